This design comes from an exercise in tuning for small area, a short achievable clock period and few clock cycles on the open sky130 flow, not from production work.
At most, simulation tests tie the RTL to the original design; equivalence was not proved.
Order is by start time. A run may have started before the one above it ended, and the first run may already hold edits.
Some runs may be left out. An edit can pass the tests and still lose a function that they never use.
Only the layout flow was run in run 1; the RTL was not checked for function there.
Power and IR drop assume default switching activity.

**flow/run.sh**
```bash
#!/bin/bash
# synth_recipe.tcl (not shown) runs the flow's synth.tcl, then flattens the netlist and writes it again
# the make line also repeats each setting of config.mk as NAME=value (left out here)
make -C /OpenROAD-flow-scripts/flow DESIGN_CONFIG=/design/flow/config.mk WORK_HOME=/design/flow/orfs CLKGATE_MAP_FILE= SYNTH_SCRIPT=/design/flow/synth_recipe.tcl finish
```
**flow/config.mk**
```make
export PLATFORM = sky130hd
export DESIGN_NAME = bqfp_frame_parser
export DESIGN_NICKNAME = bqfp_frame_parser
export VERILOG_FILES = /design/flow/design.v
export SDC_FILE = /design/flow/constraint.sdc
export NUM_CORES = 4
export LEC_CHECK = 0
export CAP_MARGIN = 20
export CORE_MARGIN = 2
export CORE_UTILIZATION = 40
export SETUP_SLACK_MARGIN = 0.3
export SLEW_MARGIN = 20
```
**flow/constraint.sdc**
```tcl
create_clock -name core_clock -period 7.0 [get_ports {clk}]
set_input_delay 1.4000 -clock core_clock [delete_from_list [all_inputs] [get_ports {clk}]]
set_output_delay 1.4000 -clock core_clock [all_outputs]
set_load 0.01 [all_outputs]
```
**flow/design.v**
```verilog
module bqfp_frame_parser (
    input  wire       clk,
    input  wire       rst,         
    input  wire       in_valid,
    input  wire [7:0] in_data,
    output wire       in_ready,
    output wire       out_valid,
    output wire [7:0] out_data,
    output wire       out_last,
    input  wire       out_ready
);
    localparam [2:0] ST_P1  = 3'd0,    
                     ST_P2  = 3'd1,    
                     ST_P3  = 3'd2,    
                     ST_CMD = 3'd3,    
                     ST_LEN = 3'd4,    
                     ST_CP  = 3'd5,    
                     ST_ER  = 3'd6;    
    localparam [7:0] PREAMBLE_1 = 8'h03;
    localparam [7:0] PREAMBLE_2 = 8'hAF;
    localparam [7:0] PREAMBLE_3 = 8'hEF;
    reg [2:0]  st;
    reg [7:0]  csum;
    reg [7:0]  plen;           
    reg [7:0]  idx;            
    reg [7:0]  data_mem [0:249];
    reg        pend;
    reg [15:0] pend_len;       
    reg [7:0]  rec_len;        
    reg [7:0]  opos;           
    wire take  = in_valid && in_ready;
    wire [7:0] csum_next = csum ^ in_data;
    wire [7:0] idx_next  = idx + 8'd1;
    assign in_ready = !pend;
    always @(posedge clk) begin
        if (rst) begin
            st       <= ST_P1;
            csum     <= 8'h00;
            plen     <= 8'd0;
            idx      <= 8'd0;
            pend     <= 1'b0;
            pend_len <= 16'd0;
            rec_len  <= 8'd0;
            opos     <= 8'd0;
        end else begin
            if (pend && out_ready) begin
                if (opos == rec_len - 8'd1) begin
                    pend <= 1'b0;
                    opos <= 8'd0;
                end else begin
                    opos <= opos + 8'd1;
                end
            end
            if (take) begin
                case (st)
                    ST_P1: begin
                        if (in_data == PREAMBLE_1) begin
                            csum <= PREAMBLE_1;
                            st   <= ST_P2;
                        end else begin
                            pend     <= 1'b1;
                            pend_len <= -16'sd1;
                            rec_len  <= 8'd2;
                            st       <= ST_ER;
                        end
                    end
                    ST_P2: begin
                        if (in_data == PREAMBLE_2) begin
                            csum <= csum_next;
                            st   <= ST_P3;
                        end else begin
                            pend     <= 1'b1;
                            pend_len <= -16'sd2;
                            rec_len  <= 8'd2;
                            st       <= ST_ER;
                        end
                    end
                    ST_P3: begin
                        if (in_data == PREAMBLE_3) begin
                            csum <= csum_next;
                            st   <= ST_CMD;
                        end else begin
                            pend     <= 1'b1;
                            pend_len <= -16'sd3;
                            rec_len  <= 8'd2;
                            st       <= ST_ER;
                        end
                    end
                    ST_CMD: begin
                        csum <= csum_next;
                        st   <= ST_LEN;
                    end
                    ST_LEN: begin
                        if (in_data >= 8'd6) begin
                            csum <= csum_next;
                            plen <= in_data;
                            idx  <= 8'd0;
                            st   <= ST_CP;
                        end else begin
                            pend     <= 1'b1;
                            pend_len <= -16'sd4;
                            rec_len  <= 8'd2;
                            st       <= ST_ER;
                        end
                    end
                    ST_CP: begin
                        data_mem[idx] <= in_data;
                        csum <= csum_next;
                        idx  <= idx_next;
                        if (idx_next == plen - 8'd5) begin
                            pend <= 1'b1;
                            if (csum_next == 8'h00) begin
                                pend_len <= {8'h00, plen};
                                rec_len  <= plen - 8'd3;
                            end else begin
                                pend_len <= -16'sd5;
                                rec_len  <= 8'd2;
                            end
                            st <= ST_P1;
                        end
                    end
                    ST_ER: begin
                        if (in_data == PREAMBLE_1) begin
                            csum <= PREAMBLE_1;
                            st   <= ST_P2;
                        end
                    end
                    default: st <= ST_P1;
                endcase
            end
        end
    end
    wire [7:0] data_pos = opos - 8'd2;
    assign out_valid = pend;
    assign out_data  = (opos == 8'd0) ? pend_len[15:8] :
                       (opos == 8'd1) ? pend_len[7:0]  :
                       data_mem[data_pos];
    assign out_last  = (opos == rec_len - 8'd1);
endmodule
```
==> reports/results.txt, run 1 <==
Post-Place Setup Slack: 0.5358 ns
Cell Pwr Density: 280.2 mW/mm²
Post-synth ARST share: 0
total power: 25.70 mW
drt pass-1 iters: 7
maximum fanout along the worst path: 21
Post-layout nets: 4026
routability cong.: 0.8634
worst path required time: 5.60 ns
Routed Antenna Nets: 0
placed cells: 6453
Max clock buf depth: 3
Worst Path Buf+Inv: 2
Chip Height: 454.3 µm
post-synthesis cell area: 0.08112 mm²
RSZ-0062 raised after global routing: false
relative slew slack: 0.2650
CP peak stage delay: 0.71 ns
routed wire length per instance: 29.01 µm
Leak Pwr: 27.50 nW
slowest stage cell, crit path: or4_4
largest net degree at the start of global routing: 180
Synth warnings: 1
Clock Root Buffer: clkbuf_16
Main synth FF type: edfxtp_1
TritonCTS clock tree: done
Fmax: 0.1503 GHz
antenna violations before repair: 2
Max Used Layer: met4
Seq cells post-synth: 2053
Hold Vio Cnt, Final: 0
Synth top cells by count: edfxtp_1 (2000), mux4_2 (554), nor2_1 (291)
die width: 454.3 µm
GR Util All Layers: 0.1921
DP Wirelength: 120.1 mm
Cell Rows: 165
vias per inst: 5.765
post-synthesis cell count: 3892
PortBufs: 22
status: complete, no violations
clk sinks: 2053
CP Launch Type: register
met1 WL: 83.11 mm
crit path capture type: primary output
worst slew pin tran: 1.101 ns
fraction of layout cells with a size suffix above 1: 0.2559
Yosys cell types: 77
die area: 0.2064 mm²
setup_tns: 0 ns
CP cell instances: or4_4 -> nand2_8 -> buf_16 -> mux2_2 -> a222oi_1 -> o311ai_1 -> nor3_2 -> o221ai_1 -> clkdlybuf4s50_1
Starting Density: 0.4018
number of synthesized flops with an enable pin: 2000
Hold WC Path Type: reg2reg
Synth area leader: edfxtp_1
metal3 WL: 13.30 mm
Setup Crit Path Kind: reg2out
top post-synthesis cells by area: edfxtp_1 (74%), mux4_2 (15%), nor2_1 (1.3%)
clock latency on the worst-skew pair: 0.83 ns
Avg Inst Size Synth: 20.84 µm²
vias in the first global route: 39329
setup ws final: 0.3452 ns
top-count cell post-synth: edfxtp_1
global route overflow: 0
vias: 39479
post-synth net total: 3916
max-cap viol count: 0
drt total wl: 198.7 mm
final setup fails: 0
first-pass GRT wire length: 286.8 mm
routed length on met2: 96.47 mm
hold_ws: 0.4783 ns
Area Growth Syn to Fin: 13.08%
Crit path arrival time: 5.25 ns
Final min period: 6.655 ns
clock-pin slew on the worst setup and hold paths: 0.06 ns
Pins Over Slew Limit: 0
# fillers: 16877
I/O pins: 23
DRC: 0
Worst Skew: 0.02742 ns
H-tree depth: 4
Synth top area share: 0.7404
non-filler instance count after layout: 6848
Worst VDD drop: 0.1969 mV
CORE AREA: 0.2019 mm²
# hold bufs at CTS: 0
initial DRC count: 4614
CP top delay family: simple AND/OR/NAND/NOR gates
TritonCTS Buffers: 207
final worst path period share: 0.9507
sequential-to-total area share from yosys stat: 0.7534
-- kinds of logic (layout without fill, tap and decap cells) --
kind of cell             count (synthesis)  count (layout)  synth area share
AND/OR/NAND/NOR                        575             576           0.03151
multiplexers                           669             669            0.1690
AO/OA/AOI/OAI                          281             281           0.02443
other                                    0               2                 0
adder cells (fa/ha/maj)                 12              12          0.001851
buffers and inverters                  256             537           0.01433
flip-flops                            2053            2053            0.7534
XOR/XNOR                                46              46          0.005476
-- routing by layer --
metal  GRT usage  vias to the layer above
met2      0.3075                     1465
li1            -                    16446
met5           0                        -
met3     0.03219                      275
met1      0.2717                    21293
met4     0.05660                        0
-- state kept, by name, summed over array words and instances, names as in the netlist --
signal / cells
st: 3
csum: 8
pend: 1
data_mem: 2000
idx: 8
pend_len: 9
rec_len: 8
plen: 8
opos: 8
-- final timing paths --
path	to	from	cells after the start	slack, ns
setup / recovery	out_data[4]	opos[2]	9	0.35
hold / removal	pend_len[1]	pend_len[1]	2	0.48
setup reg to reg	data_mem[92][3]	st[0]	7	3.11
hold reg to reg	pend_len[1]	pend_len[1]	2	0.48
-- area by class of cell --
cell class,count,area (µm²),area share
flip-flops and latches,2053,61130,0.6664
well taps,2672,3343,0.03645
clock inverters,138,1185,0.01292
diodes,2,5.005,0.00005456
inverters,24,90.09,0.0009821
repair buffers,132,1499,0.01634
multi-input cells,1584,19040,0.2076
clock buffers,243,5431,0.05921
-- cell usage in the layout (no fill, tap or decap), drive strengths merged, types with 16 or more instances in the layout --
master	netlist	layout
edfxtp	2000	2000
mux4	554	554
nor2	291	291
clkbuf	105	244
nand2	125	126
buf	127	116
clkinv	1	107
mux2	62	62
o21ai	59	59
mux2i	53	53
dfxtp	53	53
a21oi	46	46
a211oi	46	46
nand3	33	33
inv	23	33
xnor2	28	28
nor3	23	23
bufinv	0	18
and2	16	16
a22oi	16	16
-- power by group --
group / total (mW) / internal, mW / switching [mW]
combinational: 1.33 / 0.561 / 0.771
sequential: 13.5 / 13.5 / 0.0293
clock: 10.8 / 6.19 / 4.66
total: 25.7 / 20.2 / 5.46
-- worst min-delay path: stages (launching register included) --
cell and delay [ns]:
dfxtp_1 0.32, nand2_1 0.06, mux2i_1 0.06
-- through the flow --
| step | instance area, µm² | utilization |
|---|---|---|
| after floorplan | 81120 | - |
| after global placement | 84780 | 0.4199 |
| after detailed placement | 84780 | 0.4199 |
| after CTS | 91690 | 0.4541 |
| after global routing | 91720 | 0.4543 |
| final | 91730 | 0.4543 |
-- repair_timing --
item                                   in CTS  in global routing
pin swaps                                   7                  0
setup endpoints to repair                   8                  6
gates resized for setup                    26                  5
cloned                                      2                  0
setup buffers                               8                  2
endpoints found under the hold margin       0                  0
==> inputs of run 2 (changes only) <==
==> flow/design.v (replaced) <==
module bqfp_frame_parser (
    input  wire       clk,
    input  wire       rst,         
    input  wire       in_valid,
    input  wire [7:0] in_data,
    output wire       in_ready,
    output wire       out_valid,
    output wire [7:0] out_data,
    output wire       out_last,
    input  wire       out_ready
);
    localparam integer N  = 254;           
    localparam integer VQ = 16;            
    localparam integer VW = 4;             
    localparam [2:0] ST_P1  = 3'd0,    
                     ST_P2  = 3'd1,    
                     ST_P3  = 3'd2,    
                     ST_CMD = 3'd3,    
                     ST_LEN = 3'd4,    
                     ST_CP  = 3'd5,    
                     ST_ER  = 3'd6;    
    localparam [7:0] PREAMBLE_1 = 8'h03;
    localparam [7:0] PREAMBLE_2 = 8'hAF;
    localparam [7:0] PREAMBLE_3 = 8'hEF;
    reg  [9*N-1:0] cv;
    wire [8:0]     s0   = cv[8:0];
    wire [8:0]     stap = cv[9*(N-1)-1 -: 9];    
    wire [8:0]     send = cv[9*N-1 -: 9];        
    reg        rdy_r;       
    reg        took_r;      
    reg        rc;          
    reg        rcx;         
    reg        hv;          
    reg  [7:0] hd;
    reg  [7:0] warm_cnt;    
    wire       warm = (warm_cnt == N - 2);
    wire take = in_valid && rdy_r;
    assign in_ready = rdy_r;
    reg  [8:0] s0_next;
    reg        hv_next;
    reg  [7:0] hd_next;
    always @(*) begin
        hv_next = hv;
        hd_next = hd;
        if (rc) begin
            if (hv) begin
                s0_next = {1'b1, hd};
                hd_next = send[7:0];
            end else if (rcx) begin
                s0_next = 9'd0;
                hv_next = 1'b1;
                hd_next = send[7:0];
            end else begin
                s0_next = {1'b1, send[7:0]};
            end
        end else if (hv) begin
            s0_next = {1'b1, hd};
            hv_next = 1'b0;
        end else begin
            s0_next = {take, in_data};
        end
        if (rst) begin
            s0_next[8] = 1'b0;
            hv_next    = 1'b0;
        end
    end
    always @(posedge clk) begin
        cv <= {cv[9*(N-1)-1:0], s0_next};
        hd <= hd_next;
    end
    reg [2:0] ws;
    reg [7:0] wcs;
    reg [7:0] wrem;
    reg       vpush;
    reg       vbit;
    wire [7:0] wd = s0[7:0];
    wire [7:0] wcs_next = wcs ^ wd;
    always @(*) begin
        vpush = 1'b0;
        vbit  = 1'b0;
        if (took_r) begin
            if (ws == ST_LEN && wd < 8'd6) begin
                vpush = 1'b1;
            end
            if (ws == ST_CP && wrem == 8'd1) begin
                vpush = 1'b1;
                vbit  = (wcs_next == 8'h00);
            end
        end
    end
    always @(posedge clk) begin
        if (rst) begin
            ws <= ST_P1;
        end else if (took_r) begin
            case (ws)
                ST_P1, ST_ER: if (wd == PREAMBLE_1) ws <= ST_P2;
                              else ws <= ST_ER;
                ST_P2:  ws <= (wd == PREAMBLE_2) ? ST_P3 : ST_ER;
                ST_P3:  ws <= (wd == PREAMBLE_3) ? ST_CMD : ST_ER;
                ST_CMD: ws <= ST_LEN;
                ST_LEN: ws <= (wd >= 8'd6) ? ST_CP : ST_ER;
                ST_CP:  if (wrem == 8'd1) ws <= ST_P1;
                default: ws <= ST_P1;
            endcase
        end
    end
    always @(posedge clk) begin
        if (took_r) begin
            case (ws)
                ST_P3:  wcs <= PREAMBLE_1 ^ PREAMBLE_2 ^ PREAMBLE_3;
                ST_CMD: wcs <= wcs_next;
                ST_LEN: begin wcs <= wcs_next; wrem <= wd - 8'd5; end
                ST_CP:  begin wcs <= wcs_next; wrem <= wrem - 8'd1; end
                default: ;
            endcase
        end
    end
    reg  [VQ-1:0] vq;
    reg  [VW-1:0] vq_wp, vq_rp;
    reg  [VW:0]   vq_n;
    wire          vq_head = vq[vq_rp];
    wire          vq_any  = (vq_n != 0);
    wire          vpop;
    always @(posedge clk) begin
        if (vpush) vq[vq_wp] <= vbit;
        if (rst) begin
            vq_wp <= 0;
            vq_rp <= 0;
            vq_n  <= 0;
        end else begin
            if (vpush) vq_wp <= vq_wp + 1'b1;
            if (vpop)  vq_rp <= vq_rp + 1'b1;
            vq_n <= vq_n + vpush - vpop;
        end
    end
    wire [VW:0] vq_n_next = vq_n + vpush - vpop;
    reg [2:0] rs;
    reg [7:0] rrem;
    reg       rok;
    reg       ov;  reg [7:0] od;  reg ol;
    reg       q1v; reg [7:0] q1d; reg q1l;
    reg       q2v; reg [1:0] q2e;      
    wire       tv = stap[8] && warm;
    wire [7:0] td = stap[7:0];
    reg  [1:0] np;           
    reg  [7:0] nb0;          
    reg        nl0;          
    reg  [1:0] ne;           
    reg  [2:0] rs_adv;       
    reg        need_v;       
    always @(*) begin
        np = 2'd0; nb0 = 8'hFF; nl0 = 1'b0; ne = 2'd0;
        rs_adv = rs; need_v = 1'b0;
        case (rs)
            ST_P1, ST_ER: begin
                if (td == PREAMBLE_1) rs_adv = ST_P2;
                else begin
                    rs_adv = ST_ER;
                    if (rs == ST_P1) begin np = 2'd2; ne = 2'd0; end
                end
            end
            ST_P2: if (td == PREAMBLE_2) rs_adv = ST_P3;
                   else begin rs_adv = ST_ER; np = 2'd2; ne = 2'd1; end
            ST_P3: if (td == PREAMBLE_3) rs_adv = ST_CMD;
                   else begin rs_adv = ST_ER; np = 2'd2; ne = 2'd2; end
            ST_CMD: begin
                need_v = 1'b1;
                np = 2'd1;
                nb0 = vq_head ? 8'h00 : 8'hFF;
                rs_adv = ST_LEN;
            end
            ST_LEN: begin
                np = 2'd1;
                if (td < 8'd6) begin
                    nb0 = 8'hFC; nl0 = 1'b1; rs_adv = ST_ER;
                end else begin
                    nb0 = rok ? td : 8'hFB; nl0 = !rok; rs_adv = ST_CP;
                end
            end
            ST_CP: begin
                np = {1'b0, rok};
                nb0 = td; nl0 = (rrem == 8'd1);
                if (rrem == 8'd1) rs_adv = ST_P1;
            end
            default: rs_adv = ST_P1;
        endcase
    end
    wire [1:0] qk    = {1'b0, ov} + {1'b0, q1v} + {1'b0, q2v};
    wire       room  = (np == 2'd0) || (qk <= 2'd1);
    wire       can   = room && (!need_v || vq_any);
    reg        fm;                          
    reg  [8:0] nu;                          
    reg  [8:0] nd;                          
    wire       cons  = tv && !fm && can;    
    wire       fail  = tv && !fm && !can;
    wire       pass  = tv && fm;
    assign vpop = cons && need_v;
    wire [8:0] nd_next = fm ? (nd + took_r - pass) : (nu + took_r - 1'b1);
    wire       fm_next = fm ? (nd_next != 0) : fail;
    wire pop = ov && out_ready;
    reg        p0v, p1v, p2v;
    reg  [7:0] p0d, p1d;
    reg        p0l, p1l;
    reg  [1:0] p2e;
    always @(*) begin
        p0v = ov;  p0d = od;  p0l = ol;
        p1v = q1v; p1d = q1d; p1l = q1l;
        p2v = q2v; p2e = q2e;
        if (cons && np != 2'd0) begin
            if (!ov) begin
                p0v = 1'b1; p0d = nb0; p0l = nl0;
                if (np == 2'd2) begin p1v = 1'b1; p1d = ~{6'd0, ne}; p1l = 1'b1; end
            end else begin
                p1v = 1'b1; p1d = nb0; p1l = nl0;
                if (np == 2'd2) begin p2v = 1'b1; p2e = ne; end
            end
        end
    end
    always @(posedge clk) begin
        if (rst) begin
            ov <= 1'b0; q1v <= 1'b0; q2v <= 1'b0;
        end else if (pop) begin
            ov <= p1v; od <= p1d; ol <= p1l;
            q1v <= p2v; q1d <= ~{6'd0, p2e}; q1l <= 1'b1;
            q2v <= 1'b0;
        end else begin
            ov <= p0v; od <= p0d; ol <= p0l;
            q1v <= p1v; q1d <= p1d; q1l <= p1l;
            q2v <= p2v; q2e <= p2e;
        end
    end
    always @(posedge clk) begin
        if (rst) begin
            rs <= ST_P1;
        end else if (cons) begin
            rs <= rs_adv;
            if (rs == ST_CMD) rok <= vq_head;
            if (rs == ST_LEN) rrem <= td - 8'd5;
            if (rs == ST_CP)  rrem <= rrem - 8'd1;
        end
    end
    always @(posedge clk) begin
        if (rst) begin
            warm_cnt <= 8'd0;
            took_r   <= 1'b0;
            rc       <= 1'b0;
            rcx      <= 1'b0;
            hv       <= 1'b0;
            fm       <= 1'b0;
            nu       <= 9'd0;
            nd       <= 9'd0;
            rdy_r    <= 1'b1;
        end else begin
            if (!warm) warm_cnt <= warm_cnt + 8'd1;
            took_r <= take;
            rc     <= tv && (fm || !can);
            rcx    <= fail;
            hv     <= hv_next;
            fm     <= fm_next;
            nd     <= nd_next;
            nu     <= nu + took_r - cons;
            rdy_r  <= !fm_next && !(tv && (fm || !can)) && !hv_next &&
                      (vq_n_next <= VQ - 2);
        end
    end
    assign out_valid = ov;
    assign out_data  = od;
    assign out_last  = ol;
endmodule
==> run 2 against run 1 <==
Against the previous run:
- still clean on timing, DRC and antenna
- clock skew shrank 0.012 ns
- register-to-register slack lost 0.39 ns
- non-clock buffer count fell by 107
- critical path depth rose by 7
- largest power group unchanged
==> reports/results.txt, run 2 <==
H-tree depth: 4 (unchanged)
Yosys cell types: 70 (-9.1%)
post-synthesis cell count: 3144 (-19%)
CP peak stage delay: 0.57 ns (-0.14 ns)
die width: 369.6 µm (-19%)
drt pass-1 iters: 5 (-2)
top-count cell post-synth: dfxtp_1
sequential-to-total area share from yosys stat: 0.9145 (+0.1611)
clk sinks: 2408 (+17%)
DP Wirelength: 30.06 mm (-75%)
final setup fails: 0 (unchanged)
flop2flop setup slack: 2.72 ns (-0.39 ns)
die area: 0.1366 mm² (-34%)
slowest stage cell, crit path: or3_1
TritonCTS clock tree: done
post-synthesis cell area: 0.05347 mm² (-34%)
Hold Vio Cnt, Final: 0 (unchanged)
placed inst area: 0.05575 mm² (-34%)
routed wire length per instance: 11.54 µm (-60%)
CORE AREA: 0.1331 mm² (-34%)
antenna diode count: 0 (-2)
PortBufs: 22 (unchanged)
status: complete, no violations
Hold WC Path Type: reg2reg
Max clock buf depth: 3 (unchanged)
Fmax: 0.2339 GHz (+56%)
Synth warnings: 1 (unchanged)
RSZ-0062 raised after global routing: false
most common cell after layout, fill and taps aside: dfxtp_1
worst slew pin tran: 0.9944 ns (-0.1069 ns)
Synth top cells by count: dfxtp_1 (2339), nor2_1 (96), a21oi_1 (70)
final core occ: 0.4720 (+0.01775)
Worst VDD drop: 0.2123 mV (+7.8%)
Final Cell Area: 0.06284 mm² (-31%)
Post-synth ARST share: 0 (unchanged)
Final min period: 4.275 ns (-2.380 ns)
top post-synthesis cells by area: dfxtp_1 (88%), edfxtp_1 (3.9%), ha_1 (0.89%)
Leak Pwr: 24.92 nW (-9.4%)
DRC: 0 (unchanged)
Worst Skew: 0.01591 ns (-0.01151 ns)
fraction of layout cells with a size suffix above 1: 0.1042 (-0.1517)
vias: 20710 (-48%)
Chip Height: 369.6 µm (-19%)
setup_tns: 0 ns (unchanged)
Cell Rows: 134 (-19%)
drt total wl: 61.08 mm (-69%)
Setup Crit Path Kind: reg2reg
CP cell instances: ha_1 -> or4b_4 -> o21ai_2 -> a31oi_1 -> or3_1 -> nor2_2 -> ha_1 -> inv_1 -> ha_1 -> inv_1 -> fa_1 -> xor2_1 -> nand2b_1 -> o311ai_0 -> a31oi_1 -> a21o_1
final worst path period share: 0.6108 (-0.3399)
post-CTS setup buffers: 0 (-8)
antenna violations before repair: 0 (-2)
crit path capture type: register
first-pass GRT wire length: 103.9 mm (-64%)
worst path required time: 7.66 ns (+2.06 ns)
Top reg by flops: cv
Avg Inst Size Synth: 17.01 µm² (-18%)
Clock Root Buffer: clkbuf_16
TritonCTS Buffers: 209 (+0.97%)
CP dominant cell by count: ha_1
Post-layout nets: 3394 (-16%)
PostCTS Resize Cnt: 0 (-100%)
I/O pins: 23 (unchanged)
Regs by FF count: cv: 2285 flops, vq: 16 flops
# hold bufs at CTS: 0 (unchanged)
Main synth FF type: dfxtp_1
maximum fanout along the worst path: 9 (-57%)
max-cap viol count: 0 (unchanged)
post-synth net total: 3196 (-18%)
relative slew slack: 0.3301 (+0.06512)
Cell Pwr Density: 407.1 mW/mm² (+45%)
global route overflow: 0 (unchanged)
Routed Antenna Nets: 0 (unchanged)
max reg flops: 2285 (+14%)
commonest non-fill, non-tap cells in the layout: dfxtp_1 (2339), clkbuf_16 (214), nor2_1 (96)
Seq cells post-synth: 2408 (+17%)
routability cong.: 0.8206 (-5.0%)
Starting Density: 0.4016 (about the same)
CP Launch Type: register
clock latency on the worst-skew pair: 0.77 ns (-0.06 ns)
Area Growth Syn to Fin: 17.53%
vias per inst: 3.914 (-32%)
GR Util All Layers: 0.09186 (-0.1003)
vias in the first global route: 20581 (-48%)
initial DRC count: 1118 (-76%)
largest net degree at the start of global routing: 60 (-67%)
Pins Over Slew Limit: 0 (unchanged)
clock-pin slew on the worst setup and hold paths: 0.06 ns (about the same)
number of synthesized flops with an enable pin: 69 (-97%)
Synth area leader: dfxtp_1
Synth top area share: 0.8758 (+0.1354)
Crit path arrival time: 4.94 ns (-0.31 ns)
==> run 2: cell count changes in the layout (fill, tap and decap cells not counted), sizes merged, moves of 42 or more <==
cell / before / now
buf: 116 / 4
clkbuf: 244 / 301
clkinv: 107 / 57
dfxtp: 53 / 2339
edfxtp: 2000 / 69
inv: 33 / 75
mux2: 62 / 5
mux4: 554 / 4
nand2: 126 / 53
nor2: 291 / 98
==> run 2: area by class of cell <==
cell class	count	area, µm²
Fill cell	11281	70280
Sequential cell	2408	48900
Clock buffer	301	6092
Multi-Input combinational cell	636	4172
Tap cell	1768	2212
Clock inverter	91	997.2
Timing Repair Buffer	25	237.7
Inverter	62	232.7
==> run 2: metrics by stage <==
step                power (mW)  setup WS [ns]  instances  hold slack [ns]
floorplan                14.41          3.298       3144           0.3096
global placement         14.47          2.825       4899           0.3100
detailed placement       14.47          2.715       4899           0.3121
CTS                      25.96          2.698       5291           0.3133
global route             26.55          2.373       5291           0.3194
finish                   25.58          2.725       5291           0.3164
==> run 2: final timing paths <==
check | start | cells after the start | end
max | cv[2269] | 16 | rdy_r
min | cv[824] | 0 | cv[833]
max reg2reg | cv[2269] | 16 | rdy_r
min reg2reg | cv[824] | 0 | cv[833]
==> run 2: per-layer routing <==
layer  track usage  wire length (µm)
met5             0                 0
met4       0.04651              1725
met3       0.02888              2913
met2        0.1167             22770
met1        0.1376             33670
==> run 2: report_power, final <==
group | switching, mW | internal [mW]
Clock | 4.74 | 6.67
Sequential | 0.0531 | 13.9
Combinational | 0.116 | 0.0834
==> run 2: critical path: cells and delay by family, from the launching register on <==
family          cells  cell delay [ns]
buf+inv             2             0.11
flops               1             0.44
fa+ha+maj           4             1.01
xor+xnor            1             0.17
compound gates      5             1.01
simple gates        4             1.41
==> run 2: cells by family (layout without fill, tap and decap cells) <==
group | after synthesis | in the layout | share of synthesized area
compound gates | 201 | 201 | 0.02286
xor+xnor | 74 | 74 | 0.01212
fa+ha+maj | 40 | 40 | 0.009642
buf+inv | 100 | 479 | 0.007442
flops | 2408 | 2408 | 0.9145
mux | 23 | 23 | 0.005359
simple gates | 298 | 298 | 0.02804
Testbench counts for the RTL of run 2, summed over its fixed seeds: cycles 82,071.
==> inputs of run 3 (changes only) <==
==> flow/design.v (replaced) <==
module bqfp_frame_parser (
    input  wire       clk,
    input  wire       rst,         
    input  wire       in_valid,
    input  wire [7:0] in_data,
    output wire       in_ready,
    output wire       out_valid,
    output wire [7:0] out_data,
    output wire       out_last,
    input  wire       out_ready
);
    localparam integer N  = 253;           
    localparam integer VQ = 16;            
    localparam integer VW = 4;             
    localparam [2:0] ST_P1  = 3'd0,    
                     ST_P2  = 3'd1,    
                     ST_P3  = 3'd2,    
                     ST_CMD = 3'd3,    
                     ST_LEN = 3'd4,    
                     ST_CP  = 3'd5,    
                     ST_ER  = 3'd6;    
    localparam [7:0] PREAMBLE_1 = 8'h03;
    localparam [7:0] PREAMBLE_2 = 8'hAF;
    localparam [7:0] PREAMBLE_3 = 8'hEF;
    reg  [9*N-1:0] cv;
    wire [8:0]     s0   = cv[8:0];
    wire [8:0]     stap = cv[9*(N-1)-1 -: 9];    
    wire [8:0]     send = cv[9*N-1 -: 9];        
    reg        rdy_r;       
    reg        took_r;      
    reg        rc;          
    reg        rcx;         
    reg        hv;          
    reg  [7:0] hd;
    reg  [7:0] warm_cnt;    
    reg        warm;        
    wire take = in_valid && rdy_r;
    assign in_ready = rdy_r;
    reg  [8:0] s0_next;
    reg        hv_next;
    reg  [7:0] hd_next;
    always @(*) begin
        hv_next = hv;
        hd_next = hd;
        if (rc) begin
            if (hv) begin
                s0_next = {1'b1, hd};
                hd_next = send[7:0];
            end else if (rcx) begin
                s0_next = 9'd0;
                hv_next = 1'b1;
                hd_next = send[7:0];
            end else begin
                s0_next = {1'b1, send[7:0]};
            end
        end else if (hv) begin
            s0_next = {1'b1, hd};
            hv_next = 1'b0;
        end else begin
            s0_next = {take, in_data};
        end
        if (rst) begin
            s0_next[8] = 1'b0;
            hv_next    = 1'b0;
        end
    end
    always @(posedge clk) begin
        cv <= {cv[9*(N-1)-1:0], s0_next};
        hd <= hd_next;
    end
    reg [2:0] ws;
    reg [7:0] wcs;
    reg [7:0] wrem;
    reg       vpush;
    reg       vbit;
    wire [7:0] wd = in_data;           
    wire [7:0] wcs_next = wcs ^ wd;
    always @(*) begin
        vpush = 1'b0;
        vbit  = 1'b0;
        if (take) begin
            if (ws == ST_LEN && wd < 8'd6) begin
                vpush = 1'b1;
            end
            if (ws == ST_CP && wrem == 8'd6) begin
                vpush = 1'b1;
                vbit  = (wcs_next == 8'h00);
            end
        end
    end
    always @(posedge clk) begin
        if (rst) begin
            ws <= ST_P1;
        end else if (take) begin
            case (ws)
                ST_P1, ST_ER: if (wd == PREAMBLE_1) ws <= ST_P2;
                              else ws <= ST_ER;
                ST_P2:  ws <= (wd == PREAMBLE_2) ? ST_P3 : ST_ER;
                ST_P3:  ws <= (wd == PREAMBLE_3) ? ST_CMD : ST_ER;
                ST_CMD: ws <= ST_LEN;
                ST_LEN: ws <= (wd >= 8'd6) ? ST_CP : ST_ER;
                ST_CP:  if (wrem == 8'd6) ws <= ST_P1;
                default: ws <= ST_P1;
            endcase
        end
    end
    always @(posedge clk) begin
        if (take) begin
            case (ws)
                ST_P3:  wcs <= PREAMBLE_1 ^ PREAMBLE_2 ^ PREAMBLE_3;
                ST_CMD: wcs <= wcs_next;
                ST_LEN: begin wcs <= wcs_next; wrem <= wd; end
                ST_CP:  begin wcs <= wcs_next; wrem <= wrem - 8'd1; end
                default: ;
            endcase
        end
    end
    reg  [VQ-1:0] vq;
    reg  [VW-1:0] vq_wp, vq_rp;
    reg  [VW:0]   vq_n;
    wire          vq_head = vq[vq_rp];
    wire          vq_any;
    wire          vpop;
    reg           vq_ne;         
    assign vq_any = vq_ne;
    always @(posedge clk) begin
        if (vpush) vq[vq_wp] <= vbit;
        if (rst) begin
            vq_wp <= 0;
            vq_rp <= 0;
            vq_n  <= 0;
            vq_ne <= 1'b0;
        end else begin
            if (vpush) vq_wp <= vq_wp + 1'b1;
            if (vpop)  vq_rp <= vq_rp + 1'b1;
            if (vpush && !vpop)      vq_n <= vq_n + 1'b1;
            else if (vpop && !vpush) vq_n <= vq_n - 1'b1;
            vq_ne <= vpop ? (vq_n > 1 || vpush) : (vq_ne || vpush);
        end
    end
    reg r_p1, r_p2, r_p3, r_cmd, r_len, r_cp, r_er;
    reg [7:0] rrem;
    reg       rok;
    reg       ov;  reg [7:0] od;  reg ol;
    reg       q1v; reg [7:0] q1d; reg q1l;
    reg       q2v; reg [1:0] q2e;      
    wire       tv = stap[8] && warm;
    wire [7:0] td = stap[7:0];
    wire [7:0] tpre = cv[9*(N-2)-2 -: 8];       
    reg        t03, tAF, tEF, tlt6;
    always @(posedge clk) begin
        t03  <= (tpre == PREAMBLE_1);
        tAF  <= (tpre == PREAMBLE_2);
        tEF  <= (tpre == PREAMBLE_3);
        tlt6 <= (tpre < 8'd6);
    end
    wire silent = (r_p1 && t03) || r_er || (r_p2 && tAF) || (r_p3 && tEF) ||
                  (r_cp && !rok);
    wire can  = (silent || !q1v) && (!r_cmd || vq_any);
    reg  fm;                                
    reg  [8:0] nu;                          
    reg  [8:0] nd;                          
    wire cons = tv && !fm && can;           
    wire fail = tv && !fm && !can;
    wire pass = tv && fm;
    wire rc_next = tv && (fm || !can);
    assign vpop = cons && r_cmd;
    wire       err2 = (r_p1 && !t03) || (r_p2 && !tAF) || (r_p3 && !tEF);
    wire [1:0] ne   = r_p1 ? 2'd0 : r_p2 ? 2'd1 : 2'd2;
    wire       rlast = (rrem == 8'd6);
    reg  [7:0] nb0;
    reg        nl0;
    always @(*) begin
        nb0 = 8'hFF; nl0 = 1'b0;
        if (r_cmd) begin
            nb0 = vq_head ? 8'h00 : 8'hFF;
        end else if (r_len) begin
            if (tlt6)     begin nb0 = 8'hFC; nl0 = 1'b1; end
            else if (rok) begin nb0 = td; end
            else          begin nb0 = 8'hFB; nl0 = 1'b1; end
        end else if (r_cp) begin
            nb0 = td; nl0 = rlast;
        end
    end
    wire       ndz_fm  = (took_r == pass) ? (nd == 9'd0) : (pass && nd == 9'd1);
    wire       fm_next = fm ? !ndz_fm : fail;
    wire pop  = ov && out_ready;
    wire push = cons && !silent;
    reg        p0v, p1v, p2v;
    reg  [7:0] p0d, p1d;
    reg        p0l, p1l;
    reg  [1:0] p2e;
    always @(*) begin
        p0v = ov;  p0d = od;  p0l = ol;
        p1v = q1v; p1d = q1d; p1l = q1l;
        p2v = q2v; p2e = q2e;
        if (push) begin
            if (!ov) begin
                p0v = 1'b1; p0d = nb0; p0l = nl0;
                if (err2) begin p1v = 1'b1; p1d = ~{6'd0, ne}; p1l = 1'b1; end
            end else begin
                p1v = 1'b1; p1d = nb0; p1l = nl0;
                if (err2) begin p2v = 1'b1; p2e = ne; end
            end
        end
    end
    always @(posedge clk) begin
        if (rst) begin
            ov <= 1'b0; q1v <= 1'b0; q2v <= 1'b0;
        end else if (pop) begin
            ov <= p1v; od <= p1d; ol <= p1l;
            q1v <= p2v; q1d <= ~{6'd0, p2e}; q1l <= 1'b1;
            q2v <= 1'b0;
        end else begin
            ov <= p0v; od <= p0d; ol <= p0l;
            q1v <= p1v; q1d <= p1d; q1l <= p1l;
            q2v <= p2v; q2e <= p2e;
        end
    end
    always @(posedge clk) begin
        if (rst) begin
            r_p1 <= 1'b1; r_p2 <= 1'b0; r_p3 <= 1'b0; r_cmd <= 1'b0;
            r_len <= 1'b0; r_cp <= 1'b0; r_er <= 1'b0;
        end else if (cons) begin
            r_p2  <= (r_p1 || r_er) && t03;
            r_p3  <= r_p2 && tAF;
            r_cmd <= r_p3 && tEF;
            r_len <= r_cmd;
            r_cp  <= (r_len && !tlt6) || (r_cp && !rlast);
            r_p1  <= r_cp && rlast;
            r_er  <= err2 || (r_len && tlt6) || (r_er && !t03);
        end
    end
    always @(posedge clk) begin
        if (cons) begin
            if (r_cmd) rok <= vq_head;
            if (r_len) rrem <= td;
            if (r_cp)  rrem <= rrem - 8'd1;
        end
    end
    always @(posedge clk) begin
        if (rst) begin
            warm_cnt <= 8'd0;
            warm     <= 1'b0;
            took_r   <= 1'b0;
            rc       <= 1'b0;
            rcx      <= 1'b0;
            hv       <= 1'b0;
            fm       <= 1'b0;
            nu       <= 9'd0;
            nd       <= 9'd0;
            rdy_r    <= 1'b1;
        end else begin
            if (!warm) warm_cnt <= warm_cnt + 8'd1;
            if (warm_cnt == N - 3) warm <= 1'b1;
            took_r <= take;
            rc     <= rc_next;
            rcx    <= fail;
            hv     <= hv_next;
            fm     <= fm_next;
            nd     <= fm ? (nd + took_r - pass) : (nu + took_r - 1'b1);
            nu     <= cons ? nu + took_r - 1'b1 : nu + took_r;
            rdy_r  <= !rc_next && !(fm && !ndz_fm) && !hv_next &&
                      (vq_n <= VQ - 2);
        end
    end
    assign out_valid = ov;
    assign out_data  = od;
    assign out_last  = ol;
endmodule
--- a/flow/config.mk
+++ b/flow/config.mk
@@ -6,7 +6,10 @@
 export NUM_CORES = 4
 export LEC_CHECK = 0
+export ABC_CLOCK_PERIOD_IN_PS = 2500
 export CAP_MARGIN = 20
 export CORE_MARGIN = 2
-export CORE_UTILIZATION = 40
-export SETUP_SLACK_MARGIN = 0.3
+export CORE_UTILIZATION = 70
+export CTS_CLUSTER_DIAMETER = 60
+export CTS_CLUSTER_SIZE = 20
+export SETUP_SLACK_MARGIN = 4.5
 export SLEW_MARGIN = 20
==> run 3 against run 2 <==
Against the previous run:
- still clean
- clock power is 28% lower
- die area is 43% lower
- synthesized cell count is 2.0% lower
- largest power group unchanged
==> reports/results.txt, run 3 <==
post-synthesis cell area: 0.05300 mm² (-0.88%)
Pins Over Slew Limit: 0 (unchanged)
die area: 0.07793 mm² (-43%)
top post-synthesis cells by area: dfxtp_1 (88%), edfxtp_1 (3.9%), ha_1 (0.76%)
clock-pin slew on the worst setup and hold paths: 0.11 ns (+0.05 ns)
sequential-to-total area share from yosys stat: 0.9230 (+0.008474)
layer with the highest usage: met2
Post-layout nets: 3285 (-3.2%)
TritonCTS Buffers: 141 (-33%)
maximum fanout along the worst path: 6 (-3)
Synth top area share: 0.8839 (+0.008131)
largest net degree at the start of global routing: 60 (unchanged)
Synth warnings: 1 (unchanged)
status: complete, no violations
I/O pins: 23 (unchanged)
RSZ-0062 raised after global routing: true
max reg flops: 2276 (-0.39%)
routed wire length per instance: 20.32 µm (+76%)
Post-synth ARST share: 0 (unchanged)
Cell Pwr Density: 380.5 mW/mm² (-6.5%)
worst path required time: 7.56 ns (-0.10 ns)
Avg Inst Size Synth: 17.20 µm² (+1.1%)
final worst path period share: 0.4154 (-0.1953)
antenna diode count: 0 (unchanged)
cell depth of the worst flop-to-flop path: 9 (-7)
Main synth FF type: dfxtp_1
area of the multi-input gates: 0.004131 mm² (-0.96%)
Worst VDD drop: 0.2790 mV (+31%)
CP Launch Type: primary input
clk sinks: 2409 (+0.042%)
vias in the first global route: 23380 (+14%)
relative slew slack: 0.4242 (+0.09415)
GR Util All Layers: 0.2308 (+0.1389)
final core occ: 0.7880 (+0.3160)
Synth area leader: dfxtp_1
most common cell after layout, fill and taps aside: dfxtp_1
post-synth net total: 3127 (-2.2%)
number of synthesized flops with an enable pin: 69 (unchanged)
fraction of layout cells with a size suffix above 1: 0.08471 (-0.01946)
DP Wirelength: 35.97 mm (+20%)
Clock Root Buffer: clkbuf_16
slowest stage cell, crit path: or4_4
Leak Pwr: 23.41 nW (-6.1%)
# fillers: 3561 (-68%)
# hold bufs at CTS: 0 (unchanged)
Top reg by flops: cv
met2 usage: 0.4012 (+0.2845)
PortBufs: 22 (unchanged)
Area Growth Syn to Fin: 11.07%
Critical R2R Launch: r_cmd
drt total wl: 86.13 mm (+41%)
Hold Vio Cnt, Final: 0 (unchanged)
CP peak stage delay: 0.53 ns (-0.04 ns)
Seq cells post-synth: 2409 (+0.042%)
Yosys cell types: 61 (-13%)
Chip Height: 279.2 µm (-24%)
antenna violations before repair: 3 (+3)
setup_tns: 0 ns (unchanged)
M1 GR Usage: 0.2921 (+0.1545)
TritonCTS clock tree: done
routability cong.: 0.7825 (-4.6%)
vias per inst: 4.923 (+26%)
max-cap viol count: 0 (unchanged)
Crit path arrival time: 3.47 ns (-1.47 ns)
Routed Antenna Nets: 0 (unchanged)
crit path capture type: register
H-tree depth: 4 (unchanged)
post-synthesis cell count: 3082 (-2.0%)
Worst Skew: 0.03772 ns (+0.02182 ns)
DRC: 0 (unchanged)
Max clock buf depth: 3 (unchanged)
Hold WC Path Type: reg2reg
hold depth: 0 (unchanged)
Critical Path Start: in_data[5]
initial DRC count: 1268 (+13%)
vias: 20869 (+0.77%)
worst hold start: cv[1649]
Cell Rows: 100 (-25%)
global route overflow: 0 (unchanged)
Fmax: 0.3439 GHz (+47%)
Regs by FF count: cv: 2276 flops, vq: 16 flops
register area: 0.04893 mm² (about the same)
first-pass GRT wire length: 136.9 mm (+32%)
Final min period: 2.908 ns (-1.367 ns)
CP cell instances: buf_8 -> or4_4 -> or4_4 -> a21o_4 -> clkinvlp_4 -> ha_4 -> nand4_1 -> a21oi_2 -> xnor2_1 -> nor2_1
CP dominant cell by count: or4_4
worst slew pin tran: 0.8636 ns (-0.1307 ns)
drt pass-1 iters: 5 (unchanged)
Starting Density: 0.7095 (+0.3079)
top-count cell post-synth: dfxtp_1
CORE AREA: 0.07470 mm² (-44%)
Setup Crit Path Kind: in2reg
met3 Use GR: 0.04159 (+0.01270)
final setup fails: 0 (unchanged)
Synth top cells by count: dfxtp_1 (2340), nor2_1 (98), nand2_1 (73)
die width: 279.2 µm (-24%)
clock latency on the worst-skew pair: 0.74 ns (-0.03 ns)
commonest non-fill, non-tap cells in the layout: dfxtp_1 (2333), clkbuf_16 (146), nor2_1 (95)
run 3: cell count changes in the layout (fill, tap and decap cells not counted), sizes merged, moves of 10 or more:
cell           change
nand2             +21
nand3             -10
a31oi             -10
a21o              -10
bufinv            -16
clkinv            -46
a21oi             -13
inv               -29
xor2              -15
clkdlybuf4s50     -20
buf               +34
clkbuf           -145
run 3: final cells by class:
cell class / instances / area share
Tap cell: 969 / 0.02060
Sequential cell: 2409 / 0.8313
Timing Repair Buffer: 44 / 0.006972
Inverter: 41 / 0.002678
Clock inverter: 17 / 0.005357
Clock buffer: 156 / 0.06288
Multi-Input combinational cell: 603 / 0.07019
run 3: where the power goes:
part           leakage (nW)  internal [mW]  switching [mW]  total, mW
logic                  1.80         0.0895           0.112      0.201
registers              19.7           13.9          0.0656       14.0
clock network          1.95           3.83            4.40       8.22
run 3: metrics by stage:
step | total power, mW | std cells | hold WS [ns] | setup slack, ns | instance area (µm²)
global route | 23.08 | 4239 | 0.3166 | 4.059 | 58860
detailed placement | 14.46 | 4046 | 0.3121 | 2.322 | 54450
finish | 22.40 | 4239 | 0.3065 | 4.092 | 58860
floorplan | 14.39 | 3082 | 0.3096 | 3.275 | 53120
CTS | 22.56 | 4233 | 0.3118 | 4.112 | 58710
global placement | 14.46 | 4046 | 0.3107 | 2.364 | 54450
run 3: what timing repair did:
action	4_1_cts	5_1_grt
setup buffers	14	6
hold endpoints to repair	0	0
pin swaps	12	10
endpoints found under the setup margin	97	82
gates resized for setup	123	22
run 3: cells by family after synthesis:
logic type / Yosys count / share of synthesized area
flops: 2409 / 0.9230
simple gates: 311 / 0.02843
compound gates: 170 / 0.01912
buf+inv: 70 / 0.004958
xor+xnor: 62 / 0.01025
fa+ha+maj: 33 / 0.007933
mux: 27 / 0.006304
run 3: path summary, 6_finish.rpt:
kind | end | slack, ns
worst max-delay path | vq_n[3] | 4.09
worst min-delay path | cv[1658] | 0.31
worst max register to register | vq_n[4] | 4.19
worst min register to register | cv[1658] | 0.31
run 3: worst max-delay path, delay by kind of cell:
kind	cells	cell delay [ns]
adders and majority gates	1	0.16
buffers and inverters	2	0.19
xor gates and xnor gates	1	0.15
AOI/OAI and AO/OA	2	0.42
and+or+nand+nor	4	1.15
run 3: layer usage:
layer	routed length (µm)	share of wire
met3	3330	0.039
met4	2405	0.028
met1	36250	0.42
met2	44130	0.51
met5	10	0.00012
Testbench counts for the RTL of run 3, summed over its fixed seeds: cycles 82,063.
==> inputs of run 4 (changes only) <==
--- a/flow/design.v
+++ b/flow/design.v
@@ -124,7 +124,9 @@
     reg           vq_ne;         
     assign vq_any = vq_ne;
+    reg           vpush_r;
     always @(posedge clk) begin
         if (vpush) vq[vq_wp] <= vbit;
         if (rst) begin
+            vpush_r <= 1'b0;
             vq_wp <= 0;
             vq_rp <= 0;
@@ -132,9 +134,11 @@
             vq_ne <= 1'b0;
         end else begin
-            if (vpush) vq_wp <= vq_wp + 1'b1;
+            vpush_r <= vpush;
+            if (vpush_r) vq_wp <= vq_wp + 1'b1;
             if (vpop)  vq_rp <= vq_rp + 1'b1;
-            if (vpush && !vpop)      vq_n <= vq_n + 1'b1;
-            else if (vpop && !vpush) vq_n <= vq_n - 1'b1;
-            vq_ne <= vpop ? (vq_n > 1 || vpush) : (vq_ne || vpush);
+            if (vpush_r && !vpop)      vq_n <= vq_n + 1'b1;
+            else if (vpop && !vpush_r) vq_n <= vq_n - 1'b1;
+            vq_ne <= vpop ? (vq_n > 1 || (vq_n == 1 && vpush_r) || vpush)
+                          : (vq_ne || vpush);
         end
     end
@@ -262,5 +266,5 @@
             nu     <= cons ? nu + took_r - 1'b1 : nu + took_r;
             rdy_r  <= !rc_next && !(fm && !ndz_fm) && !hv_next &&
-                      (vq_n <= VQ - 2);
+                      (vq_n <= VQ - 1);
         end
     end
==> run 4 against run 3 <==
Against the previous run:
- clock-buffer cell count down 5
- register-to-register slack better by 0.37 ns
- final area up 0.24%
- critical path depth down 2
- largest power group unchanged
==> reports/results.txt, run 4 <==
drt total wl: 94.11 mm (+9.3%)
vias in the first global route: 23999 (+2.6%)
initial DRC count: 1675 (+32%)
Synth area leader: dfxtp_1
fraction of layout cells with a size suffix above 1: 0.08666 (+0.001955)
Crit path arrival time: 3.05 ns (-0.42 ns)
Post-layout nets: 3292 (+0.21%)
drt pass-1 iters: 6 (+1)
post-synthesis cell count: 3093 (+0.36%)
post-synthesis cell area: 0.05313 mm² (+0.24%)
Main synth FF type: dfxtp_1
Leak Pwr: 23.46 nW (+0.22%)
slowest stage cell, crit path: or4_4
Routed Antenna Nets: 0 (unchanged)
non-filler instance count after layout: 4255 (+0.38%)
die area: 0.07811 mm² (+0.24%)
clock-pin slew on the worst setup and hold paths: 0.12 ns (about the same)
I/O pins: 23 (unchanged)
combinational share of power: 0.009 (about the same)
GR Util All Layers: 0.2494 (+0.01866)
number of synthesized flops with an enable pin: 69 (unchanged)
switch share: 0.2114 (+0.007117)
Synth top area share: 0.8821 (-0.001767)
total power: 22.64 mW (+1.1%)
CP cell instances: buf_12 -> or4_4 -> a211o_1 -> nor2_4 -> a31oi_4 -> nor2_4 -> buf_4 -> buf_12
Pins Over Slew Limit: 0 (unchanged)
Synth warnings: 1 (unchanged)
final worst path period share: 0.3749 (-0.04049)
Starting Density: 0.7030 (-0.006494)
CORE AREA: 0.07557 mm² (+1.2%)
CP top delay family: simple AND/OR/NAND/NOR gates
setup_tns: 0 ns (unchanged)
antenna diode count: 0 (unchanged)
Top reg by flops: cv
Post-Place Setup Slack: 3.074 ns (+0.7529 ns)
Final min period: 2.624 ns (-0.2834 ns)
Cell Int Power: 17.86 mW (+0.19%)
top-count cell post-synth: dfxtp_1
Seq cells post-synth: 2410 (+0.042%)
clk sinks: 2410 (+0.042%)
DP Wirelength: 35.49 mm (-1.3%)
die width: 279.5 µm (+0.12%)
Avg Inst Size Synth: 17.18 µm² (-0.11%)
Cell Rows: 101 (+1.0%)
sequential-to-total area share from yosys stat: 0.9211 (-0.001862)
first-pass GRT wire length: 146.3 mm (+6.9%)
antenna violations before repair: 3 (unchanged)
post-synth net total: 3138 (+0.35%)
maximum fanout along the worst path: 8 (+2)
relative slew slack: 0.2782 (-0.1460)
setup ws final: 4.376 ns (+0.2834 ns)
status: complete, no violations
Cell Pwr Density: 383.7 mW/mm² (+0.86%)
placed cells: 4058 (+0.30%)
CP peak stage delay: 0.54 ns (about the same)
Setup Crit Path Kind: in2reg
Post-synth ARST share: 0 (unchanged)
Max clock buf depth: 3 (unchanged)
TritonCTS Buffers: 144 (+2.1%)
worst path required time: 7.42 ns (-0.14 ns)
H-tree depth: 4 (unchanged)
Synth top cells by count: dfxtp_1 (2341), nor2_1 (94), edfxtp_1 (69)
top post-synthesis cells by area: dfxtp_1 (88%), edfxtp_1 (3.9%), ha_1 (0.75%)
Regs by FF count: cv: 2276 flops, vq: 16 flops
Chip Height: 279.5 µm (+0.12%)
vias: 21464 (+2.9%)
switching power: 4.786 mW (+4.6%)
routed wire length per instance: 22.12 µm (+8.9%)
clock latency on the worst-skew pair: 0.75 ns (about the same)
routability cong.: 0.7717 (-1.4%)
largest net degree at the start of global routing: 57 (-5.0%)
vias per inst: 5.044 (+2.5%)
TritonCTS clock tree: done
Yosys cell types: 71 (+16%)
RSZ-0062 raised after global routing: true
PortBufs: 22 (unchanged)
Worst VDD drop: 0.2849 mV (+2.1%)
Seq pwr share: 0.618 (-0.006)
Hold WC Path Type: reg2reg
commonest non-fill, non-tap cells in the layout: dfxtp_1 (2332), clkbuf_16 (145), nor2_1 (92)
global route overflow: 0 (unchanged)
max-cap viol count: 0 (unchanged)
crit path capture type: register
most common cell after layout, fill and taps aside: dfxtp_1
Hold Vio Cnt, Final: 0 (unchanged)
max reg flops: 2276 (unchanged)
CP Launch Type: primary input
DRC: 0 (unchanged)
worst slew pin tran: 1.083 ns (+0.2190 ns)
Area Growth Syn to Fin: 11.06% (about the same)
Clock power frac: 0.373 (+0.006)
Worst Skew: 0.04840 ns (+0.01068 ns)
Fmax: 0.3810 GHz (+11%)
Worst Path Buf+Inv: 3 (+1)
Clock Root Buffer: clkbuf_16
final setup fails: 0 (unchanged)
==> run 4: changes by cell type after synthesis, moves of 4 or more <==
cell	delta
nor2_1	-4
a21o_1	+5
a31oi_1	+7
inv_1	+8
a21oi_1	+5
nor3_1	-10
nand2_1	-12
xnor2_1	-4
buf_2	+7
mux2_2	-4
==> run 4: cell type report <==
cell class                      instances  area (µm²)
Sequential cell                      2410       48960
Timing Repair Buffer                   44       377.9
Clock buffer                          151        3671
Multi-Input combinational cell        597        4141
Inverter                               50       190.2
Fill cell                            3582       16570
Tap cell                              978        1224
Clock inverter                         25       432.9
==> run 4: cells by family (layout without fill, tap and decap cells) <==
group	count (synthesis)	after routing	share of synthesized area
fa+ha+maj	33	33	0.007913
xor+xnor	59	59	0.009727
buf+inv	86	270	0.006453
simple gates	285	285	0.02631
flops	2410	2410	0.9211
compound gates	198	198	0.02320
mux	22	22	0.005252
==> run 4: what timing repair did <==
item / 4_1_cts / 5_1_grt
gates cloned: 1 / 0
hold buffers: 0 / 0
setup endpoints to repair: 83 / 55
endpoints found under the hold margin: 0 / 0
gates resized for setup: 101 / 33
pin swaps: 9 / 8
setup buffers: 13 / 7
==> run 4: worst paths after layout <==
kind                                 start       to  slack, ns  cells past startpoint
worst max register to register       r_cmd  vq_n[3]       4.56                      9
worst min-delay path               cv[584]  cv[593]       0.30                      0
worst max-delay path            in_data[5]    vq[7]       4.38                      8
worst min register to register     cv[584]  cv[593]       0.30                      0
==> run 4: per-layer routing <==
metal / up-vias / wire length (µm) / global-route usage
met4: 4 / 3486 / 0.09790
met5: - / 27 / 0
met2: 634 / 47980 / 0.4337
li1: 10104 / - / -
met3: 238 / 4571 / 0.05221
met1: 10484 / 38040 / 0.3069
==> run 4: stage by stage <==
step | hold slack (ns) | utilization | instance area [µm²]
after floorplan | 0.3096 | - | 53280
after global placement | 0.3112 | 0.7219 | 54550
after detailed placement | 0.3121 | 0.7219 | 54550
after CTS | 0.3025 | 0.7785 | 58830
after global routing | 0.3129 | 0.7807 | 59000
final | 0.3002 | 0.7807 | 59000
==> run 4: power by group through the flow <==
stage / logic [mW] / registers, mW / clock network, mW
finish: 0.206 / 14.0 / 8.44
global route: 0.226 / 14.0 / 9.01
CTS: 0.195 / 14.0 / 8.60
detailed placement: 0.183 / 14.3 / 0
global placement: 0.182 / 14.3 / 0
floorplan: 0.142 / 14.3 / 0
Testbench counts for the RTL of run 4, summed over its fixed seeds: cycles 82,043.
==> inputs of run 5 (changes only) <==
--- a/flow/design.v
+++ b/flow/design.v
@@ -33,5 +33,4 @@
     reg        hv;          
     reg  [7:0] hd;
-    reg  [7:0] warm_cnt;    
     reg        warm;        
     wire take = in_valid && rdy_r;
@@ -163,6 +162,6 @@
     wire can  = (silent || !q1v) && (!r_cmd || vq_any);
     reg  fm;                                
-    reg  [8:0] nu;                          
-    reg  [8:0] nd;                          
+    reg  [7:0] nu;                          
+    reg  [7:0] nd;                          
     wire cons = tv && !fm && can;           
     wire fail = tv && !fm && !can;
@@ -187,5 +186,5 @@
         end
     end
-    wire       ndz_fm  = (took_r == pass) ? (nd == 9'd0) : (pass && nd == 9'd1);
+    wire       ndz_fm  = (took_r == pass) ? (nd == 8'd0) : (pass && nd == 8'd1);
     wire       fm_next = fm ? !ndz_fm : fail;
     wire pop  = ov && out_ready;
@@ -245,5 +244,4 @@
     always @(posedge clk) begin
         if (rst) begin
-            warm_cnt <= 8'd0;
             warm     <= 1'b0;
             took_r   <= 1'b0;
@@ -252,10 +250,9 @@
             hv       <= 1'b0;
             fm       <= 1'b0;
-            nu       <= 9'd0;
-            nd       <= 9'd0;
+            nu       <= 8'd0;
+            nd       <= 8'd0;
             rdy_r    <= 1'b1;
         end else begin
-            if (!warm) warm_cnt <= warm_cnt + 8'd1;
-            if (warm_cnt == N - 3) warm <= 1'b1;
+            if (!warm && nd == N - 3) warm <= 1'b1;
             took_r <= take;
             rc     <= rc_next;
@@ -263,5 +260,6 @@
             hv     <= hv_next;
             fm     <= fm_next;
-            nd     <= fm ? (nd + took_r - pass) : (nu + took_r - 1'b1);
+            nd     <= !warm ? nd + 1'b1 :
+                      fm ? (nd + took_r - pass) : (nu + took_r - 1'b1);
             nu     <= cons ? nu + took_r - 1'b1 : nu + took_r;
             rdy_r  <= !rc_next && !(fm && !ndz_fm) && !hv_next &&
==> run 5 against run 4 <==
Against the previous run:
- still clean on timing, DRC and antenna
- critical path depth down 7
- sequential power about the same
- routed wire length decreased by 19%
- area after synthesis fell by 0.54%
- maximum frequency fell by 4.9%
- core utilization is 0.79 points higher
- clock-buffer cell count increased by 3
- clock power fell by 5.0%
- global-route usage is 4.9 points lower
- final area shrank 0.32%
- final cell count decreased by 0.82%
- sequential share of layout area decreased by 0.067 points
- critical path type is now reg2out
- critical endpoint is now out_valid
==> reports/results.txt, run 5 <==
CP peak stage delay: 0.43 ns (-0.11 ns)
hold depth: 0 (unchanged)
post-synthesis cell area: 0.05284 mm² (-0.54%)
Post-layout nets: 3273 (-0.58%)
Hold Vio Cnt, Final: 0 (unchanged)
sequential-to-total area share from yosys stat: 0.9223 (+0.001184)
placed cells: 4002 (-1.4%)
Area Growth Syn to Fin: 11.30%
Cell Rows: 100 (-0.99%)
DRC: 0 (unchanged)
largest net degree at the start of global routing: 48 (-16%)
Yosys cell types: 70 (-1.4%)
Fmax: 0.3623 GHz (-4.9%)
max-cap viol count: 0 (unchanged)
final worst path period share: 0.3944 (+0.01944)
Setup Crit Path Kind: reg2out
Post-Place Setup Slack: 2.842 ns (-0.2321 ns)
Post-synth ARST share: 0 (unchanged)
Seq cells post-synth: 2400 (-0.41%)
Regs by FF count: cv: 2276 flops, vq: 16 flops
routability cong.: 0.7885 (+2.2%)
slowest stage cell, crit path: dfxtp_4
placed inst area: 0.05425 mm² (-0.56%)
Critical R2R Launch: took_r
CP top delay family: flip-flops
flop2flop setup slack: 4.49 ns (-0.07 ns)
worst slew pin tran: 0.8190 ns (-0.2636 ns)
Synth area leader: dfxtp_1
TritonCTS Buffers: 141 (-2.1%)
# fillers: 3699 (+3.3%)
post-synthesis cell count: 3040 (-1.7%)
WHS Endpoint: cv[1329]
Starting Density: 0.7086 (+0.005587)
Final min period: 2.761 ns (+0.1361 ns)
global route overflow: 0 (unchanged)
non-filler instance count after layout: 4220 (-0.82%)
H-tree depth: 4 (unchanged)
PortBufs: 22 (unchanged)
die width: 278.8 µm (-0.26%)
Max clock buf depth: 3 (unchanged)
TritonCTS clock tree: done
max reg flops: 2276 (unchanged)
worst hold start: cv[1320]
post-synth net total: 3093 (-1.4%)
clock latency on the worst-skew pair: 0.74 ns (about the same)
Top reg by flops: cv
most common cell after layout, fill and taps aside: dfxtp_1
Pins Over Slew Limit: 0 (unchanged)
final setup fails: 0 (unchanged)
fraction of layout cells with a size suffix above 1: 0.09631 (+0.009643)
Worst Path Buf+Inv: 1 (-2)
I/O pins: 23 (unchanged)
CP cell instances: clkbuf_4
DP Wirelength: 34.31 mm (-3.3%)
commonest non-fill, non-tap cells in the layout: dfxtp_1 (2321), clkbuf_16 (146), nor2_1 (76)
routed wire length per instance: 17.99 µm (-19%)
maximum fanout along the worst path: 13 (+5)
total power: 22.09 mW (-2.4%)
cell depth of the worst flop-to-flop path: 8 (-1)
clock-pin slew on the worst setup and hold paths: 0.10 ns (-0.02 ns)
vias per inst: 4.812 (-4.6%)
worst path required time: 5.60 ns (-1.82 ns)
CP Launch Type: register
setup ws final: 4.239 ns (-0.1361 ns)
number of synthesized flops with an enable pin: 69 (unchanged)
RSZ-0062 raised after global routing: true
R2R Path End: nu[7]
Avg Inst Size Synth: 17.38 µm² (+1.2%)
status: complete, no violations
Worst Skew: 0.02422 ns (-0.02418 ns)
Crit path arrival time: 1.36 ns (-1.69 ns)
setup_tns: 0 ns (unchanged)
clk sinks: 2400 (-0.41%)
first-pass GRT wire length: 121.6 mm (-17%)
vias in the first global route: 22200 (-7.5%)
drt pass-1 iters: 5 (-1)
CORE AREA: 0.07457 mm² (-1.3%)
Leak Pwr: 23.48 nW (about the same)
Main synth FF type: dfxtp_1
relative slew slack: 0.4540 (+0.1758)
Hold WC Path Type: reg2reg
top post-synthesis cells by area: dfxtp_1 (88%), edfxtp_1 (3.9%), ha_1 (0.95%)
Synth warnings: 1 (unchanged)
Cell Pwr Density: 375.6 mW/mm² (-2.1%)
Synth top area share: 0.8831 (+0.0009739)
vias: 20305 (-5.4%)
drt total wl: 75.92 mm (-19%)
Clock Root Buffer: clkbuf_16
die area: 0.07770 mm² (-0.53%)
# hold bufs at CTS: 0 (unchanged)
Chip Height: 278.8 µm (-0.26%)
GR Util All Layers: 0.2007 (-0.04869)
Synth top cells by count: dfxtp_1 (2331), nor2_1 (81), edfxtp_1 (69)
Worst VDD drop: 0.2481 mV (-13%)
Final Cell Area: 0.05881 mm² (-0.32%)
Routed Antenna Nets: 0 (unchanged)
CP Depth: 1 (-7)
top-count cell post-synth: dfxtp_1
initial DRC count: 1059 (-37%)
crit path capture type: primary output
antenna violations before repair: 1 (-2)
run 5: logic make-up after synthesis:
kind of cell,count (synthesis),share of synthesized area
xor gates and xnor gates,53,0.008785
AOI/OAI and AO/OA,181,0.02145
adders and majority gates,41,0.009850
DFF,2400,0.9223
buffers and inverters,71,0.005233
muxes,32,0.007672
and+or+nand+nor,262,0.02467
run 5: how the worst max path moves through the flow:
stage               start           to
2_1_floorplan  in_data[6]        vq[0]
3_3_place_gp   in_data[6]        vq[6]
3_5_place_dp   in_data[6]        vq[2]
4_1_cts             od[7]  out_data[7]
5_1_grt                ov    out_valid
6_report               ov    out_valid
run 5: power breakdown:
part,internal (mW),switching [mW]
Clock,3.81,4.21
Combinational,0.0750,0.0865
Sequential,13.8,0.0605
Total,17.7,4.36
run 5: cell type report:
cell class              instances  area (µm²)  share of cell area
flip-flops and latches       2400       48770              0.8292
clock buffers                 154        3684             0.06263
diodes                          1       2.502          0.00004255
multi-input cells             569        4121             0.07008
clock inverters                19       250.2            0.004255
inverters                      41       161.4            0.002744
repair buffers                 67       613.1             0.01042
well taps                     969        1212             0.02062
run 5: timing repair:
| action | in CTS | in global routing |
|---|---|---|
| endpoints found under the hold margin | 0 | 0 |
| gates cloned | 2 | 0 |
| setup endpoints to repair | 98 | 79 |
| setup buffers | 29 | 13 |
| gates resized for setup | 126 | 45 |
| pin swaps | 14 | 22 |
run 5: layer usage:
metal,vias to the layer above,share of wire,global-route usage
li1,10013,-,-
met1,9836,0.45,0.2682
met2,323,0.49,0.3310
met3,133,0.036,0.03774
met4,0,0.024,0.07403
met5,-,0,0
run 5: metrics by stage:
step | util | hold WS [ns]
5_1_grt | 0.7886 | 0.3225
3_3_place_gp | 0.7274 | 0.3114
3_5_place_dp | 0.7274 | 0.3121
6_report | 0.7887 | 0.3104
2_1_floorplan | - | 0.3096
4_1_cts | 0.7857 | 0.3105
Testbench counts for the RTL of run 5, summed over its fixed seeds: cycles 82,043.
==> inputs of run 6 (changes only) <==
--- a/flow/design.v
+++ b/flow/design.v
@@ -146,6 +146,6 @@
     reg       rok;
     reg       ov;  reg [7:0] od;  reg ol;
+    reg [7:0] odp; reg olp;
     reg       q1v; reg [7:0] q1d; reg q1l;
-    reg       q2v; reg [1:0] q2e;      
     wire       tv = stap[8] && warm;
     wire [7:0] td = stap[7:0];
@@ -160,5 +160,8 @@
     wire silent = (r_p1 && t03) || r_er || (r_p2 && tAF) || (r_p3 && tEF) ||
                   (r_cp && !rok);
-    wire can  = (silent || !q1v) && (!r_cmd || vq_any);
+    wire       err2 = (r_p1 && !t03) || (r_p2 && !tAF) || (r_p3 && !tEF);
+    wire can  = (silent || (err2 ? (!ov || (!q1v && out_ready))
+                                 : (!q1v || out_ready))) &&
+                (!r_cmd || vq_any);
     reg  fm;                                
     reg  [7:0] nu;                          
@@ -169,5 +172,4 @@
     wire rc_next = tv && (fm || !can);
     assign vpop = cons && r_cmd;
-    wire       err2 = (r_p1 && !t03) || (r_p2 && !tAF) || (r_p3 && !tEF);
     wire [1:0] ne   = r_p1 ? 2'd0 : r_p2 ? 2'd1 : 2'd2;
     wire       rlast = (rrem == 8'd6);
@@ -190,33 +192,31 @@
     wire pop  = ov && out_ready;
     wire push = cons && !silent;
-    reg        p0v, p1v, p2v;
-    reg  [7:0] p0d, p1d;
-    reg        p0l, p1l;
-    reg  [1:0] p2e;
-    always @(*) begin
-        p0v = ov;  p0d = od;  p0l = ol;
-        p1v = q1v; p1d = q1d; p1l = q1l;
-        p2v = q2v; p2e = q2e;
-        if (push) begin
-            if (!ov) begin
-                p0v = 1'b1; p0d = nb0; p0l = nl0;
-                if (err2) begin p1v = 1'b1; p1d = ~{6'd0, ne}; p1l = 1'b1; end
+    wire       a0v = pop ? q1v : ov;
+    wire [7:0] a0d = pop ? q1d : od;
+    wire       a0l = pop ? q1l : ol;
+    wire       a1v = pop ? 1'b0 : q1v;
+    always @(posedge clk) begin
+        if (push && !a0v) begin
+            odp <= nb0; olp <= nl0;
+        end else begin
+            odp <= a0d; olp <= a0l;
+        end
+    end
+    always @(posedge clk) begin
+        if (rst) begin
+            ov <= 1'b0; q1v <= 1'b0;
+        end else begin
+            if (push && !a0v) begin
+                ov <= 1'b1; od <= nb0; ol <= nl0;
             end else begin
-                p1v = 1'b1; p1d = nb0; p1l = nl0;
-                if (err2) begin p2v = 1'b1; p2e = ne; end
-            end
-        end
-    end
-    always @(posedge clk) begin
-        if (rst) begin
-            ov <= 1'b0; q1v <= 1'b0; q2v <= 1'b0;
-        end else if (pop) begin
-            ov <= p1v; od <= p1d; ol <= p1l;
-            q1v <= p2v; q1d <= ~{6'd0, p2e}; q1l <= 1'b1;
-            q2v <= 1'b0;
-        end else begin
-            ov <= p0v; od <= p0d; ol <= p0l;
-            q1v <= p1v; q1d <= p1d; q1l <= p1l;
-            q2v <= p2v; q2e <= p2e;
+                ov <= a0v; od <= a0d; ol <= a0l;
+            end
+            if (push && a0v) begin
+                q1v <= 1'b1; q1d <= nb0; q1l <= nl0;
+            end else if (push && err2) begin
+                q1v <= 1'b1; q1d <= ~{6'd0, ne}; q1l <= 1'b1;
+            end else begin
+                q1v <= a1v;
+            end
         end
     end
@@ -268,5 +268,5 @@
     end
     assign out_valid = ov;
-    assign out_data  = od;
-    assign out_last  = ol;
+    assign out_data  = odp;
+    assign out_last  = olp;
 endmodule
--- a/flow/config.mk
+++ b/flow/config.mk
@@ -6,5 +6,5 @@
 export NUM_CORES = 4
 export LEC_CHECK = 0
-export ABC_CLOCK_PERIOD_IN_PS = 2500
+export ABC_AREA = 1
 export CAP_MARGIN = 20
 export CORE_MARGIN = 2
==> run 6 against run 5 <==
Against the previous run:
- final area barely moved
- routed wire length rose by 45%
- critical path depth rose by 8
- sequential power barely moved
- core utilization fell by 0.11 points
- synthesized cell count rose by 4.9%
- largest cell class unchanged
- largest power group unchanged
- highest routed layer is now met5
==> reports/results.txt, run 6 <==
R2R Path End: vq[13]
crit path capture type: register
drt pass-1 iters: 8 (+3)
commonest non-fill, non-tap cells in the layout: dfxtp_1 (2327), nand2_1 (160), clkbuf_16 (145)
Chip Height: 279.2 µm (+0.17%)
Routed Antenna Nets: 0 (unchanged)
relative slew slack: 0.1196 (-0.3344)
top post-synthesis cells by area: dfxtp_1 (88%), edfxtp_1 (3.8%), nand2_1 (1.2%)
CP cell instances: dlygate4sd2_1 -> xnor2_2 -> nand2_2 -> nor3_4 -> nand3_2 -> buf_4 -> nor2_4 -> nand4_1 -> nand2_1
global route overflow: 0 (unchanged)
CP peak stage delay: 0.49 ns (+0.06 ns)
clock-pin slew on the worst setup and hold paths: 0.10 ns (about the same)
Cell Rows: 100 (unchanged)
largest net degree at the start of global routing: 38 (-21%)
drt total wl: 109.8 mm (+45%)
# fillers: 3470 (-6.2%)
worst slew pin tran: 1.321 ns (+0.5016 ns)
Worst VDD drop: 0.3887 mV (+57%)
status: complete, no violations
Area Growth Syn to Fin: 10.94%
DP Wirelength: 40.78 mm (+19%)
setup ws final: 3.912 ns (-0.3276 ns)
vias in the first global route: 24628 (+11%)
non-filler instance count after layout: 4357 (+3.2%)
Seq cells post-synth: 2406 (+0.25%)
Starting Density: 0.7099 (+0.001275)
sequential-to-total area share from yosys stat: 0.9210 (-0.001312)
vias per inst: 5.208 (+8.2%)
worst hold start: cv[2019]
Synth warnings: 1 (unchanged)
WHS Endpoint: cv[2028]
Post-layout nets: 3401 (+3.9%)
die area: 0.07797 mm² (+0.34%)
Final min period: 3.088 ns (+0.3276 ns)
Hold Vio Cnt, Final: 0 (unchanged)
top-count cell post-synth: dfxtp_1
Pins Over Slew Limit: 0 (unchanged)
Fmax: 0.3238 GHz (-11%)
H-tree depth: 4 (unchanged)
PortBufs: 22 (unchanged)
Avg Inst Size Synth: 16.63 µm² (-4.3%)
Leak Pwr: 23.74 nW (+1.1%)
placed cells: 4152 (+3.7%)
post-synthesis cell count: 3188 (+4.9%)
die width: 279.2 µm (+0.17%)
Hold WC Path Type: reg2reg
I/O pins: 23 (unchanged)
hold depth: 0 (unchanged)
cell depth of the worst flop-to-flop path: 11 (+3)
setup_tns: 0 ns (unchanged)
flop2flop setup slack: 3.95 ns (-0.54 ns)
RSZ-0062 raised after global routing: true
Crit path arrival time: 3.69 ns (+2.33 ns)
Worst Skew: 0.05012 ns (+0.02590 ns)
number of synthesized flops with an enable pin: 67 (-2.9%)
Synth top area share: 0.8831 (about the same)
Main synth FF type: dfxtp_1
Post-Place Setup Slack: 3.108 ns (+0.2654 ns)
CP Launch Type: primary input
TritonCTS Buffers: 143 (+1.4%)
GR Util All Layers: 0.2715 (+0.07078)
routed wire length per instance: 25.21 µm (+40%)
Synth area leader: dfxtp_1
maximum fanout along the worst path: 8 (-5)
routability cong.: 0.7938 (+0.67%)
final worst path period share: 0.4412 (+0.04679)
final setup fails: 0 (unchanged)
Regs by FF count: cv: 2276 flops, vq: 16 flops
initial DRC count: 2223 (+110%)
fraction of layout cells with a size suffix above 1: 0.08545 (-0.01086)
post-synthesis cell area: 0.05302 mm² (+0.35%)
Setup Crit Path Kind: in2reg
Max clock buf depth: 3 (unchanged)
Post-synth ARST share: 0 (unchanged)
antenna violations before repair: 16 (+15)
first-pass GRT wire length: 156.2 mm (+28%)
post-synth net total: 3241 (+4.8%)
worst path required time: 7.60 ns (+2.00 ns)
slowest stage cell, crit path: nand4_1
TritonCTS clock tree: done
Top reg by flops: cv
Synth top cells by count: dfxtp_1 (2339), nand2_1 (166), inv_1 (101)
CORE AREA: 0.07470 mm² (+0.17%)
Cell Pwr Density: 386.6 mW/mm² (+2.9%)
max reg flops: 2276 (unchanged)
DRC: 0 (unchanged)
Critical R2R Launch: wrem[0]
max-cap viol count: 0 (unchanged)
Yosys cell types: 48 (-31%)
vias: 22691 (+12%)
clock latency on the worst-skew pair: 0.77 ns (+0.03 ns)
Clock Root Buffer: clkbuf_16
most common cell after layout, fill and taps aside: dfxtp_1
clk sinks: 2406 (+0.25%)
## run 6: cell types whose count changed in the layout (fill, tap and decap cells not counted), sizes merged, moves of 20 or more
cell	change
nand2	+103
nor2b	-20
buf	-30
o21ai	+31
nand3	+39
inv	+67
## run 6: per-stage QoR
step           hold slack [ns]  total power, mW    util  cell area, µm²
2_1_floorplan           0.3096            14.32       -           53130
3_3_place_gp            0.3098            14.38  0.7280           54380
3_5_place_dp            0.3121            14.39  0.7280           54380
4_1_cts                 0.2990            22.73  0.7852           58660
5_1_grt                 0.3088            23.28  0.7873           58810
6_report                0.2979            22.74  0.7875           58830
## run 6: logic make-up after synthesis
kind of cell | synth area share
compound gates | 0.01921
xor+xnor | 0.004932
fa+ha+maj | 0.009816
buf+inv | 0.01111
flops | 0.9210
mux | 0.001699
simple gates | 0.03221
## run 6: repair_timing
action / in CTS / in global routing
pin swaps: 5 / 11
hold buffers: 0 / 0
gates resized for setup: 97 / 36
setup buffers: 5 / 15
endpoints found under the setup margin: 129 / 79
## run 6: final cells by class
| cell class | instances | area (µm²) | area share |
|---|---|---|---|
| diodes | 6 | 15.01 | 0.0002552 |
| multi-input cells | 641 | 3799 | 0.06457 |
| repair buffers | 44 | 349.1 | 0.005934 |
| clock inverters | 24 | 460.4 | 0.007827 |
| well taps | 969 | 1212 | 0.02061 |
| clock buffers | 155 | 3676 | 0.06249 |
| flip-flops and latches | 2406 | 48860 | 0.8307 |
| inverters | 112 | 450.4 | 0.007657 |
## run 6: layer usage
layer  vias to the layer above  routed length [µm]  GRT usage
met5                         -                 166          0
met4                         8                5067     0.1206
met3                       423                6883    0.06619
met2                       970               56520     0.4747
met1                     10995               41200     0.3183
li1                      10295                   -          -
## run 6: critical path, delay by kind of cell
kind	cells	cell delay, ns
xor gates and xnor gates	1	0.27
buffers and inverters	2	0.50
and+or+nand+nor	6	1.51
## run 6: how the worst max path moves through the flow
stage,from,end,slack [ns]
after floorplan,out_ready,vq_n[2],4.27
after global placement,out_ready,vq_n[2],3.14
after detailed placement,out_ready,vq_n[3],3.11
after CTS,ov,out_valid,4.25
after global routing,wrem[0],ws[0],4.01
final,in_data[1],vq[13],3.91
## run 6: where the power goes
part	internal, mW	switching (mW)	total (mW)
clock	3.87	4.73	8.59
sequential	13.9	0.0816	14.0
combinational	0.0548	0.127	0.182
total	17.8	4.94	22.7
Testbench counts for the RTL of run 6, summed over its fixed seeds: cycles 82,043.
==> inputs of run 7 (changes only) <==
--- a/flow/design.v
+++ b/flow/design.v
@@ -146,5 +146,4 @@
     reg       rok;
     reg       ov;  reg [7:0] od;  reg ol;
-    reg [7:0] odp; reg olp;
     reg       q1v; reg [7:0] q1d; reg q1l;
     wire       tv = stap[8] && warm;
@@ -197,11 +196,4 @@
     wire       a1v = pop ? 1'b0 : q1v;
     always @(posedge clk) begin
-        if (push && !a0v) begin
-            odp <= nb0; olp <= nl0;
-        end else begin
-            odp <= a0d; olp <= a0l;
-        end
-    end
-    always @(posedge clk) begin
         if (rst) begin
             ov <= 1'b0; q1v <= 1'b0;
@@ -268,5 +260,5 @@
     end
     assign out_valid = ov;
-    assign out_data  = odp;
-    assign out_last  = olp;
+    assign out_data  = od;
+    assign out_last  = ol;
 endmodule
==> run 7 against run 6 <==
Against the previous run:
- final cell count is 0.41% lower
- still clean on timing, DRC and antenna
- non-clock buffer count up 2
- sequential share of layout area increased by 0.30 points
- register-to-register slack gained 0.58 ns
- first-iteration DRC count shrank 17%
- clock skew decreased by 0.026 ns
- core utilization fell by 0.33 points
==> reports/results.txt, run 7 <==
Main synth FF type: dfxtp_1
setup ws final: 4.328 ns (+0.4163 ns)
Cell Rows: 100 (unchanged)
CP top delay family: flip-flops
CP Launch Type: register
sequential-to-total area share from yosys stat: 0.9240 (+0.002969)
Synth area leader: dfxtp_1
CP peak stage delay: 0.39 ns (-0.10 ns)
routed wire length per instance: 22.39 µm (-11%)
final worst path period share: 0.3817 (-0.05948)
Synth top area share: 0.8858 (+0.002705)
Pins Over Slew Limit: 0 (unchanged)
Regs by FF count: cv: 2276 flops, vq: 16 flops
worst slew pin tran: 0.7949 ns (-0.5257 ns)
fraction of layout cells with a size suffix above 1: 0.07631 (-0.009146)
Routed Antenna Nets: 0 (unchanged)
Post-synth ARST share: 0 (unchanged)
Clock Root Buffer: clkbuf_16
non-filler instance count after layout: 4339 (-0.41%)
Setup Crit Path Kind: reg2out
Worst VDD drop: 0.3159 mV (-19%)
area of the multi-input gates: 0.003740 mm² (-1.5%)
Leak Pwr: 23.48 nW (-1.1%)
Hold Vio Cnt, Final: 0 (unchanged)
drt pass-1 iters: 7 (-1)
most common cell after layout, fill and taps aside: dfxtp_1
antenna violations before repair: 6 (-10)
Worst Path Buf+Inv: 1 (-1)
max-cap viol count: 0 (unchanged)
worst path required time: 5.60 ns (-2.00 ns)
status: complete, no violations
Final Cell Area: 0.05839 mm² (-0.75%)
max reg flops: 2276 (unchanged)
CP cell instances: buf_2
first-pass GRT wire length: 151.1 mm (-3.3%)
register area: 0.04867 mm² (-0.39%)
DP Wirelength: 37.61 mm (-7.8%)
vias per inst: 4.981 (-4.4%)
slowest stage cell, crit path: edfxtp_1
largest net degree at the start of global routing: 29 (-24%)
Top reg by flops: cv
post-synth net total: 3229 (-0.37%)
Final min period: 2.672 ns (-0.4163 ns)
drt total wl: 97.17 mm (-12%)
H-tree depth: 4 (unchanged)
Post-layout nets: 3394 (-0.21%)
Post-Place Setup Slack: 2.986 ns (-0.1221 ns)
Chip Height: 278.3 µm (-0.34%)
setup_tns: 0 ns (unchanged)
global route overflow: 0 (unchanged)
routability cong.: 0.8346 (+5.1%)
placed inst area: 0.05409 mm² (-0.54%)
top post-synthesis cells by area: dfxtp_1 (89%), edfxtp_1 (3.8%), nand2_1 (1.3%)
Fmax: 0.3743 GHz (+16%)
maximum fanout along the worst path: 1 (-7)
GR Util All Layers: 0.2609 (-0.01067)
Starting Density: 0.7073 (-0.002521)
Critical R2R Launch: warm
PortBufs: 22 (unchanged)
TritonCTS clock tree: done
clock latency on the worst-skew pair: 0.75 ns (-0.02 ns)
Hold WC Path Type: reg2reg
TritonCTS Buffers: 140 (-2.1%)
Synth warnings: 1 (unchanged)
clk sinks: 2397 (-0.37%)
commonest non-fill, non-tap cells in the layout: dfxtp_1 (2324), nand2_1 (185), clkbuf_16 (145)
vias: 21613 (-4.8%)
worst hold start: cv[41]
Crit path arrival time: 1.27 ns (-2.42 ns)
DRC: 0 (unchanged)
Cell Pwr Density: 382.5 mW/mm² (-1.0%)
final setup fails: 0 (unchanged)
# fillers: 3622 (+4.4%)
relative slew slack: 0.4681 (+0.3485)
die width: 278.3 µm (-0.34%)
CORE AREA: 0.07445 mm² (-0.33%)
post-synthesis cell area: 0.05266 mm² (-0.69%)
placed cells: 4145 (-0.17%)
die area: 0.07744 mm² (-0.68%)
number of synthesized flops with an enable pin: 67 (unchanged)
clock-pin slew on the worst setup and hold paths: 0.08 ns (-0.02 ns)
Critical Path Start: od[4]
Synth top cells by count: dfxtp_1 (2330), nand2_1 (188), nor2_1 (101)
RSZ-0062 raised after global routing: true
I/O pins: 23 (unchanged)
initial DRC count: 1847 (-17%)
hold_ws: 0.3094 ns (+0.01150 ns)
Avg Inst Size Synth: 16.58 µm² (-0.31%)
Seq cells post-synth: 2397 (-0.37%)
crit path capture type: primary output
post-synthesis cell count: 3176 (-0.38%)
top-count cell post-synth: dfxtp_1
Area Growth Syn to Fin: 10.88% (about the same)
Worst Skew: 0.02413 ns (-0.02599 ns)
Yosys cell types: 40 (-17%)
vias in the first global route: 23959 (-2.7%)
Max clock buf depth: 3 (unchanged)
-- run 7: final timing paths --
path,slack (ns),end,cells past startpoint
max,4.33,out_data[4],1
min,0.31,cv[50],0
max reg2reg,4.53,nd[6],16
min reg2reg,0.31,cv[50],0
-- run 7: per-stage QoR --
step / util / power (mW)
finish: 0.7843 / 22.34
global placement: 0.7265 / 14.31
global route: 0.7842 / 22.91
floorplan: - / 14.26
CTS: 0.7822 / 22.35
detailed placement: 0.7265 / 14.31
-- run 7: metal layers --
layer / wire length [µm] / vias up / GRT usage
li1: - / 10263 / -
met1: 41960 / 10585 / 0.3461
met2: 49010 / 598 / 0.4435
met3: 4029 / 165 / 0.04609
met4: 2153 / 2 / 0.07789
met5: 11 / - / 0
-- run 7: area by class of cell --
type,instances,area share
tap,969,0.02077
multi-input combinational,653,0.06405
clock inverter,16,0.004757
clock buffer,153,0.06266
timing repair buffer,46,0.006622
antenna,2,0.00008572
inverter,103,0.007436
sequential,2397,0.8336
-- run 7: kinds of logic (layout without fill, tap and decap cells) --
| family | after synthesis | in the layout | synth area share |
|---|---|---|---|
| and+or+nand+nor | 404 | 404 | 0.03322 |
| buffers and inverters | 126 | 318 | 0.009100 |
| other | 0 | 2 | 0 |
| AOI/OAI and AO/OA | 178 | 178 | 0.01882 |
| xor gates and xnor gates | 30 | 30 | 0.004990 |
| DFF | 2397 | 2397 | 0.9240 |
| adders and majority gates | 41 | 41 | 0.009884 |
-- run 7: what timing repair did --
| item | 4_1_cts | 5_1_grt |
|---|---|---|
| resized for setup | 92 | 18 |
| setup endpoints to repair | 135 | 74 |
| pin swaps | 5 | 9 |
| setup buffers | 11 | 12 |
| hold buffers | 0 | 0 |
-- run 7: power breakdown --
group / switching, mW / internal (mW)
clock: 4.50 / 3.82
combinational: 0.0858 / 0.0482
sequential: 0.0619 / 13.8
total: 4.64 / 17.7
Testbench counts for the RTL of run 7, summed over its fixed seeds: cycles 82,043.
==> inputs of run 8 (changes only) <==
--- a/flow/design.v
+++ b/flow/design.v
@@ -146,4 +146,5 @@
     reg       rok;
     reg       ov;  reg [7:0] od;  reg ol;
+    reg [7:0] odp; reg olp;
     reg       q1v; reg [7:0] q1d; reg q1l;
     wire       tv = stap[8] && warm;
@@ -196,4 +197,11 @@
     wire       a1v = pop ? 1'b0 : q1v;
     always @(posedge clk) begin
+        if (push && !a0v) begin
+            odp <= nb0; olp <= nl0;
+        end else begin
+            odp <= a0d; olp <= a0l;
+        end
+    end
+    always @(posedge clk) begin
         if (rst) begin
             ov <= 1'b0; q1v <= 1'b0;
@@ -260,5 +268,5 @@
     end
     assign out_valid = ov;
-    assign out_data  = od;
-    assign out_last  = ol;
+    assign out_data  = odp;
+    assign out_last  = olp;
 endmodule
--- a/flow/config.mk
+++ b/flow/config.mk
@@ -6,5 +6,5 @@
 export NUM_CORES = 4
 export LEC_CHECK = 0
-export ABC_AREA = 1
+export ABC_CLOCK_PERIOD_IN_PS = 2500
 export CAP_MARGIN = 20
 export CORE_MARGIN = 2
==> run 8 against run 7 <==
Against the previous run:
- synthesized cell count fell by 3.9%
- sequential cell count rose by 9
- routed wire length down 11%
- final area rose by 1.1%
- sequential share of layout area down 0.57 points
- non-clock buffer count increased by 21
- core utilization increased by 0.75 points
- clock power shrank 3.4%
- setup slack improved by 0.060 ns
- clock skew up 0.0051 ns
- hold slack worse by 0.0016 ns
- largest cell class unchanged
==> reports/results.txt, run 8 <==
Synth area leader: dfxtp_1
crit path capture type: primary output
clock latency on the worst-skew pair: 0.74 ns (about the same)
non-filler instance count after layout: 4232 (-2.5%)
Cell Rows: 100 (unchanged)
Main synth FF type: dfxtp_1
Routed Antenna Nets: 0 (unchanged)
GR Util All Layers: 0.2264 (-0.03442)
placed cells: 4014 (-3.2%)
Seq cells post-synth: 2406 (+0.38%)
worst path required time: 5.60 ns (about the same)
TritonCTS Buffers: 140 (unchanged)
CP Depth: 1 (unchanged)
total power: 22.16 mW (-0.77%)
CORE AREA: 0.07457 mm² (+0.17%)
die area: 0.07778 mm² (+0.45%)
Hold Vio Cnt, Final: 0 (unchanged)
maximum fanout along the worst path: 1 (unchanged)
Worst Skew: 0.02927 ns (+0.005137 ns)
commonest non-fill, non-tap cells in the layout: dfxtp_1 (2317), clkbuf_16 (144), nand2_1 (71)
Adder-Cell Fraction of Synth Area: 0.009840 (-0.00004465)
most common cell after layout, fill and taps aside: dfxtp_1
first-pass GRT wire length: 133.0 mm (-12%)
simple-gate share of the synthesized area: 0.02588 (-0.007341)
number of synthesized flops with an enable pin: 67 (unchanged)
post-synthesis cell area: 0.05290 mm² (+0.45%)
final setup fails: 0 (unchanged)
max-cap viol count: 0 (unchanged)
routed wire length per instance: 20.36 µm (-9.1%)
Post-synth ARST share: 0 (unchanged)
Crit path arrival time: 1.21 ns (-0.06 ns)
PortBufs: 22 (unchanged)
cell depth of the worst flop-to-flop path: 12 (-4)
drt pass-1 iters: 6 (-1)
final worst path period share: 0.3731 (-0.008539)
routability cong.: 0.8159 (-2.2%)
Clock Root Buffer: clkbuf_16
initial DRC count: 1416 (-23%)
Starting Density: 0.7094 (+0.002018)
area of the multi-input gates: 0.004219 mm² (+13%)
die width: 278.9 µm (+0.22%)
status: complete, no violations
CP peak stage delay: 0.37 ns (-0.02 ns)
CP top delay family: flip-flops
Avg Inst Size Synth: 17.34 µm² (+4.6%)
Final min period: 2.612 ns (-0.05977 ns)
worst slew pin tran: 0.9615 ns (+0.1665 ns)
Leak Pwr: 23.49 nW (about the same)
CP Launch Type: register
top-count cell post-synth: dfxtp_1
Pins Over Slew Limit: 0 (unchanged)
Post-layout nets: 3284 (-3.2%)
# hold bufs at CTS: 0 (unchanged)
antenna diode count: 0 (-2)
Top reg by flops: cv
clock-pin slew on the worst setup and hold paths: 0.08 ns (about the same)
drt total wl: 86.16 mm (-11%)
sequential-to-total area share from yosys stat: 0.9232 (about the same)
vias per inst: 4.911 (-1.4%)
fraction of layout cells with a size suffix above 1: 0.09715 (+0.02084)
max reg flops: 2276 (unchanged)
Regs by FF count: cv: 2276 flops, vq: 16 flops
clk sinks: 2406 (+0.38%)
Setup Crit Path Kind: reg2out
post-synthesis cell count: 3051 (-3.9%)
final core occ: 0.7918 (+0.007493)
post-synth net total: 3104 (-3.9%)
Fmax: 0.3829 GHz (+2.3%)
vias: 20784 (-3.8%)
DP Wirelength: 40.59 mm (+7.9%)
Chip Height: 278.9 µm (+0.22%)
Synth top cells by count: dfxtp_1 (2339), nand2_1 (72), nor2_1 (68)
Yosys cell types: 67 (+68%)
largest net degree at the start of global routing: 45 (+55%)
Hold WC Path Type: reg2reg
hold depth: 0 (unchanged)
antenna violations before repair: 3 (-3)
top post-synthesis cells by area: dfxtp_1 (89%), edfxtp_1 (3.8%), ha_1 (0.95%)
slowest stage cell, crit path: dfxtp_4
XOR/XNOR Fraction of Synth Area: 0.009248 (+0.004259)
I/O pins: 23 (unchanged)
DRC: 0 (unchanged)
Synth warnings: 1 (unchanged)
post-synthesis mux area share: 0.006788 (+0.006788)
largest family of logic cells by synthesized area: simple AND/OR/NAND/NOR gates
relative slew slack: 0.3590 (-0.1091)
global route overflow: 0 (unchanged)
Max clock buf depth: 3 (unchanged)
# fillers: 3612 (-0.28%)
Cell Pwr Density: 375.4 mW/mm² (-1.9%)
H-tree depth: 4 (unchanged)
complex-gate fraction of the synthesized area: 0.01999 (+0.001169)
setup_tns: 0 ns (unchanged)
Worst VDD drop: 0.2506 mV (-21%)
RSZ-0062 raised after global routing: true
CP cell instances: buf_6
Worst Path Buf+Inv: 1 (unchanged)
Synth top area share: 0.8852 (about the same)
TritonCTS clock tree: done
Area Growth Syn to Fin: 11.62%
vias in the first global route: 22618 (-5.6%)
register area: 0.04888 mm² (+0.44%)
==> run 8: repair_timing <==
action / 4_1_cts / 5_1_grt
setup buffers: 23 / 20
setup endpoints to repair: 138 / 65
resized for setup: 145 / 55
cloned: 1 / 0
pin swaps: 16 / 27
==> run 8: final timing paths <==
path	from	endpoint	slack (ns)
worst max-delay path	odp[1]	out_data[1]	4.39
worst min-delay path	cv[2051]	cv[2060]	0.31
worst max register to register	cv[2267]	nd[6]	4.55
worst min register to register	cv[2051]	cv[2060]	0.31
==> run 8: cell families after synthesis <==
group,Yosys count
simple gates,274
xor+xnor,55
buf+inv,70
mux,29
fa+ha+maj,41
flops,2406
compound gates,176
==> run 8: final cells by class <==
class                   instances  share of cell area
flip-flops and latches       2406              0.8279
multi-input cells             575             0.07146
clock buffers                 158             0.06209
well taps                     969             0.02053
repair buffers                 67             0.01119
clock inverters                16            0.004090
inverters                      41            0.002691
==> run 8: worst reg2reg max path, cell delays in order, from the launching register on <==
cell and delay (ns):
dfxtp_2 0.35, and3_1 0.19, ha_1 0.27, inv_1 0.04, ha_1 0.19, inv_1 0.08, fa_2 0.21, nor2b_1 0.06
or3_1 0.32, a31oi_1 0.18, o21bai_1 0.09, xnor2_1 0.22, a211oi_2 0.10
==> run 8: per-stage QoR <==
step	setup slack, ns	hold slack, ns	area, µm²
detailed placement	2.954	0.3121	54460
floorplan	3.784	0.3096	53170
finish	4.388	0.3077	59040
CTS	4.351	0.3086	58680
global route	4.337	0.3214	59040
global placement	3.045	0.3097	54460
==> run 8: metal layers <==
metal / vias to the layer above / wire length (µm) / share of wire / GRT usage
met5: - / 0 / 0 / 0
li1: 10049 / - / - / -
met4: 0 / 2113 / 0.025 / 0.07858
met1: 10092 / 36130 / 0.42 / 0.2854
met2: 484 / 44410 / 0.52 / 0.3948
met3: 159 / 3505 / 0.041 / 0.04200
==> run 8: power by group <==
part / switching (mW) / leakage, nW / total (mW) / internal, mW
logic: 0.0966 / 1.94 / 0.177 / 0.0807
registers: 0.0623 / 19.7 / 13.9 / 13.9
clock network: 4.28 / 1.90 / 8.04 / 3.77
total: 4.43 / 23.5 / 22.2 / 17.7
Testbench counts for the RTL of run 8, summed over its fixed seeds: cycles 82,043.
==> inputs of run 9 (changes only) <==
--- a/flow/config.mk
+++ b/flow/config.mk
@@ -6,4 +6,5 @@
 export NUM_CORES = 4
 export LEC_CHECK = 0
+export ABC_AREA = 1
 export ABC_CLOCK_PERIOD_IN_PS = 2500
 export CAP_MARGIN = 20
==> run 9 against run 8 <==
Against the previous run:
- still clean
- maximum frequency fell by 15%
- die area rose by 0.24%
- register-to-register slack got worse by 0.60 ns
- routed wire length rose by 27%
- total power rose by 2.6%
- clock-buffer cell count fell by 3
- critical path type is now in2reg
- critical endpoint is now vq[13]
- largest power group unchanged
==> reports/results.txt, run 9 <==
status: complete, no violations
post-synthesis mux area share: 0.001699 (-0.005089)
XOR/XNOR Fraction of Synth Area: 0.004932 (-0.004317)
global route overflow: 0 (unchanged)
TritonCTS clock tree: done
drt total wl: 109.8 mm (+27%)
Main synth FF type: dfxtp_1
Seq cells post-synth: 2406 (unchanged)
commonest non-fill, non-tap cells in the layout: dfxtp_1 (2327), nand2_1 (160), clkbuf_16 (145)
complex-gate fraction of the synthesized area: 0.01921 (-0.0007791)
I/O pins: 23 (unchanged)
RSZ-0062 raised after global routing: true
vias per inst: 5.208 (+6.0%)
post-synthesis cell count: 3188 (+4.5%)
simple-gate share of the synthesized area: 0.03221 (+0.006333)
Top reg by flops: cv
setup_tns: 0 ns (unchanged)
Cell Rows: 100 (unchanged)
relative slew slack: 0.1196 (-0.2394)
antenna violations before repair: 16 (+13)
Fmax: 0.3238 GHz (-15%)
Worst Path Buf+Inv: 2 (+1)
Synth top area share: 0.8831 (-0.002110)
CP top delay family: simple AND/OR/NAND/NOR gates
Worst Skew: 0.05012 ns (+0.02085 ns)
Clock power frac: 0.378 (+0.015)
crit path capture type: register
Area Growth Syn to Fin: 10.94%
setup ws final: 3.912 ns (-0.4761 ns)
Final min period: 3.088 ns (+0.4761 ns)
worst slew pin tran: 1.321 ns (+0.3592 ns)
routed wire length per instance: 25.21 µm (+24%)
combinational share of power: 0.008 (about the same)
Pins Over Slew Limit: 0 (unchanged)
top-count cell post-synth: dfxtp_1
top post-synthesis cells by area: dfxtp_1 (88%), edfxtp_1 (3.8%), nand2_1 (1.2%)
worst path required time: 7.60 ns (+2.00 ns)
Adder-Cell Fraction of Synth Area: 0.009816 (-0.00002345)
TritonCTS Buffers: 143 (+2.1%)
final setup fails: 0 (unchanged)
Starting Density: 0.7099 (about the same)
Crit path arrival time: 3.69 ns (+2.48 ns)
routability cong.: 0.7938 (-2.7%)
CP Launch Type: primary input
Seq pwr share: 0.614 (-0.015)
maximum fanout along the worst path: 8 (+7)
fraction of layout cells with a size suffix above 1: 0.08545 (-0.01170)
Yosys cell types: 48 (-28%)
number of synthesized flops with an enable pin: 67 (unchanged)
slowest stage cell, crit path: nand4_1
Chip Height: 279.2 µm (+0.12%)
clock latency on the worst-skew pair: 0.77 ns (+0.03 ns)
Post-synth ARST share: 0 (unchanged)
Setup Crit Path Kind: in2reg
first-pass GRT wire length: 156.2 mm (+17%)
Avg Inst Size Synth: 16.63 µm² (-4.1%)
Regs by FF count: cv: 2276 flops, vq: 16 flops
final worst path period share: 0.4412 (+0.06801)
die area: 0.07797 mm² (+0.24%)
DRC: 0 (unchanged)
sequential-to-total area share from yosys stat: 0.9210 (-0.002200)
clk sinks: 2406 (unchanged)
CORE AREA: 0.07470 mm² (+0.17%)
drt pass-1 iters: 8 (+2)
Routed Antenna Nets: 0 (unchanged)
# hold bufs at CTS: 0 (unchanged)
Max clock buf depth: 3 (unchanged)
switch share: 0.2171 (+0.01701)
initial DRC count: 2223 (+57%)
CP peak stage delay: 0.49 ns (+0.12 ns)
DP Wirelength: 40.78 mm (+0.46%)
Post-layout nets: 3401 (+3.6%)
Clock Root Buffer: clkbuf_16
largest net degree at the start of global routing: 38 (-16%)
PortBufs: 22 (unchanged)
clock-pin slew on the worst setup and hold paths: 0.10 ns (+0.02 ns)
Synth area leader: dfxtp_1
Cell Int Power: 17.80 mW (+0.42%)
post-synth net total: 3241 (+4.4%)
max-cap viol count: 0 (unchanged)
die width: 279.2 µm (+0.12%)
vias: 22691 (+9.2%)
Post-Place Setup Slack: 3.108 ns (+0.1537 ns)
Worst VDD drop: 0.3887 mV (+55%)
Synth top cells by count: dfxtp_1 (2339), nand2_1 (166), inv_1 (101)
Cell Pwr Density: 386.6 mW/mm² (+3.0%)
H-tree depth: 4 (unchanged)
Hold Vio Cnt, Final: 0 (unchanged)
post-synthesis cell area: 0.05302 mm² (+0.24%)
CP cell instances: dlygate4sd2_1 -> xnor2_2 -> nand2_2 -> nor3_4 -> nand3_2 -> buf_4 -> nor2_4 -> nand4_1 -> nand2_1
Leak Pwr: 23.74 nW (+1.1%)
Synth warnings: 1 (unchanged)
max reg flops: 2276 (unchanged)
largest family of logic cells by synthesized area: simple AND/OR/NAND/NOR gates
Hold WC Path Type: reg2reg
GR Util All Layers: 0.2715 (+0.04509)
most common cell after layout, fill and taps aside: dfxtp_1
vias in the first global route: 24628 (+8.9%)
switching power: 4.937 mW (+11%)
## run 9: per-stage QoR
stage                       util  hold WS, ns  std cells  area (µm²)  power (mW)
final                     0.7875       0.2979       4357       58830       22.74
after global routing      0.7873       0.3088       4351       58810       23.28
after floorplan                -       0.3096       3188       53130       14.32
after detailed placement  0.7280       0.3121       4152       54380       14.39
after CTS                 0.7852       0.2990       4336       58660       22.73
after global placement    0.7280       0.3098       4152       54380       14.38
## run 9: worst paths after layout
kind              end  slack (ns)  startpoint  cells after the start
max            vq[13]        3.91  in_data[1]                      9
min          cv[2028]        0.30    cv[2019]                      0
max reg2reg    vq[13]        3.95     wrem[0]                     11
min reg2reg  cv[2028]        0.30    cv[2019]                      0
## run 9: what timing repair did
item | CTS | global route
endpoints found under the setup margin | 129 | 79
gates resized for setup | 97 | 36
setup buffers | 5 | 15
pin swaps | 5 | 11
hold endpoints to repair | 0 | 0
## run 9: kinds of logic after synthesis
logic type / count (synthesis)
DFF: 2406
AOI/OAI and AO/OA: 183
muxes: 9
adders and majority gates: 41
xor gates and xnor gates: 29
buffers and inverters: 141
and+or+nand+nor: 379
## run 9: per-layer routing
metal | wire length, µm | global-route usage | vias up
li1 | - | - | 10295
met1 | 41200 | 0.3183 | 10995
met2 | 56520 | 0.4747 | 970
met3 | 6883 | 0.06619 | 423
met4 | 5067 | 0.1206 | 8
met5 | 166 | 0 | -
## run 9: cell type report
type	count	area, µm²
flip-flops and latches	2406	48860
clock buffers	155	3676
multi-input cells	641	3799
repair buffers	44	349.1
fillers	3470	15870
inverters	112	450.4
diodes	6	15.01
well taps	969	1212
clock inverters	24	460.4
## run 9: power groups by stage
stage,registers [mW],clock network (mW),logic (mW)
2_1_floorplan,14.2,0,0.0945
3_3_place_gp,14.2,0,0.136
3_5_place_dp,14.3,0,0.141
4_1_cts,14.0,8.62,0.160
5_1_grt,14.0,9.12,0.191
6_report,14.0,8.59,0.182

[afterwards: timing with drivers on the ports]
No port has a modelled driver above. Below, the same layouts with a new extraction and two added sets of constraints.
Step 1 sets driving cells, clkbuf_16 on the clock port and buf_2 on the other inputs (assumed; they add their load-dependent delay and slew).
Step 2 moves the port delays by t, midway between the first and last clock arrival at a register: inputs arrive t later, outputs are due t later. That takes back most of the time a late clock gives input paths.
a / b / c = ideal / step 1 / step 2; a / b = the first two.
run	t, ns	slack for setup (ns)	cell pins on the clock port's net
run 1	0.905	0.345 / 0.261 / 1.167	1
run 2	0.828	2.725 / 2.725 / 2.725	1
run 3	0.801	4.092 / 4.123 / 3.321	1
run 4	0.801	4.376 / 4.328 / 3.588	1
run 5	0.792	4.239 / 4.172 / 3.600	1
run 6	0.820	3.912 / 3.954 / 3.136	1
run 7	0.803	4.328 / 4.260 / 3.797	1
run 8	0.792	4.388 / 4.320 / 3.646	1
run 9	0.820	3.912 / 3.954 / 3.136	1
After both steps setup and hold are still met in every run listed. For run 4, which loses most, drivers alone change the setup slack by -0.048 ns; drivers and shift together by -0.788 ns.
